This is an optimization exercise on Yosys and OpenROAD, whose aim is small area, a short achievable clock period and few clock cycles, not a production implementation. Where RTL was checked, it was by simulation tests only, not by an equivalence proof against the original. The runs stand in the order in which they began. Some may have run side by side, so a run need not build on the results above it, and the first need not be the original design. Not every run is shown, and edits may drop behaviour that the tests do not exercise. For run 2, only the layout was checked, not whether the RTL still works.

[flow/design.v]
module st_unit (
    input             clk,
    input             rst,
    input             cmd_valid,
    output            cmd_ready,
    input      [1:0]  cmd_op,
    input      [2:0]  cmd_sel,
    input      [31:0] cmd_x,
    input      [31:0] cmd_n,
    input      [47:0] cmd_mean,
    input      [63:0] cmd_m2,
    output reg        rsp_valid,
    output reg [31:0] rsp_n,
    output reg [47:0] rsp_mean,
    output reg [63:0] rsp_m2,
    output reg [63:0] rsp_std,
    output reg        rsp_sat
);
    localparam NINST = 7;
    localparam F     = 16;
    localparam OP_OBSERVE = 2'd0;
    localparam OP_LOAD    = 2'd1;
    localparam OP_STDDEV  = 2'd2;
    localparam OP_CLEAR   = 2'd3;
    localparam [31:0] SEED_TICKS = 32'd5000;
    localparam S_IDLE  = 3'd0;
    localparam S_DIV   = 3'd1;    
    localparam S_MEAN  = 3'd2;    
    localparam S_MUL   = 3'd3;    
    localparam S_WB    = 3'd4;    
    localparam S_VDIV  = 3'd5;    
    localparam S_SQSET = 3'd6;    
    localparam S_SQRT  = 3'd7;    
    reg [31:0] st_n    [0:NINST-1];
    reg [47:0] st_mean [0:NINST-1];
    reg [63:0] st_m2   [0:NINST-1];
    reg [2:0]  state;
    reg [2:0]  sel;
    reg [47:0] xf;           
    reg [31:0] n_new;
    reg        sat_n;
    reg        neg;          
    reg [47:0] abs_delta;
    reg [63:0] div_a;        
    reg [31:0] div_r;        
    reg [31:0] div_d;        
    reg [6:0]  cnt;
    reg [95:0] mul_acc;      
    reg [79:0] sq_a;         
    reg [41:0] sq_r;         
    reg [39:0] sq_q;         
    assign cmd_ready = (state == S_IDLE);
    wire accept = cmd_valid && cmd_ready;
    wire [2:0]  rd_sel  = (state == S_IDLE) ? cmd_sel : sel;
    wire [31:0] cur_n    = st_n[rd_sel];
    wire [47:0] cur_mean = st_mean[rd_sel];
    wire [63:0] cur_m2   = st_m2[rd_sel];
    wire [47:0] in_xf     = {cmd_x, {F{1'b0}}};
    wire        n_full    = (cur_n == 32'hFFFF_FFFF);
    wire [31:0] in_n_new  = n_full ? cur_n : cur_n + 32'd1;
    wire [48:0] in_delta  = {1'b0, in_xf} - {1'b0, cur_mean};
    wire        in_neg    = in_delta[48];
    wire [47:0] in_abs    = in_neg ? (~in_delta[47:0] + 48'd1) : in_delta[47:0];
    wire [32:0] div_rs    = {div_r[31:0], div_a[63]};
    wire [33:0] div_diff  = {1'b0, div_rs} - {2'b0, div_d};
    wire        div_ge    = ~div_diff[33];
    wire [32:0] div_rn    = div_ge ? div_diff[32:0] : div_rs;
    wire [47:0] quot      = div_a[47:0];
    wire [47:0] mean_upd  = neg ? (st_mean[sel] - quot) : (st_mean[sel] + quot);
    wire [48:0] d2        = {1'b0, xf} - {1'b0, mean_upd};
    wire [47:0] abs_d2    = d2[48] ? (~d2[47:0] + 48'd1) : d2[47:0];
    wire [48:0] mul_sum   = {1'b0, mul_acc[95:48]} + (mul_acc[0] ? {1'b0, abs_delta} : 49'd0);
    wire [79:0] inc       = mul_acc[95:F];
    wire [80:0] m2_sum    = {17'd0, st_m2[sel]} + {1'b0, inc};
    wire        m2_ovf    = |m2_sum[80:64];
    wire [43:0] sq_rs     = {sq_r, sq_a[79:78]};
    wire [43:0] sq_trial  = {2'b00, sq_q, 2'b01};
    wire        sq_ge     = (sq_rs >= sq_trial);
    wire [43:0] sq_rn     = sq_ge ? (sq_rs - sq_trial) : sq_rs;
    integer i;
    always @(posedge clk) begin
        if (rst) begin
            state     <= S_IDLE;
            rsp_valid <= 1'b0;
            rsp_n     <= 32'd0;
            rsp_mean  <= 48'd0;
            rsp_m2    <= 64'd0;
            rsp_std   <= 64'd0;
            rsp_sat   <= 1'b0;
            for (i = 0; i < NINST; i = i + 1) begin
                st_n[i]    <= (i == 0) ? 32'd1 : 32'd0;
                st_mean[i] <= (i == 0) ? {SEED_TICKS, {F{1'b0}}} : 48'd0;
                st_m2[i]   <= 64'd0;
            end
        end else begin
            rsp_valid <= 1'b0;
            case (state)
            S_IDLE: begin
                if (accept) begin
                    sel <= cmd_sel;
                    case (cmd_op)
                    OP_OBSERVE: begin
                        xf        <= in_xf;
                        n_new     <= in_n_new;
                        sat_n     <= n_full;
                        neg       <= in_neg;
                        abs_delta <= in_abs;
                        div_a     <= {in_abs, 16'd0};
                        div_r     <= 32'd0;
                        div_d     <= in_n_new;
                        cnt       <= 7'd48;
                        state     <= S_DIV;
                    end
                    OP_LOAD: begin
                        st_n[cmd_sel]    <= cmd_n;
                        st_mean[cmd_sel] <= cmd_mean;
                        st_m2[cmd_sel]   <= cmd_m2;
                        rsp_valid <= 1'b1;
                        rsp_n     <= cmd_n;
                        rsp_mean  <= cmd_mean;
                        rsp_m2    <= cmd_m2;
                        rsp_std   <= 64'd0;
                        rsp_sat   <= 1'b0;
                    end
                    OP_CLEAR: begin
                        st_n[cmd_sel]    <= 32'd0;
                        st_mean[cmd_sel] <= 48'd0;
                        st_m2[cmd_sel]   <= 64'd0;
                        rsp_valid <= 1'b1;
                        rsp_n     <= 32'd0;
                        rsp_mean  <= 48'd0;
                        rsp_m2    <= 64'd0;
                        rsp_std   <= 64'd0;
                        rsp_sat   <= 1'b0;
                    end
                    OP_STDDEV: begin
                        if (cur_n < 32'd2) begin
                            rsp_valid <= 1'b1;
                            rsp_n     <= cur_n;
                            rsp_mean  <= cur_mean;
                            rsp_m2    <= cur_m2;
                            rsp_std   <= 64'd0;
                            rsp_sat   <= 1'b0;
                        end else begin
                            div_a <= cur_m2;
                            div_r <= 32'd0;
                            div_d <= cur_n - 32'd1;
                            cnt   <= 7'd64;
                            state <= S_VDIV;
                        end
                    end
                    endcase
                end
            end
            S_DIV, S_VDIV: begin
                div_r <= div_rn[31:0];
                div_a <= {div_a[62:0], div_ge};
                cnt   <= cnt - 7'd1;
                if (cnt == 7'd1)
                    state <= (state == S_DIV) ? S_MEAN : S_SQSET;
            end
            S_MEAN: begin
                st_mean[sel] <= mean_upd;
                mul_acc      <= {48'd0, abs_d2};
                cnt          <= 7'd48;
                state        <= S_MUL;
            end
            S_MUL: begin
                mul_acc <= {mul_sum, mul_acc[47:1]};
                cnt     <= cnt - 7'd1;
                if (cnt == 7'd1)
                    state <= S_WB;
            end
            S_WB: begin
                st_n[sel]  <= n_new;
                st_m2[sel] <= m2_ovf ? 64'hFFFF_FFFF_FFFF_FFFF : m2_sum[63:0];
                rsp_valid  <= 1'b1;
                rsp_n      <= n_new;
                rsp_mean   <= st_mean[sel];
                rsp_m2     <= m2_ovf ? 64'hFFFF_FFFF_FFFF_FFFF : m2_sum[63:0];
                rsp_std    <= 64'd0;
                rsp_sat    <= sat_n | m2_ovf;
                state      <= S_IDLE;
            end
            S_SQSET: begin
                sq_a  <= {div_a, {F{1'b0}}};
                sq_r  <= 42'd0;
                sq_q  <= 40'd0;
                cnt   <= 7'd40;
                state <= S_SQRT;
            end
            S_SQRT: begin
                sq_a <= {sq_a[77:0], 2'b00};
                sq_r <= sq_rn[41:0];
                sq_q <= {sq_q[38:0], sq_ge};
                cnt  <= cnt - 7'd1;
                if (cnt == 7'd1) begin
                    rsp_valid <= 1'b1;
                    rsp_n     <= st_n[sel];
                    rsp_mean  <= st_mean[sel];
                    rsp_m2    <= st_m2[sel];
                    rsp_std   <= {24'd0, sq_q[38:0], sq_ge};
                    rsp_sat   <= 1'b0;
                    state     <= S_IDLE;
                end
            end
            default: state <= S_IDLE;
            endcase
        end
    end
endmodule
[flow/run.sh]
#!/bin/bash
# synth_recipe.tcl (not shown) runs the flow's synth.tcl, then flattens the netlist and writes it again
# the make line also repeats each setting of config.mk as NAME=value (left out here)
make -C /OpenROAD-flow-scripts/flow DESIGN_CONFIG=/design/flow/config.mk WORK_HOME=/design/flow/orfs CLKGATE_MAP_FILE= SYNTH_SCRIPT=/design/flow/synth_recipe.tcl finish
[flow/config.mk]
export PLATFORM = sky130hd
export DESIGN_NAME = st_unit
export DESIGN_NICKNAME = st_unit
export VERILOG_FILES = /design/flow/design.v
export SDC_FILE = /design/flow/constraint.sdc
export NUM_CORES = 4
export LEC_CHECK = 0
export CAP_MARGIN = 20
export CORE_MARGIN = 2
export CORE_UTILIZATION = 40
export SLEW_MARGIN = 20
[flow/constraint.sdc]
create_clock -name core_clock -period 11.0 [get_ports {clk}]
set_input_delay 2.2000 -clock core_clock [delete_from_list [all_inputs] [get_ports {clk}]]
set_output_delay 2.2000 -clock core_clock [all_outputs]
set_load 0.01 [all_outputs]
==> flow_summary.yaml, run 1 <==
synth:
  synth_top_cell_by_area: "edfxtp_1"
  synthFlopType: "edfxtp_1"
  yosysUniqueCellTypes: 115
  synth_most_common_cell: "nand2_1"
  synth_mux_area_frac: 0.08594
  yosys-top-cells-count: "nand2_1, edfxtp_1, nor2_1"
  synth_xor_area_frac: 0.03683
  ys_seq_elements: 1838
  async_reset_ff_frac: 0
  synth_fa_ha_area_frac: 0.03308
  synth_area_um2: 114700
  yosys_warnings: 1
  synth_seq_area_share: 0.4518
  synth.top_cells.by_area: "edfxtp_1, nand2_1, dfxtp_1"
  synth_comb_area_leader: "simple AND/OR/NAND/NOR gates"
  syn-instance-count: 12370
  synth_top_area_frac: 0.3932
  synth-simple-area-share: 0.2149
  synth_edf_count: 1502
  synth_compound_area_frac: 0.1345
  postSynthAreaPerCell_um2: 9.272
floorplan:
  core-area_um2: 285200
  dieWidth_um: 539.5
  rows: 196
  die_area_um2: 291100
  pin_count: 395
  start_util: 0.4022
  die_y_um: 539.5
worst_setup_path:
  startpoint_type: "flop"
  cp.arrival_ps: 10800
  end_kind: "flop"
  r2r_end: "mul_acc[33]"
  cp_max_fo: 38
  reg2reg_slack_ps: 760
  path_class: "flop to flop"
  critPathRequiredTime_ps: 11570
  r2r_cells: 27
clock_tree:
  cts_max_level: 4
  clkTransAtPathRegs_ps: 70
  clockRootBuffer: "clkbuf_16"
  cts_buffer_depth: 4
  cts_sinks: 1838
  cts_buffers: 213
  cts_tree: "built"
  insertion_delay_ps: 950
timing:
  post-route-period-util: 0.9305
  period_needed_ps: 10240
  relSlewSlack: 0.2135
  hold_violations: 0
  rsz0062_at_grt: "no"
  drv_slew: 0
  setup_violations: 0
  tightestPinTransition_ps: 1180
  finalWorstSetupSlack_ps: 764.3
  clock_skew_ps: 90.61
  setup_tns_ps: 0
  fmax_mhz: 97.70
drt:
  drt-pass1-iter-count: 6
  drc_errors: 0
  vias: 103000
  routed_wl_mm: 478.5
  ant_nets: 0
  avgViaCountPerCell: 6.316
  post_drt_wl_per_cell_um: 29.34
  first_iter_violations: 14420
worst_hold_path:
  min_path_type: "flop to flop"
  holdPathStages: 2
  min_from: "rsp_std[31]"
  min_to: "rsp_std[31]"
global_routing:
  grt_overflow: 0
  grt_first_pass_wirelength_mm: 681.1
  antenna_found_initial: 24
  grt_pass1_vias: 97500
  grt_use_total: 0.3163
  grt_max_degree: 139
cells_and_area:
  area_growth_pct: 12.72
  post-route-cell-area_um2: 129300
  postLayoutCoreUtil: 0.4534
  drive_above_1_share: 0.09466
  nets: 12830
placed_design:
  dpl_worst_slack_ps: 391.3
  place_hpwl_mm: 321.3
  placed_cell_area_um2: 122200
  gp_congestion: 0.9904
  numPortBuffers: 370
flow_run:
  cap_viol_max_count: 0
run_status:
  status: "complete, no violations"
-- registers in the layout (all words and copies together), names as in the netlist, 40 cells and up, named ones only --
register / cells
abs_delta: 48
div_a: 64
mul_acc: 96
rsp_m2: 64
rsp_mean: 48
rsp_std: 40
sq_a: 64
sq_q: 40
sq_r: 42
st_m2: 512
st_mean: 384
st_n: 256
-- routing by layer --
metal	global-route usage	up-vias	wire length, um
li1	-	44580	-
met1	0.4170	50160	185100
met2	0.4746	6981	205100
met3	0.07207	1277	55800
met4	0.1862	14	32400
met5	0	-	100
-- worst max-delay path, stage by stage, from the launching register on --
cell      delay, ps
dfxtp_4         670
mux4_2          570
mux2i_1         590
ha_1            320
inv_1            60
fa_1            430
a211oi_1        350
o31ai_1         230
and4_1          350
or2_2           380
a21o_1          240
a21oi_1         190
xor2_1          710
ha_1            320
and3_1          330
and3_1          220
nand2_1          70
a31o_2          260
a211oi_1        510
o211ai_1        250
a32oi_1         470
maj3_2          360
a21oi_1          80
a21oi_1         400
a31o_2          780
a31oi_1         130
xor2_1          360
a21oi_1         140
-- cells in the final DEF, fill, tap and decap left out, types with 125 or more instances in the layout --
cell,netlist,layout
nor2_1,1481,1470
a21oi_1,779,779
nor2b_1,161,161
a21o_1,170,170
xnor2_1,299,298
edfxtp_1,1502,1502
clkbuf_16,0,218
dfxtp_1,336,333
clkdlybuf4s50_1,0,368
a211oi_1,223,222
nor3_1,212,210
nand3_1,740,727
o21ai_0,416,416
xor2_1,173,173
inv_1,329,329
ha_1,288,288
and3_1,133,125
nand2_1,2293,2291
mux2i_1,178,178
mux4_2,295,295
buf_4,42,213
mux2_2,126,125
-- stage by stage --
step / hold slack, ps / std cells
after CTS: 454.6 / 16300
final: 451.4 / 16310
after floorplan: 477.2 / 12400
after global routing: 469.3 / 16310
after detailed placement: 445.9 / 15900
after global placement: 442.7 / 15900
-- logic make-up after synthesis --
kind of cell             Yosys count
AND/OR/NAND/NOR                 5584
buffers and inverters           1200
AO/OA/AOI/OAI                   2370
adder cells (fa/ha/maj)          303
multiplexers                     600
other                              1
XOR/XNOR                         476
flip-flops                      1838
-- final cells by class --
| cell class | count | area (um^2) |
|---|---|---|
| antenna | 9 | 22.52 |
| clock buffer | 286 | 5951 |
| clock inverter | 115 | 1094 |
| fill | 26870 | 155900 |
| inverter | 330 | 1239 |
| multi-input combinational | 9357 | 58540 |
| sequential | 1838 | 51840 |
| tap | 3762 | 4707 |
| timing repair buffer | 613 | 5911 |
-- how the worst max path moves through the flow --
stage          startpoint     endpoint  slack, ps  depth (start not counted)
2_1_floorplan  cmd_sel[2]     div_d[0]        190                         15
3_3_place_gp         flop  mul_acc[47]        450                         28
3_5_place_dp         flop  mul_acc[47]        390                         28
4_1_cts              flop  mul_acc[47]        280                         28
5_1_grt          div_a[0]  mul_acc[47]        290                         33
6_report             flop  mul_acc[33]        760                         27
-- repair_timing --
action / in CTS / in global routing
hold buffers: 0 / 0
setup buffers: 0 / 1
gates resized for setup: 0 / 3
setup endpoints to repair: 0 / 8
Testbench counts, summed over its fixed seeds: cycles 275,102.
Power of run 1 is not shown: the default activity estimate is doubtful for this run.
==> run 2, diff against run 1 <==
==> flow/design.v (replaced) <==
module st_unit (
    input             clk,
    input             rst,
    input             cmd_valid,
    output reg        cmd_ready,
    input      [1:0]  cmd_op,
    input      [2:0]  cmd_sel,
    input      [31:0] cmd_x,
    input      [31:0] cmd_n,
    input      [47:0] cmd_mean,
    input      [63:0] cmd_m2,
    output reg        rsp_valid,
    output reg [31:0] rsp_n,
    output reg [47:0] rsp_mean,
    output reg [63:0] rsp_m2,
    output     [63:0] rsp_std,
    output reg        rsp_sat
);
    localparam NINST = 7;
    localparam F     = 16;
    localparam DK  = 3;                   
    localparam DNS = (64 + DK - 1) / DK;  
    localparam SK  = 3;                   
    localparam SNS = (80 + 2*SK - 1) / (2*SK);
    localparam MK  = 4;                   
    localparam MNS = (48 + MK - 1) / MK;
    localparam OP_OBSERVE = 2'd0;
    localparam OP_LOAD    = 2'd1;
    localparam OP_STDDEV  = 2'd2;
    localparam OP_CLEAR   = 2'd3;
    localparam [31:0] SEED_TICKS = 32'd5000;
    localparam S_IDLE  = 4'd0;
    localparam S_SETUP = 4'd1;    
    localparam S_DIV   = 4'd2;    
    localparam S_MEAN  = 4'd3;    
    localparam S_MUL   = 4'd4;    
    localparam S_WB    = 4'd5;    
    localparam S_VDIV  = 4'd6;    
    localparam S_SQSET = 4'd7;    
    localparam S_SQRT  = 4'd8;    
    reg [31:0] st_n    [0:NINST-1];
    reg [47:0] st_mean [0:NINST-1];
    reg [63:0] st_m2   [0:NINST-1];
    reg [NINST-1:0] st_rst;
    reg [3:0]  state;
    reg [1:0]  c_op;
    reg [2:0]  c_sel;
    reg [31:0] c_x;          
    reg [47:0] abs_d;        
    reg [63:0] A;            
    reg [47:0] R;            
    reg [39:0] D;            
    reg [79:0] acc;          
    reg        acc_ov;       
    reg [4:0]  idx;          
    reg        neg;          
    reg        sat_n;
    assign rsp_std = {24'd0, D};
    wire accept = cmd_valid & cmd_ready;
    wire        cur_rst  = st_rst[c_sel];
    wire [31:0] cur_n    = cur_rst ? ((c_sel == 3'd0) ? 32'd1 : 32'd0) : st_n[c_sel];
    wire [47:0] cur_mean = cur_rst ? ((c_sel == 3'd0) ? {SEED_TICKS, {F{1'b0}}} : 48'd0) : st_mean[c_sel];
    wire [63:0] cur_m2   = cur_rst ? 64'd0 : st_m2[c_sel];
    wire [47:0] xf       = {c_x, {F{1'b0}}};
    wire        n_full   = &cur_n;
    wire [31:0] n_new    = n_full ? cur_n : cur_n + 32'd1;
    wire [48:0] dpos     = {1'b0, xf} - {1'b0, cur_mean};
    wire [47:0] dneg     = cur_mean - xf;
    wire        d_neg    = dpos[48];
    wire [47:0] d_abs    = d_neg ? dneg : dpos[47:0];
    wire        n_lt2    = (cur_n[31:1] == 31'd0);
    wire [63:0] dvd      = (c_op == OP_OBSERVE) ? {16'd0, d_abs} : cur_m2;
    reg  [4:0]  dvd_top;
    integer j;
    always @* begin
        dvd_top = 5'd0;
        for (j = 0; j < DNS; j = j + 1)
            if (|(({{(DNS*DK-64){1'b0}}, dvd} >> (j*DK)) & {DK{1'b1}})) dvd_top = j;
    end
    wire [DNS*DK-1:0] A_ext = {{(DNS*DK-64){1'b0}}, A};
    wire [DK-1:0] dv_bits = A_ext[idx*DK +: DK];
    reg  [31:0]   dv_r;
    reg  [DK-1:0] dv_q;
    reg  [32:0]   dv_rs;
    reg  [33:0]   dv_df;
    integer t;
    always @* begin
        dv_r = R[31:0];
        for (t = DK - 1; t >= 0; t = t - 1) begin
            dv_rs = {dv_r, dv_bits[t]};
            dv_df = {1'b0, dv_rs} - {2'b0, D[31:0]};
            dv_q[t] = ~dv_df[33];
            dv_r = dv_df[33] ? dv_rs[31:0] : dv_df[31:0];
        end
    end
    reg [DNS*DK-1:0] A_qw;
    always @* begin
        A_qw = A_ext;
        A_qw[idx*DK +: DK] = dv_q;
    end
    wire [47:0] quot   = A[47:0];
    wire [47:0] d2_abs = abs_d - quot;
    reg  [4:0]  d2_top;
    always @* begin
        d2_top = 5'd0;
        for (j = 0; j < MNS; j = j + 1)
            if (|((d2_abs >> (j*MK)) & {MK{1'b1}})) d2_top = j;
    end
    wire [MNS*MK-1:0] R_ext = R;
    wire [MK-1:0] mul_dig = R_ext[idx*MK +: MK];
    reg  [47+MK:0] mul_pp;
    always @* begin
        mul_pp = 0;
        for (t = 0; t < MK; t = t + 1)
            if (mul_dig[t]) mul_pp = mul_pp + ({{MK{1'b0}}, abs_d} << t);
    end
    wire [79+MK:0] mul_sum = {acc, {MK{1'b0}}} + {{(32){1'b0}}, mul_pp};
    wire           mul_ov  = acc_ov | (|mul_sum[79+MK:80]);
    wire [47:0] mean_new = neg ? (cur_mean - quot) : (cur_mean + quot);
    wire [64:0] m2_sum   = {1'b0, cur_m2} + {1'b0, acc[79:F]};
    wire        m2_ovf   = acc_ov | m2_sum[64];
    wire [63:0] m2_new   = m2_ovf ? 64'hFFFF_FFFF_FFFF_FFFF : m2_sum[63:0];
    wire [SNS*2*SK-1:0] rad = {{(SNS*2*SK-80){1'b0}}, A, {F{1'b0}}};
    reg  [4:0] rad_top;
    always @* begin
        rad_top = 5'd0;
        for (j = 0; j < SNS; j = j + 1)
            if (|((rad >> (j*2*SK)) & {(2*SK){1'b1}})) rad_top = j;
    end
    wire [2*SK-1:0] sq_bits = rad[idx*2*SK +: 2*SK];
    reg  [40:0] sq_r;
    reg  [39:0] sq_q;
    reg  [42:0] sq_rs;
    reg  [42:0] sq_tr;
    reg  [43:0] sq_df;
    always @* begin
        sq_r = R[40:0];
        sq_q = D;
        for (t = SK - 1; t >= 0; t = t - 1) begin
            sq_rs = {sq_r, sq_bits[2*t+1 -: 2]};
            sq_tr = {1'b0, sq_q, 2'b01};
            sq_df = {1'b0, sq_rs} - {1'b0, sq_tr};
            sq_q  = {sq_q[38:0], ~sq_df[43]};
            sq_r  = sq_df[43] ? sq_rs[40:0] : sq_df[40:0];
        end
    end
    reg [31:0] n_aft;
    reg [47:0] mean_aft;
    reg [63:0] m2_aft;
    always @* begin
        case (c_op)
        OP_LOAD:    begin n_aft = c_x;      mean_aft = abs_d;    m2_aft = A;      end
        OP_CLEAR:   begin n_aft = 32'd0;    mean_aft = 48'd0;    m2_aft = 64'd0;  end
        OP_OBSERVE: begin n_aft = D[31:0];  mean_aft = mean_new; m2_aft = m2_new; end
        default:    begin n_aft = cur_n;    mean_aft = cur_mean; m2_aft = cur_m2; end
        endcase
    end
    wire st_we = (state == S_WB) | ((state == S_SETUP) & c_op[0]);
    wire last = (state == S_WB) | ((state == S_SETUP) & c_op[0]) |
                ((state == S_SQRT) & (idx == 5'd0));
    wire free = (state == S_IDLE) | last;
    reg [3:0] ns;
    reg [4:0] nidx;
    always @* begin
        ns   = state;
        nidx = idx;
        case (state)
        S_IDLE: ;
        S_SETUP: begin
            case (c_op)
            OP_OBSERVE: begin ns = S_DIV; nidx = dvd_top; end
            OP_STDDEV:  if (n_lt2) ns = S_IDLE;
                        else begin ns = S_VDIV; nidx = dvd_top; end
            default:    ns = S_IDLE;
            endcase
        end
        S_DIV:   begin nidx = idx - 5'd1; if (idx == 5'd0) ns = S_MEAN; end
        S_VDIV:  begin nidx = idx - 5'd1; if (idx == 5'd0) ns = S_SQSET; end
        S_MEAN:  begin ns = S_MUL; nidx = d2_top; end
        S_MUL:   begin nidx = idx - 5'd1; if (idx == 5'd0) ns = S_WB; end
        S_WB:    ns = S_IDLE;
        S_SQSET: begin ns = S_SQRT; nidx = rad_top; end
        S_SQRT:  begin nidx = idx - 5'd1; if (idx == 5'd0) ns = S_IDLE; end
        default: ns = S_IDLE;
        endcase
        if (accept) ns = S_SETUP;
    end
    wire ready_nx = (ns == S_IDLE) | (ns == S_WB) |
                    ((ns == S_SETUP) & cmd_op[0]) |
                    ((ns == S_SQRT) & (nidx == 5'd0));
    integer i;
    always @(posedge clk) begin
        if (rst) begin
            state     <= S_IDLE;
            cmd_ready <= 1'b1;
            rsp_valid <= 1'b0;
            st_rst    <= {NINST{1'b1}};
        end else begin
            state     <= ns;
            idx       <= nidx;
            cmd_ready <= ready_nx;
            rsp_valid <= last | ((state == S_SETUP) & (c_op == OP_STDDEV) & n_lt2);
            if (st_we) st_rst[c_sel] <= 1'b0;
        end
        if (st_we) begin
            st_n[c_sel]    <= n_aft;
            st_mean[c_sel] <= mean_aft;
            st_m2[c_sel]   <= m2_aft;
        end
        rsp_n    <= n_aft;
        rsp_mean <= mean_aft;
        rsp_m2   <= m2_aft;
        rsp_sat  <= (state == S_WB) & (sat_n | m2_ovf);
        begin
            case (state)
            S_SETUP: begin
                if (c_op == OP_OBSERVE) begin
                    abs_d <= d_abs;
                    neg   <= d_neg;
                    sat_n <= n_full;
                end
                A <= dvd;
                R <= 48'd0;
                D <= (c_op == OP_OBSERVE) ? {8'd0, n_new} :
                     n_lt2 ? 40'd0 : {8'd0, cur_n - 32'd1};
            end
            S_DIV, S_VDIV: begin
                A <= A_qw[63:0];
                R <= {16'd0, dv_r};
            end
            S_MEAN: begin
                R      <= d2_abs;
                acc    <= 80'd0;
                acc_ov <= 1'b0;
            end
            S_MUL: begin
                acc    <= mul_sum[79:0];
                acc_ov <= mul_ov;
            end
            S_SQSET: begin
                R <= 48'd0;
                D <= 40'd0;
            end
            S_SQRT: begin
                R <= {7'd0, sq_r};
                D <= sq_q;
            end
            default: ;
            endcase
        end
        if (accept) begin
            c_op  <= cmd_op;
            c_sel <= cmd_sel;
            c_x   <= (cmd_op == OP_LOAD) ? cmd_n : cmd_x;
            abs_d <= cmd_mean;
            A     <= cmd_m2;
        end
    end
endmodule
==> flow_summary.yaml, run 2 <==
global_routing:
  grt_pass1_vias: 90440
  antenna_found_initial: 57
  grt_overflow: 0
  grt_max_degree: 116
  grt_first_pass_wirelength_mm: 702.8
  grt_use_total: 0.3784
placed_design:
  dp.cells: 15070
  place_hpwl_mm: 403.9
  placed_cell_area_um2: 120200
  numPortBuffers: 370
  gp_congestion: 1.102
synth:
  synth_area_um2: 102800
  synth_most_common_cell: "edfxtp_1"
  synth_top_area_frac: 0.3893
  synth_fa_ha_area_frac: 0.07975
  synth_mux_area_frac: 0.09070
  synth_top_cell_by_area: "edfxtp_1"
  synth_seq_area_share: 0.4206
  ys_seq_elements: 1494
  synth_compound_area_frac: 0.1846
  syn-instance-count: 10370
  async_reset_ff_frac: 0
  postSynthAreaPerCell_um2: 9.919
  synthFlopType: "edfxtp_1"
  synth_comb_area_leader: "compound AO/OA/AOI/OAI gates"
  synth-simple-area-share: 0.1383
  yosys-top-cells-count: "edfxtp_1, nand2_1, nor2_1"
  synth.top_cells.by_area: "edfxtp_1, ha_1, a21oi_1"
  yosysUniqueCellTypes: 101
  synth_edf_count: 1333
  yosys_warnings: 1
  synth_xor_area_frac: 0.05034
worst_setup_path:
  path_class: "flop to flop"
  startpoint_type: "flop"
  cp_max_fo: 7
  slowest_stage: "or4_4"
  critPathRequiredTime_ps: 11570
  end_kind: "flop"
  cp.arrival_ps: 11960
  slowest_delay_ps: 560
drt:
  first_iter_violations: 11390
  drt-pass1-iter-count: 9
  post_drt_wl_per_cell_um: 33.14
  vias: 95790
  drc_errors: 0
  routed_wl_mm: 515.1
  ant_nets: 0
  avgViaCountPerCell: 6.162
timing:
  clock_skew_ps: 94.83
  hold_violations: 0
  tightestPinTransition_ps: 1349
  post-route-period-util: 1.035
  period_needed_ps: 11380
  setup_tns_ps: -17810
  relSlewSlack: 0.09377
  rsz0062_at_grt: "yes"
  finalWorstSetupSlack_ps: -383.5
  fmax_mhz: 87.85
  setup_violations: 74
  drv_slew: 0
worst_hold_path:
  min_path_type: "flop to flop"
cells_and_area:
  largestRegisters: "st_m2 x448, st_mean x336, st_n x224"
  drive_above_1_share: 0.2232
  largest_reg_flops: 448
  fin_cells: 15550
  regMostFlops: "st_m2"
  final_common_cell: "buf_4"
  post-route-cell-area_um2: 130100
  area_growth_pct: 26.48
  mostFrequentLayoutCells: "buf_4, edfxtp_1, nand2_1"
  nets: 12830
clock_tree:
  cts_buffer_depth: 4
  clkTransAtPathRegs_ps: 70
  cts_buffers: 173
  cts_tree: "built"
  cts_sinks: 1494
  ctsHoldBuffers: 0
  insertion_delay_ps: 880
  clockRootBuffer: "clkbuf_16"
  cts_max_level: 4
floorplan:
  die_area_um2: 261100
  die_y_um: 511.0
  dieWidth_um: 511.0
  pin_count: 395
  rows: 186
  start_util: 0.4013
  core-area_um2: 256200
run_status:
  status: "failed layout checks"
  violations: "setup timing"
flow_run:
  cap_viol_max_count: 0
run 2: final cells by class:
| type | count | area, um^2 |
|---|---|---|
| multi-input cells | 7986 | 58960 |
| inverters | 395 | 1485 |
| flip-flops and latches | 1494 | 43260 |
| repair buffers | 1948 | 16320 |
| clock buffers | 229 | 4741 |
| well taps | 3384 | 4234 |
| diodes | 26 | 65.06 |
| clock inverters | 83 | 993.5 |
| fillers | 23220 | 126200 |
run 2: critical path, delay by kind of cell (launching register included):
family / cells / cell delay [ps]
buf+inv: 6 / 920
simple gates: 10 / 2040
mux: 4 / 1420
flops: 1 / 400
fa+ha+maj: 3 / 700
compound gates: 26 / 5620
run 2: path summary, 6_finish.rpt:
kind	endpoint	from	depth (start not counted)	slack [ps]
setup / recovery	R[19]	idx[0]	49	-380
hold / removal	st_rst[4]	st_rst[4]	2	460
setup reg to reg	R[19]	idx[0]	49	-380
hold reg to reg	st_rst[4]	st_rst[4]	2	460
run 2: per-stage QoR:
| step | util | worst slack (ps) | hold WS (ps) |
|---|---|---|---|
| 6_report | 0.5076 | -383.5 | 464.8 |
| 5_1_grt | 0.5075 | -819.7 | 484.2 |
| 4_1_cts | 0.4982 | -354.2 | 455.4 |
| 3_5_place_dp | 0.4691 | -1178 | 446.7 |
| 3_3_place_gp | 0.4690 | -1045 | 442.4 |
| 2_1_floorplan | - | -1033 | 431.3 |
run 2: kinds of logic (layout without fill, tap and decap cells):
group	Yosys count	in the layout
XOR/XNOR	591	591
adder cells (fa/ha/maj)	649	649
AO/OA/AOI/OAI	2993	2993
other	1	50
AND/OR/NAND/NOR	3016	3017
flip-flops	1494	1494
multiplexers	712	712
buffers and inverters	911	2655
run 2: metal layers:
metal	up-vias	GRT usage	routed length, um
met5	-	0	103
met4	16	0.2373	38370
met3	1056	0.06817	45760
met2	4976	0.5682	221700
met1	47630	0.5044	209200
li1	42110	-	-
run 2: what timing repair did:
| item | in CTS | in global routing |
|---|---|---|
| pin swaps | 106 | 250 |
| setup endpoints to repair | 100 | 107 |
| cloned | 7 | 2 |
| setup buffers | 65 | 77 |
| resized for setup | 238 | 369 |
Power of run 2 is not shown: the default activity estimate is doubtful for this run.
==> run 3, diff against run 2 <==
==> flow/design.v (replaced) <==
module st_unit (
    input             clk,
    input             rst,
    input             cmd_valid,
    output reg        cmd_ready,
    input      [1:0]  cmd_op,
    input      [2:0]  cmd_sel,
    input      [31:0] cmd_x,
    input      [31:0] cmd_n,
    input      [47:0] cmd_mean,
    input      [63:0] cmd_m2,
    output reg        rsp_valid,
    output reg [31:0] rsp_n,
    output reg [47:0] rsp_mean,
    output reg [63:0] rsp_m2,
    output     [63:0] rsp_std,
    output reg        rsp_sat
);
    localparam NINST = 7;
    localparam F     = 16;
    localparam DK  = 4;                   
    localparam DNS = (64 + DK - 1) / DK;  
    localparam DW  = DNS * DK;
    localparam SK  = 3;                   
    localparam SNS = (80 + 2*SK - 1) / (2*SK);
    localparam SW  = SNS * 2 * SK;
    localparam MK  = 4;                   
    localparam MNS = (48 + MK - 1) / MK;
    localparam MW  = MNS * MK;
    localparam NS  = (DNS > SNS) ? ((DNS > MNS) ? DNS : MNS) :
                     ((SNS > MNS) ? SNS : MNS);    
    localparam OP_OBSERVE = 2'd0;
    localparam OP_LOAD    = 2'd1;
    localparam OP_STDDEV  = 2'd2;
    localparam OP_CLEAR   = 2'd3;
    localparam [31:0] SEED_TICKS = 32'd5000;
    localparam S_IDLE  = 4'd0;
    localparam S_SETUP = 4'd1;    
    localparam S_DIV   = 4'd2;    
    localparam S_MEAN  = 4'd3;    
    localparam S_MUL   = 4'd4;    
    localparam S_WB    = 4'd5;    
    localparam S_VDIV  = 4'd6;    
    localparam S_SQSET = 4'd7;    
    localparam S_SQRT  = 4'd8;    
    reg [31:0] st_n    [0:NINST-1];
    reg [47:0] st_mean [0:NINST-1];
    reg [63:0] st_m2   [0:NINST-1];
    reg [NINST-1:0] st_rst;
    reg [3:0]  state;
    reg [1:0]  c_op;
    reg [2:0]  c_sel;
    reg [31:0] c_x;          
    reg [47:0] abs_d;        
    reg [63:0] A;            
    reg [47:0] R;            
    reg [39:0] D;            
    reg [33:0] D3;           
    reg [79:0] acc;          
    reg        acc_ov;       
    reg [NS-1:0] oh;         
    reg        neg;          
    reg        sat_n;
    assign rsp_std = {24'd0, D};
    wire accept = cmd_valid & cmd_ready;
    function [NS-1:0] top1;
        input [NS-1:0] nz;
        integer k;
        reg seen;
        begin
            seen = 1'b0;
            for (k = NS - 1; k >= 1; k = k - 1) begin
                top1[k] = nz[k] & ~seen;
                seen    = seen | nz[k];
            end
            top1[0] = ~seen;
        end
    endfunction
    wire        cur_rst  = st_rst[c_sel];
    wire [31:0] cur_n    = cur_rst ? ((c_sel == 3'd0) ? 32'd1 : 32'd0) : st_n[c_sel];
    wire [47:0] cur_mean = cur_rst ? ((c_sel == 3'd0) ? {SEED_TICKS, {F{1'b0}}} : 48'd0) : st_mean[c_sel];
    wire [63:0] cur_m2   = cur_rst ? 64'd0 : st_m2[c_sel];
    wire is_obs = (c_op == OP_OBSERVE);
    wire [47:0] xf       = {c_x, {F{1'b0}}};
    wire        n_full   = &cur_n;
    wire        n_lt2    = (cur_n[31:1] == 31'd0);
    wire [31:0] n_pm     = cur_n + {{31{~is_obs}}, 1'b1};
    wire [31:0] n_new    = (is_obs & n_full) ? cur_n : n_pm;
    wire [33:0] n_x3     = (is_obs & n_full) ? {cur_n, 1'b0} + {2'b0, cur_n} :
                           {1'b0, cur_n, 1'b0} + {2'b0, cur_n} + (is_obs ? 34'd3 : {34{1'b1}} - 34'd2);
    wire [48:0] dpos     = {1'b0, xf} - {1'b0, cur_mean};
    wire [47:0] dneg     = cur_mean - xf;
    wire        d_neg    = dpos[48];
    wire [47:0] d_abs    = d_neg ? dneg : dpos[47:0];
    wire [63:0] dvd      = is_obs ? {16'd0, d_abs} : cur_m2;
    wire [DW-1:0] dvd_ext = {{(DW-64){1'b0}}, dvd};
    reg  [NS-1:0] dvd_nz;
    integer j;
    always @* begin
        dvd_nz = {NS{1'b0}};
        for (j = 0; j < DNS; j = j + 1) dvd_nz[j] = |dvd_ext[j*DK +: DK];
    end
    wire [DW-1:0] A_ext = {{(DW-64){1'b0}}, A};
    reg  [DK-1:0] dv_bits;
    always @* begin
        dv_bits = {DK{1'b0}};
        for (j = 0; j < DNS; j = j + 1)
            dv_bits = dv_bits | ({DK{oh[j]}} & A_ext[j*DK +: DK]);
    end
    reg  [31:0]   dv_r;
    reg  [DK-1:0] dv_q;
    reg  [33:0]   dv_rs;
    reg  [34:0]   dv_t1, dv_t2, dv_t3;
    integer t;
    always @* begin
        dv_r = R[31:0];
        for (t = DK/2 - 1; t >= 0; t = t - 1) begin
            dv_rs = {dv_r, dv_bits[2*t+1 -: 2]};
            dv_t1 = {1'b0, dv_rs} - {3'b0, D[31:0]};
            dv_t2 = {1'b0, dv_rs} - {2'b0, D[31:0], 1'b0};
            dv_t3 = {1'b0, dv_rs} - {1'b0, D3};
            if (!dv_t3[34]) begin
                dv_q[2*t+1 -: 2] = 2'd3; dv_r = dv_t3[31:0];
            end else if (!dv_t2[34]) begin
                dv_q[2*t+1 -: 2] = 2'd2; dv_r = dv_t2[31:0];
            end else if (!dv_t1[34]) begin
                dv_q[2*t+1 -: 2] = 2'd1; dv_r = dv_t1[31:0];
            end else begin
                dv_q[2*t+1 -: 2] = 2'd0; dv_r = dv_rs[31:0];
            end
        end
    end
    reg [DW-1:0] A_qw;
    always @* begin
        for (j = 0; j < DNS; j = j + 1)
            A_qw[j*DK +: DK] = oh[j] ? dv_q : A_ext[j*DK +: DK];
    end
    wire [47:0] quot   = A[47:0];
    wire        ad_sub = (state == S_MEAN) | neg;
    wire [47:0] ad_a   = (state == S_MEAN) ? abs_d : cur_mean;
    wire [47:0] ad_y   = ad_a + (quot ^ {48{ad_sub}}) + {47'd0, ad_sub};
    wire [47:0] d2_abs = ad_y;
    wire [47:0] mean_new = ad_y;
    wire [MW-1:0] d2_ext = d2_abs;
    reg  [NS-1:0] d2_nz;
    always @* begin
        d2_nz = {NS{1'b0}};
        for (j = 0; j < MNS; j = j + 1) d2_nz[j] = |d2_ext[j*MK +: MK];
    end
    wire [MW-1:0] R_ext = R;
    reg  [MK-1:0] mul_dig;
    always @* begin
        mul_dig = {MK{1'b0}};
        for (j = 0; j < MNS; j = j + 1)
            mul_dig = mul_dig | ({MK{oh[j]}} & R_ext[j*MK +: MK]);
    end
    localparam PW = 81 + MK;
    reg [PW-1:0] cs_s, cs_c, row;
    always @* begin
        cs_s = {1'b0, acc, {MK{1'b0}}};
        cs_c = {{(PW-64-F){1'b0}}, {64{oh[0]}} & cur_m2, {F{1'b0}}};
        for (t = 0; t < MK; t = t + 1) begin
            row  = {PW{mul_dig[t]}} & ({{(PW-48){1'b0}}, abs_d} << t);
            {cs_s, cs_c} = {cs_s ^ cs_c ^ row,
                            ((cs_s & cs_c) | (cs_s & row) | (cs_c & row)) << 1};
        end
    end
    wire [PW-1:0] mul_sum = cs_s + cs_c;
    wire          mul_ov  = acc_ov | (|mul_sum[PW-1:80]);
    wire        m2_ovf   = acc_ov;
    wire [63:0] m2_new   = m2_ovf ? 64'hFFFF_FFFF_FFFF_FFFF : acc[79:F];
    wire [SW-1:0] rad = {{(SW-80){1'b0}}, A, {F{1'b0}}};
    reg  [NS-1:0] rad_nz;
    reg  [2*SK-1:0] sq_bits;
    always @* begin
        rad_nz  = {NS{1'b0}};
        sq_bits = {2*SK{1'b0}};
        for (j = 0; j < SNS; j = j + 1) begin
            rad_nz[j] = |rad[j*2*SK +: 2*SK];
            sq_bits   = sq_bits | ({2*SK{oh[j]}} & rad[j*2*SK +: 2*SK]);
        end
    end
    reg  [40:0] sq_r;
    reg  [39:0] sq_q;
    reg  [42:0] sq_rs;
    reg  [42:0] sq_tr;
    reg  [43:0] sq_df;
    always @* begin
        sq_r = R[40:0];
        sq_q = D;
        for (t = SK - 1; t >= 0; t = t - 1) begin
            sq_rs = {sq_r, sq_bits[2*t+1 -: 2]};
            sq_tr = {1'b0, sq_q, 2'b01};
            sq_df = {1'b0, sq_rs} - {1'b0, sq_tr};
            sq_q  = {sq_q[38:0], ~sq_df[43]};
            sq_r  = sq_df[43] ? sq_rs[40:0] : sq_df[40:0];
        end
    end
    reg [31:0] n_aft;
    reg [47:0] mean_aft;
    reg [63:0] m2_aft;
    always @* begin
        case (c_op)
        OP_LOAD:    begin n_aft = c_x;      mean_aft = abs_d;    m2_aft = A;      end
        OP_CLEAR:   begin n_aft = 32'd0;    mean_aft = 48'd0;    m2_aft = 64'd0;  end
        OP_OBSERVE: begin n_aft = D[31:0];  mean_aft = mean_new; m2_aft = m2_new; end
        default:    begin n_aft = cur_n;    mean_aft = cur_mean; m2_aft = cur_m2; end
        endcase
    end
    wire st_we = (state == S_WB) | ((state == S_SETUP) & c_op[0]);
    wire last = (state == S_WB) | ((state == S_SETUP) & c_op[0]) |
                ((state == S_SQRT) & oh[0]);
    reg [3:0]    ns;
    reg [NS-1:0] noh;
    always @* begin
        ns  = state;
        noh = oh >> 1;
        case (state)
        S_IDLE: ;
        S_SETUP: begin
            noh = top1(dvd_nz);
            case (c_op)
            OP_OBSERVE: ns = S_DIV;
            OP_STDDEV:  ns = n_lt2 ? S_IDLE : S_VDIV;
            default:    ns = S_IDLE;
            endcase
        end
        S_DIV:   if (oh[0]) ns = S_MEAN;
        S_VDIV:  if (oh[0]) ns = S_SQSET;
        S_MEAN:  begin ns = S_MUL; noh = top1(d2_nz); end
        S_MUL:   if (oh[0]) ns = S_WB;
        S_WB:    ns = S_IDLE;
        S_SQSET: begin ns = S_SQRT; noh = top1(rad_nz); end
        S_SQRT:  if (oh[0]) ns = S_IDLE;
        default: ns = S_IDLE;
        endcase
        if (accept) ns = S_SETUP;
    end
    wire ready_nx = (ns == S_IDLE) | (ns == S_WB) |
                    ((ns == S_SETUP) & cmd_op[0]) |
                    ((ns == S_SQRT) & noh[0]);
    always @(posedge clk) begin
        if (rst) begin
            state     <= S_IDLE;
            cmd_ready <= 1'b1;
            rsp_valid <= 1'b0;
            st_rst    <= {NINST{1'b1}};
        end else begin
            state     <= ns;
            cmd_ready <= ready_nx;
            rsp_valid <= last | ((state == S_SETUP) & (c_op == OP_STDDEV) & n_lt2);
            if (st_we) st_rst[c_sel] <= 1'b0;
        end
        oh <= noh;
        if (st_we) begin
            st_n[c_sel]    <= n_aft;
            st_mean[c_sel] <= mean_aft;
            st_m2[c_sel]   <= m2_aft;
        end
        rsp_n    <= n_aft;
        rsp_mean <= mean_aft;
        rsp_m2   <= m2_aft;
        rsp_sat  <= (state == S_WB) & (sat_n | m2_ovf);
        case (state)
        S_SETUP: begin
            if (is_obs) begin
                abs_d <= d_abs;
                neg   <= d_neg;
                sat_n <= n_full;
            end
            A <= dvd;
            R <= 48'd0;
            D <= (~is_obs & n_lt2) ? 40'd0 : {8'd0, n_new};
            D3 <= n_x3;
        end
        S_DIV, S_VDIV: begin
            A <= A_qw[63:0];
            R <= {16'd0, dv_r};
        end
        S_MEAN: begin
            R      <= d2_abs;
            acc    <= 80'd0;
            acc_ov <= 1'b0;
        end
        S_MUL: begin
            acc    <= mul_sum[79:0];
            acc_ov <= mul_ov;
        end
        S_SQSET: begin
            R <= 48'd0;
            D <= 40'd0;
        end
        S_SQRT: begin
            R <= {7'd0, sq_r};
            D <= sq_q;
        end
        default: ;
        endcase
        if (accept) begin
            c_op  <= cmd_op;
            c_sel <= cmd_sel;
            c_x   <= (cmd_op == OP_LOAD) ? cmd_n : cmd_x;
            abs_d <= cmd_mean;
            A     <= cmd_m2;
        end
    end
endmodule
--- a/flow/config.mk
+++ b/flow/config.mk
@@ -5,7 +5,9 @@
 export SDC_FILE = /design/flow/constraint.sdc
 export NUM_CORES = 4
 export LEC_CHECK = 0
+export ABC_CLOCK_PERIOD_IN_PS = 5000
 export CAP_MARGIN = 20
 export CORE_MARGIN = 2
 export CORE_UTILIZATION = 40
+export SETUP_SLACK_MARGIN = 5
 export SLEW_MARGIN = 20
==> flow_summary.yaml, run 3 <==
timing:
  setup_tns_ps: 0
  hold_violations: 0
  tightestPinTransition_ps: 1251
  finalWorstSetupSlack_ps: 1782
  clock_skew_ps: 67.87
  setup_violations: 0
  post-route-period-util: 0.8380
  fmax_mhz: 108.5
  drv_slew: 0
  relSlewSlack: 0.1635
  rsz0062_at_grt: "yes"
  period_needed_ps: 9218
worst_hold_path:
  min_path_type: "flop to flop"
  min_to: "st_rst[0]"
  holdPathStages: 1
  min_from: "st_rst[0]"
worst_setup_path:
  r2r_end: "R[32]"
  critPathRequiredTime_ps: 11620
  cp.arrival_ps: 9840
  slowest_stage: "or4_4"
  cp_max_fo: 7
  slowest_delay_ps: 470
  path_class: "flop to flop"
  r2r_cells: 43
  cp_common_cell: "o21ai_1"
  rr_startpoint: "R[7]"
  startpoint_type: "flop"
  reg2reg_slack_ps: 1780
  end_kind: "flop"
clock_tree:
  cts_buffer_depth: 3
  cts_max_level: 4
  cts_sinks: 1539
  cts_tree: "built"
  clockRootBuffer: "clkbuf_16"
  clkTransAtPathRegs_ps: 70
  insertion_delay_ps: 900
  cts_buffers: 171
cells_and_area:
  mostFrequentLayoutCells: "edfxtp_1, nand2_1, buf_4"
  drive_above_1_share: 0.2288
  largest_reg_flops: 448
  largestRegisters: "st_m2 x448, st_mean x336, st_n x224"
  regMostFlops: "st_m2"
  final_common_cell: "edfxtp_1"
  fin_cells: 14660
  area_growth_pct: 28.38
  n_fill_cell: 22650
  multi_input_area_um2: 62590
  regArea_um2: 44460
  nets: 12250
synth:
  syn-instance-count: 10020
  synth_most_common_cell: "edfxtp_1"
  yosysUniqueCellTypes: 97
  async_reset_ff_frac: 0
  ys_seq_elements: 1539
  synth_area_um2: 103600
  synth_edf_count: 1362
  yosys_warnings: 1
  yosys-top-cells-count: "edfxtp_1, nand2_1, nor2_1"
  synth_seq_area_share: 0.4289
  postSynthAreaPerCell_um2: 10.34
  synthFlopType: "edfxtp_1"
  synth_top_area_frac: 0.3947
  synth_top_cell_by_area: "edfxtp_1"
  synth.top_cells.by_area: "edfxtp_1, ha_1, mux2i_1"
drt:
  post_drt_wl_per_cell_um: 32.20
  routed_wl_mm: 472.1
  drt-pass1-iter-count: 7
  first_iter_violations: 10180
  avgViaCountPerCell: 6.156
  vias: 90240
  drc_errors: 0
  ant_nets: 0
global_routing:
  grt_max_degree: 106
  antenna_found_initial: 33
  grt_first_pass_wirelength_mm: 651.1
  grt_use_total: 0.3460
  grt_pass1_vias: 87150
  grt_overflow: 0
floorplan:
  dieWidth_um: 513.0
  core-area_um2: 257200
  rows: 186
  die_area_um2: 263100
  die_y_um: 513.0
  pin_count: 395
  start_util: 0.4029
run_status:
  status: "complete, no violations"
flow_run:
  cap_viol_max_count: 0
placed_design:
  gp_congestion: 1.034
  numPortBuffers: 370
  dp.cells: 13760
  place_hpwl_mm: 345.2
  dpl_worst_slack_ps: 256.2
## run 3: cell types whose count changed in the layout (fill, tap and decap cells not counted), moves of 94 or more
cell and change:
a21oi_1 -169, buf_4 -753, fa_1 +159, inv_1 +102
mux2_2 -100, nor2_1 -145, o21ai_0 -94, xnor2_1 -97
## run 3: routing by layer
metal  wire length (um)  track usage  share of wire
met1             180400       0.4294           0.38
met2             208600       0.5376           0.44
met3              39910      0.06792          0.085
met4              42970       0.2515          0.091
met5                228            0        0.00048
## run 3: critical path: cells and delay by family, from the launching register on
family                   cells  cell delay [ps]
buffers and inverters        7             1140
adder cells (fa/ha/maj)      3              960
XOR/XNOR                     1              160
AO/OA/AOI/OAI               24             4830
AND/OR/NAND/NOR              8             1380
flip-flops                   1              430
## run 3: cells by family after synthesis
kind of cell             after synthesis  synth area share
AO/OA/AOI/OAI                       2786            0.1699
AND/OR/NAND/NOR                     2575            0.1129
flip-flops                          1539            0.4289
buffers and inverters               1022           0.03871
adder cells (fa/ha/maj)              949            0.1278
multiplexers                         626           0.07727
XOR/XNOR                             526           0.04446
other                                  1        0.00003619
## run 3: how the worst max path moves through the flow
stage,startpoint,end,slack (ps)
finish,R[7],R[32],1780
global route,R[5],R[40],1500
CTS,A[19],R[38],2020
detailed placement,A[42],R[29],260
global placement,A[42],R[29],250
floorplan,R[7],R[38],2330
## run 3: cell type report
type | count | share of cell area
sequential | 1539 | 0.3342
tap | 3384 | 0.03183
timing repair inverter | 1 | 0.00008465
antenna | 6 | 0.0001129
inverter | 534 | 0.01539
clock inverter | 98 | 0.008803
timing repair buffer | 1379 | 0.1035
multi-input combinational | 7493 | 0.4704
clock buffer | 225 | 0.03568
## run 3: stage by stage
| stage | hold WS, ps | cell area (um^2) | utilization |
|---|---|---|---|
| 2_1_floorplan | 421.8 | 104600 | - |
| 3_3_place_gp | 437.3 | 114000 | 0.4433 |
| 3_5_place_dp | 444.6 | 114000 | 0.4434 |
| 4_1_cts | 469.9 | 128900 | 0.5013 |
| 5_1_grt | 490.1 | 133000 | 0.5173 |
| 6_report | 472.1 | 133000 | 0.5173 |
## run 3: what timing repair did
item	4_1_cts	5_1_grt
pin swaps	442	409
hold buffers	0	0
setup endpoints to repair	597	397
cloned	29	5
setup buffers	353	184
gates resized for setup	1193	513
Testbench counts for the RTL of run 3, summed over its fixed seeds: cycles 44,419.
Power of run 3 is not shown: the default activity estimate is doubtful for this run.
==> run 4, diff against run 3 <==
==> flow/design.v (replaced) <==
module st_unit (
    input             clk,
    input             rst,
    input             cmd_valid,
    output reg        cmd_ready,
    input      [1:0]  cmd_op,
    input      [2:0]  cmd_sel,
    input      [31:0] cmd_x,
    input      [31:0] cmd_n,
    input      [47:0] cmd_mean,
    input      [63:0] cmd_m2,
    output reg        rsp_valid,
    output reg [31:0] rsp_n,
    output reg [47:0] rsp_mean,
    output reg [63:0] rsp_m2,
    output     [63:0] rsp_std,
    output reg        rsp_sat
);
    localparam NINST = 7;
    localparam F     = 16;
    localparam DK  = 4;                   
    localparam DNS = (64 + DK - 1) / DK;  
    localparam DW  = DNS * DK;
    localparam NS  = DNS;                 
    localparam PW  = 98;                  
    localparam OP_OBSERVE = 2'd0;
    localparam OP_LOAD    = 2'd1;
    localparam OP_STDDEV  = 2'd2;
    localparam OP_CLEAR   = 2'd3;
    localparam [31:0] SEED_TICKS = 32'd5000;
    localparam S_IDLE  = 4'd0;
    localparam S_SETUP = 4'd1;    
    localparam S_DIV   = 4'd2;    
    localparam S_MFIN  = 4'd4;    
    localparam S_WB    = 4'd5;    
    localparam S_VDIV  = 4'd6;    
    reg [31:0] st_n    [0:NINST-1];
    reg [47:0] st_mean [0:NINST-1];
    reg [63:0] st_m2   [0:NINST-1];
    reg [NINST-1:0] st_rst;
    reg [3:0]  state;
    reg [1:0]  c_op;
    reg [2:0]  c_sel;
    reg [31:0] c_x;          
    reg [47:0] abs_d;        
    reg [63:0] A;            
    reg [31:0] R;            
    reg [31:0] D;            
    reg [40:0] SR;           
    reg [39:0] Q;            
    reg [33:0] D3;           
    reg [PW-1:0] pS, pC;     
    reg [DK-1:0] md_a, md_q; 
    reg [NS-1:0] oh;         
    reg [DK-1:0] nb;         
    reg [4:0]    tl;         
    reg        neg;          
    reg        sat_n;
    assign rsp_std = {24'd0, Q};
    wire accept = cmd_valid & cmd_ready;
    function [NS-1:0] top1;
        input [NS-1:0] nz;
        integer k;
        reg seen;
        begin
            seen = 1'b0;
            for (k = NS - 1; k >= 1; k = k - 1) begin
                top1[k] = nz[k] & ~seen;
                seen    = seen | nz[k];
            end
            top1[0] = ~seen;
        end
    endfunction
    wire        cur_rst  = st_rst[c_sel];
    wire [31:0] cur_n    = cur_rst ? ((c_sel == 3'd0) ? 32'd1 : 32'd0) : st_n[c_sel];
    wire [47:0] cur_mean = cur_rst ? ((c_sel == 3'd0) ? {SEED_TICKS, {F{1'b0}}} : 48'd0) : st_mean[c_sel];
    wire [63:0] cur_m2   = cur_rst ? 64'd0 : st_m2[c_sel];
    wire is_obs = (c_op == OP_OBSERVE);
    wire [47:0] xf       = {c_x, {F{1'b0}}};
    wire        n_full   = &cur_n;
    wire        n_lt2    = (cur_n[31:1] == 31'd0);
    wire [31:0] n_pm     = cur_n + {{31{~is_obs}}, 1'b1};
    wire [31:0] n_new    = (is_obs & n_full) ? cur_n : n_pm;
    wire [33:0] x3_a     = {1'b0, cur_n, 1'b0};
    wire [33:0] x3_b     = {2'b0, cur_n};
    wire [33:0] x3_c     = is_obs ? (n_full ? 34'd0 : 34'd3) : {{32{1'b1}}, 2'b01};
    wire [33:0] n_x3     = (x3_a ^ x3_b ^ x3_c) +
                           (((x3_a & x3_b) | (x3_a & x3_c) | (x3_b & x3_c)) << 1);
    wire [47:0] ad_p = xf ^ ~cur_mean;
    reg  [47:0] ad_g, ad_pp;
    integer l, j;
    always @* begin
        ad_g  = xf & ~cur_mean;
        ad_pp = ad_p;
        for (l = 0; l < 6; l = l + 1)
            for (j = 0; j < 48; j = j + 1)
                if (((j >> l) & 1) == 1) begin
                    ad_g[j]  = ad_g[j] | (ad_pp[j] & ad_g[((j >> l) << l) - 1]);
                    ad_pp[j] = ad_pp[j] & ad_pp[((j >> l) << l) - 1];
                end
    end
    wire [47:0] ad_c0  = {ad_g[46:0], 1'b0};
    wire [47:0] ad_c1  = {ad_g[46:0] | ad_pp[46:0], 1'b1};
    wire [47:0] ad_s0  = ad_p ^ ad_c0;
    wire [47:0] ad_s1  = ad_p ^ ad_c1;
    wire        d_neg  = ~(ad_g[47] | ad_pp[47]);
    wire [47:0] d_abs  = d_neg ? ~ad_s0 : ad_s1;
    wire [63:0] dvd      = is_obs ? {16'd0, d_abs} : cur_m2;
    wire [DW-1:0] dvd_ext = {{(DW-64){1'b0}}, dvd};
    reg  [NS-1:0] dvd_nz;
    always @* begin
        dvd_nz = {NS{1'b0}};
        for (j = 0; j < DNS; j = j + 1) dvd_nz[j] = |dvd_ext[j*DK +: DK];
    end
    wire [DW-1:0] A_ext = {{(DW-64){1'b0}}, A};
    wire [DK-1:0] dv_bits = nb;
    reg  [31:0]   dv_r;
    reg  [DK-1:0] dv_q;
    reg  [33:0]   dv_rs;
    reg  [34:0]   dv_t1, dv_t2, dv_t3;
    integer t;
    always @* begin
        dv_r = R[31:0];
        for (t = DK/2 - 1; t >= 0; t = t - 1) begin
            dv_rs = {dv_r, dv_bits[2*t+1 -: 2]};
            dv_t1 = {1'b0, dv_rs} - {3'b0, D[31:0]};
            dv_t2 = {1'b0, dv_rs} - {2'b0, D[31:0], 1'b0};
            dv_t3 = {1'b0, dv_rs} - {1'b0, D3};
            if (!dv_t3[34]) begin
                dv_q[2*t+1 -: 2] = 2'd3; dv_r = dv_t3[31:0];
            end else if (!dv_t2[34]) begin
                dv_q[2*t+1 -: 2] = 2'd2; dv_r = dv_t2[31:0];
            end else if (!dv_t1[34]) begin
                dv_q[2*t+1 -: 2] = 2'd1; dv_r = dv_t1[31:0];
            end else begin
                dv_q[2*t+1 -: 2] = 2'd0; dv_r = dv_rs[31:0];
            end
        end
    end
    reg [DW-1:0] A_qw;
    always @* begin
        for (j = 0; j < DNS; j = j + 1)
            A_qw[j*DK +: DK] = oh[j] ? dv_q : A_ext[j*DK +: DK];
    end
    wire [DK:0]   md_d = {1'b0, md_a} + {1'b0, ~md_q} + {{DK{1'b0}}, state == S_MFIN};
    reg  [PW-1:0] cs_s, cs_c, row;
    always @* begin
        cs_s = pS << DK;
        cs_c = pC << DK;
        for (t = 0; t <= DK; t = t + 1) begin
            row  = {PW{md_d[t]}} & ({{(PW-48){1'b0}}, abs_d} << t);
            {cs_s, cs_c} = {cs_s ^ cs_c ^ row,
                            ((cs_s & cs_c) | (cs_s & row) | (cs_c & row)) << 1};
        end
    end
    wire [47:0] quot     = A[47:0];
    wire [47:0] mean_new = cur_mean + (quot ^ {48{neg}}) + {47'd0, neg};
    wire [PW-1:0] m2_row = {{(PW-64-F){1'b0}}, cur_m2, {F{1'b0}}};
    wire [PW-1:0] wb_s   = pS ^ pC ^ m2_row;
    wire [PW-1:0] wb_c   = ((pS & pC) | (pS & m2_row) | (pC & m2_row)) << 1;
    wire [PW-1:0] m2_sum = wb_s + wb_c;
    wire        m2_ovf   = |m2_sum[PW-1:64+F];
    wire [63:0] m2_new   = m2_ovf ? 64'hFFFF_FFFF_FFFF_FFFF : m2_sum[63+F:F];
    wire        tl_busy = |tl;
    wire [3:0]  sq_bits = (tl_busy & ~tl[4]) ? 4'd0 : md_q;
    reg  [40:0] sq_r;
    reg  [39:0] sq_q;
    reg  [42:0] sq_rs;
    reg  [42:0] sq_tr;
    reg  [43:0] sq_df;
    always @* begin
        sq_r = SR;
        sq_q = Q;
        for (t = 1; t >= 0; t = t - 1) begin
            sq_rs = {sq_r, sq_bits[2*t+1 -: 2]};
            sq_tr = {1'b0, sq_q, 2'b01};
            sq_df = {1'b0, sq_rs} - {1'b0, sq_tr};
            sq_q  = {sq_q[38:0], ~sq_df[43]};
            sq_r  = sq_df[43] ? sq_rs[40:0] : sq_df[40:0];
        end
    end
    reg [31:0] n_aft;
    reg [47:0] mean_aft;
    reg [63:0] m2_aft;
    always @* begin
        case (c_op)
        OP_LOAD:    begin n_aft = c_x;      mean_aft = abs_d;    m2_aft = A;      end
        OP_CLEAR:   begin n_aft = 32'd0;    mean_aft = 48'd0;    m2_aft = 64'd0;  end
        OP_OBSERVE: begin n_aft = D;        mean_aft = mean_new; m2_aft = m2_new; end
        default:    begin n_aft = cur_n;    mean_aft = cur_mean; m2_aft = cur_m2; end
        endcase
    end
    wire st_we = (state == S_WB) | ((state == S_SETUP) & c_op[0]);
    wire setup_wait = tl_busy & (~is_obs | ~(|dvd_nz[NS-1:3]));
    wire v_end = (state == S_VDIV) & oh[0];
    wire last  = (state == S_WB) | ((state == S_SETUP) & c_op[0] & ~tl_busy) | v_end;
    wire [4:0] tl_nx = v_end ? 5'b10000 : (tl >> 1);
    wire rsp_ld = (state == S_WB) | v_end |
                  ((state == S_SETUP) & ~setup_wait & (c_op[0] | ((c_op == OP_STDDEV) & n_lt2)));
    reg [3:0]    ns;
    reg [NS-1:0] noh;
    always @* begin
        ns  = state;
        noh = oh >> 1;
        case (state)
        S_IDLE: ;
        S_SETUP: begin
            noh = top1(dvd_nz);
            if (!setup_wait)
                case (c_op)
                OP_OBSERVE: ns = S_DIV;
                OP_STDDEV:  ns = n_lt2 ? S_IDLE : S_VDIV;
                default:    ns = S_IDLE;
                endcase
        end
        S_DIV:   if (oh[0]) ns = S_MFIN;
        S_MFIN:  ns = S_WB;
        S_VDIV:  if (oh[0]) ns = S_IDLE;
        S_WB:    ns = S_IDLE;
        default: ns = S_IDLE;
        endcase
        if (accept) ns = S_SETUP;
    end
    wire [DW-1:0] nb_src = (state == S_SETUP) ? dvd_ext : A_ext;
    reg  [DK-1:0] nb_nx;
    always @* begin
        nb_nx = {DK{1'b0}};
        for (j = 0; j < DNS; j = j + 1)
            nb_nx = nb_nx | ({DK{noh[j]}} & nb_src[j*DK +: DK]);
    end
    wire [1:0] op_nx = accept ? cmd_op : c_op;
    wire ready_nx = (ns == S_IDLE) | (ns == S_WB) |
                    ((ns == S_SETUP) & op_nx[0] & (tl_nx == 5'd0)) |
                    ((ns == S_VDIV) & noh[0]);
    always @(posedge clk) begin
        if (rst) begin
            state     <= S_IDLE;
            cmd_ready <= 1'b1;
            rsp_valid <= 1'b0;
            tl        <= 5'd0;
            st_rst    <= {NINST{1'b1}};
        end else begin
            state     <= ns;
            cmd_ready <= ready_nx;
            rsp_valid <= (rsp_ld & ~v_end) | tl[0];
            tl        <= tl_nx;
            if (st_we) st_rst[c_sel] <= 1'b0;
        end
        oh <= noh;
        nb <= nb_nx;
        if (st_we) begin
            st_n[c_sel]    <= n_aft;
            st_mean[c_sel] <= mean_aft;
            st_m2[c_sel]   <= m2_aft;
        end
        if (rsp_ld) begin
            rsp_n    <= n_aft;
            rsp_mean <= mean_aft;
            rsp_m2   <= m2_aft;
            rsp_sat  <= (state == S_WB) & (sat_n | m2_ovf);
        end
        case (state)
        S_SETUP: begin
            if (is_obs) begin
                abs_d <= d_abs;
                neg   <= d_neg;
                sat_n <= n_full;
            end
            if (!c_op[0]) A <= dvd;    
            D <= n_new;
            D3 <= n_x3;
        end
        S_DIV, S_VDIV: begin
            A <= A_qw[63:0];
        end
        default: ;
        endcase
        if ((state == S_SETUP) & ~tl_busy) begin
            SR   <= 41'd0;
            Q    <= 40'd0;
        end else begin
            SR   <= sq_r;
            Q    <= sq_q;
        end
        if (state == S_SETUP) begin
            R    <= 32'd0;
            pS   <= ~{{(PW-48){1'b0}}, d_abs};
            pC   <= {{(PW-1){1'b0}}, 1'b1};
            md_a <= {DK{1'b0}};
            md_q <= {DK{1'b0}};
        end else begin
            R    <= dv_r;
            pS   <= cs_s;
            pC   <= cs_c;
            md_a <= dv_bits;
            md_q <= dv_q;
        end
        if (accept) begin
            c_op  <= cmd_op;
            c_sel <= cmd_sel;
            c_x   <= (cmd_op == OP_LOAD) ? cmd_n : cmd_x;
            abs_d <= cmd_mean;
            A     <= cmd_m2;
        end
    end
endmodule
==> flow/config.mk (replaced) <==
export PLATFORM = sky130hd
export DESIGN_NAME = st_unit
export DESIGN_NICKNAME = st_unit
export VERILOG_FILES = /design/flow/design.v
export SDC_FILE = /design/flow/constraint.sdc
export NUM_CORES = 4
export LEC_CHECK = 0
export ABC_CLOCK_PERIOD_IN_PS = 6000
export CAP_MARGIN = 20
export CORE_MARGIN = 2
export CORE_UTILIZATION = 60
export SETUP_SLACK_MARGIN = 3
export SLEW_MARGIN = 20
==> flow_summary.yaml, run 4 <==
drt:
  drt-pass1-iter-count: 9
  avgViaCountPerCell: 6.532
  first_iter_violations: 10610
  ant_nets: 0
  post_drt_wl_per_cell_um: 29.61
  vias: 83730
  drc_errors: 0
  routed_wl_mm: 379.5
worst_setup_path:
  slowest_delay_ps: 420
  path_class: "flop to flop"
  startpoint_type: "flop"
  critPathRequiredTime_ps: 11600
  cp.arrival_ps: 8700
  end_kind: "flop"
  path_delay_family: "compound AO/OA/AOI/OAI gates"
  cp_common_cell: "a21oi_2"
  slowest_stage: "edfxtp_1"
  cp_num_buf_inv: 4
  critPathLaunch: "D[10]"
  cp_max_fo: 26
  rr_startpoint: "D[10]"
timing:
  post-route-period-util: 0.7369
  drv_slew: 0
  clock_skew_ps: 48.83
  setup_tns_ps: 0
  rsz0062_at_grt: "yes"
  relSlewSlack: 0.1495
  fmax_mhz: 123.4
  fin_hold_ws_ps: 456.1
  hold_violations: 0
  tightestPinTransition_ps: 1272
  period_needed_ps: 8106
  setup_violations: 0
clock_tree:
  ctsHoldBuffers: 0
  cts_tree: "built"
  cts_buffer_depth: 3
  clkTransAtPathRegs_ps: 60
  cts_max_level: 4
  insertion_delay_ps: 900
  clockRootBuffer: "clkbuf_16"
  cts_buffers: 179
  cts_sinks: 1723
synth:
  yosys_warnings: 1
  synth_top_cell_by_area: "edfxtp_1"
  ys_seq_elements: 1723
  synth_seq_area_share: 0.4479
  synth_area_um2: 107600
  synth_edf_count: 1368
  synth_most_common_cell: "edfxtp_1"
  syn-instance-count: 9783
  async_reset_ff_frac: 0
  postSynthAreaPerCell_um2: 11.00
  synth_top_area_frac: 0.3819
  synthFlopType: "edfxtp_1"
  yosys-top-cells-count: "edfxtp_1, ha_1, nand2_1"
  synth.top_cells.by_area: "edfxtp_1, ha_1, dfxtp_1"
  yosysUniqueCellTypes: 114
placed_design:
  place_hpwl_mm: 265.9
  placed_cell_area_um2: 114100
  numPortBuffers: 370
  gp_congestion: 1.040
global_routing:
  grt_overflow: 0
  grt_first_pass_wirelength_mm: 535.4
  grt_pass1_vias: 80320
  antenna_found_initial: 16
  grt_use_total: 0.4026
  grt_max_degree: 196
floorplan:
  dieWidth_um: 427.4
  die_area_um2: 182700
  rows: 155
  start_util: 0.6036
  pin_count: 395
  die_y_um: 427.4
  core-area_um2: 178200
run_status:
  status: "complete, no violations"
worst_hold_path:
  min_path_type: "flop to flop"
  min_from: "nb[2]"
cells_and_area:
  nets: 11640
  largest_reg_flops: 448
  regMostFlops: "st_m2"
  area_growth_pct: 16.64
  post-route-cell-area_um2: 125500
  largestRegisters: "st_m2 x448, st_mean x336, st_n x224"
  drive_above_1_share: 0.1309
  final_common_cell: "edfxtp_1"
  mostFrequentLayoutCells: "edfxtp_1, nand2_1, ha_1"
flow_run:
  cap_viol_max_count: 0
## run 4: changes by cell type after synthesis, moves of 106 or more
cell / change
o21ai_0: -133
xnor2_1: -106
and2_1: +142
o22ai_1: -109
nand2_1: -114
dfxtp_1: +178
fa_1: +170
## run 4: area by class of cell
type,instances,area [um^2]
antenna,7,17.52
clock buffer,210,4669
sequential,1723,48200
multi-input combinational,7013,58010
tap,2355,2947
clock inverter,119,1304
timing repair buffer,776,7964
fill,12850,52750
inverter,616,2359
## run 4: worst register-to-register path, delay by kind of cell (launching register included)
| family | cells | cell delay [ps] |
|---|---|---|
| buffers and inverters | 4 | 690 |
| flip-flops | 1 | 420 |
| AND/OR/NAND/NOR | 6 | 1060 |
| adder cells (fa/ha/maj) | 2 | 620 |
| AO/OA/AOI/OAI | 26 | 5060 |
## run 4: final timing paths
path	to	slack (ps)	cells past startpoint
hold / removal	md_a[2]	460	2
setup / recovery	A[25]	2890	38
setup reg to reg	A[25]	2890	38
hold reg to reg	md_a[2]	460	2
## run 4: logic make-up (layout without fill, tap and decap cells)
kind of cell / Yosys count / count (layout) / share of synthesized area
AO/OA/AOI/OAI: 2249 / 2249 / 0.1323
XOR/XNOR: 445 / 445 / 0.03623
adder cells (fa/ha/maj): 1151 / 1151 / 0.1585
buffers and inverters: 1073 / 1721 / 0.04076
flip-flops: 1723 / 1723 / 0.4479
multiplexers: 596 / 596 / 0.07225
other: 1 / 32 / 0.00003486
AND/OR/NAND/NOR: 2545 / 2547 / 0.1120
## run 4: metal layers
layer  part of all wire  GRT usage  wire (um)  vias up
met3               0.10    0.08511      39430     1132
met4              0.081     0.2692      30870       18
met2               0.44     0.6095     167400     4863
li1                   -          -          -    36530
met5            0.00033          0        126        -
met1               0.37     0.5234     141700    41190
## run 4: what timing repair did
item	in CTS	in global routing
setup buffers	121	84
pin swaps	60	160
gates cloned	7	21
endpoints found under the setup margin	680	676
resized for setup	262	419
## run 4: through the flow
step	utilization	setup WS (ps)	cells
after floorplan	-	2586	9807
after global placement	0.6403	732.3	12250
after detailed placement	0.6404	650.4	12250
after CTS	0.6863	2939	12710
after global routing	0.7039	2670	12810
final	0.7040	2894	12820
Testbench counts for the RTL of run 4, summed over its fixed seeds: cycles 27,761.
Power of run 4 is not shown: the default activity estimate is doubtful for this run.
==> run 5, diff against run 4 <==
--- a/flow/design.v
+++ b/flow/design.v
@@ -32,7 +32,6 @@
     localparam S_SETUP = 4'd1;    
     localparam S_DIV   = 4'd2;    
     localparam S_MFIN  = 4'd4;    
-    localparam S_WB    = 4'd5;    
     localparam S_VDIV  = 4'd6;    
     reg [31:0] st_n    [0:NINST-1];
     reg [47:0] st_mean [0:NINST-1];
@@ -54,6 +53,8 @@
     reg [NS-1:0] oh;         
     reg [DK-1:0] nb;         
     reg [4:0]    tl;         
+    reg          wb_v;       
+    reg [2:0]    wb_sel;
     reg        neg;          
     reg        sat_n;
     assign rsp_std = {24'd0, Q};
@@ -72,9 +73,11 @@
         end
     endfunction
     wire        cur_rst  = st_rst[c_sel];
+    wire [63:0] m2_new;      
+    wire        cur_fwd  = wb_v & (c_sel == wb_sel);
     wire [31:0] cur_n    = cur_rst ? ((c_sel == 3'd0) ? 32'd1 : 32'd0) : st_n[c_sel];
     wire [47:0] cur_mean = cur_rst ? ((c_sel == 3'd0) ? {SEED_TICKS, {F{1'b0}}} : 48'd0) : st_mean[c_sel];
-    wire [63:0] cur_m2   = cur_rst ? 64'd0 : st_m2[c_sel];
+    wire [63:0] cur_m2   = cur_fwd ? m2_new : cur_rst ? 64'd0 : st_m2[c_sel];
     wire is_obs = (c_op == OP_OBSERVE);
     wire [47:0] xf       = {c_x, {F{1'b0}}};
     wire        n_full   = &cur_n;
@@ -112,6 +115,33 @@
         dvd_nz = {NS{1'b0}};
         for (j = 0; j < DNS; j = j + 1) dvd_nz[j] = |dvd_ext[j*DK +: DK];
     end
+    wire [NS-1:0] dv_top = top1(dvd_nz);
+    reg  [DK-1:0] dv_tdig;
+    always @* begin
+        dv_tdig = {DK{1'b0}};
+        for (j = 0; j < DNS; j = j + 1) begin
+            dv_tdig = dv_tdig | ({DK{dv_top[j]}} & dvd_ext[j*DK +: DK]);
+        end
+    end
+    reg  [NS-1:0] m2_nz;
+    always @* begin
+        m2_nz = {NS{1'b0}};
+        for (j = 0; j < DNS; j = j + 1)
+            m2_nz[j] = |({{(DW-64){1'b0}}, cur_m2} >> (j*DK)) & {DK{1'b1}};
+    end
+    wire [NS-1:0] m2_top = top1(m2_nz);
+    reg  [DK-1:0] m2_tdig, m2_nxt;
+    always @* begin
+        m2_tdig = {DK{1'b0}};
+        m2_nxt  = {DK{1'b0}};
+        for (j = 0; j < DNS; j = j + 1) begin
+            m2_tdig = m2_tdig | ({DK{m2_top[j]}} & (({{(DW-64){1'b0}}, cur_m2} >> (j*DK)) & {DK{1'b1}}));
+            if (j > 0)
+                m2_nxt = m2_nxt | ({DK{m2_top[j]}} & (({{(DW-64){1'b0}}, cur_m2} >> ((j-1)*DK)) & {DK{1'b1}}));
+        end
+    end
+    wire sk = ~is_obs & ~m2_top[0] &
+              ((cur_n[31:5] != 27'd0) | ({1'b0, m2_tdig} + 5'd2 <= cur_n[4:0]));
     wire [DW-1:0] A_ext = {{(DW-64){1'b0}}, A};
     wire [DK-1:0] dv_bits = nb;
     reg  [31:0]   dv_r;
@@ -155,12 +185,12 @@
     end
     wire [47:0] quot     = A[47:0];
     wire [47:0] mean_new = cur_mean + (quot ^ {48{neg}}) + {47'd0, neg};
-    wire [PW-1:0] m2_row = {{(PW-64-F){1'b0}}, cur_m2, {F{1'b0}}};
-    wire [PW-1:0] wb_s   = pS ^ pC ^ m2_row;
-    wire [PW-1:0] wb_c   = ((pS & pC) | (pS & m2_row) | (pC & m2_row)) << 1;
-    wire [PW-1:0] m2_sum = wb_s + wb_c;
+    wire [PW-1:0] m2_row = {{(PW-64-F){1'b0}}, {64{state == S_MFIN}} & cur_m2, {F{1'b0}}};
+    wire [PW-1:0] mf_s   = cs_s ^ cs_c ^ m2_row;
+    wire [PW-1:0] mf_c   = ((cs_s & cs_c) | (cs_s & m2_row) | (cs_c & m2_row)) << 1;
+    wire [PW-1:0] m2_sum = pS + pC;
     wire        m2_ovf   = |m2_sum[PW-1:64+F];
-    wire [63:0] m2_new   = m2_ovf ? 64'hFFFF_FFFF_FFFF_FFFF : m2_sum[63+F:F];
+    assign      m2_new   = m2_ovf ? 64'hFFFF_FFFF_FFFF_FFFF : m2_sum[63+F:F];
     wire        tl_busy = |tl;
     wire [3:0]  sq_bits = (tl_busy & ~tl[4]) ? 4'd0 : md_q;
     reg  [40:0] sq_r;
@@ -186,17 +216,24 @@
         case (c_op)
         OP_LOAD:    begin n_aft = c_x;      mean_aft = abs_d;    m2_aft = A;      end
         OP_CLEAR:   begin n_aft = 32'd0;    mean_aft = 48'd0;    m2_aft = 64'd0;  end
-        OP_OBSERVE: begin n_aft = D;        mean_aft = mean_new; m2_aft = m2_new; end
         default:    begin n_aft = cur_n;    mean_aft = cur_mean; m2_aft = cur_m2; end
         endcase
+        if (state == S_MFIN) begin
+            n_aft = D; mean_aft = mean_new;
+        end
+        if (wb_v) m2_aft = m2_new;
     end
-    wire st_we = (state == S_WB) | ((state == S_SETUP) & c_op[0]);
-    wire setup_wait = tl_busy & (~is_obs | ~(|dvd_nz[NS-1:3]));
+    wire k_ok = |dvd_nz[NS-1:3];
+    wire setup_wait = (tl_busy & (~is_obs | ~k_ok)) |
+                      (wb_v & (c_op[0] | ((c_op == OP_STDDEV) & n_lt2)));
     wire v_end = (state == S_VDIV) & oh[0];
-    wire last  = (state == S_WB) | ((state == S_SETUP) & c_op[0] & ~tl_busy) | v_end;
+    wire last  = (state == S_MFIN) | ((state == S_SETUP) & c_op[0] & ~setup_wait) | v_end;
+    wire st_we = (state == S_MFIN) | ((state == S_SETUP) & c_op[0] & ~setup_wait);
+    wire [2:0] st_a = wb_v ? wb_sel : c_sel;
     wire [4:0] tl_nx = v_end ? 5'b10000 : (tl >> 1);
-    wire rsp_ld = (state == S_WB) | v_end |
+    wire rsp_ld = wb_v | v_end |
                   ((state == S_SETUP) & ~setup_wait & (c_op[0] | ((c_op == OP_STDDEV) & n_lt2)));
+    wire rsp_ld_nm = (state == S_MFIN) | (rsp_ld & ~wb_v);
     reg [3:0]    ns;
     reg [NS-1:0] noh;
     always @* begin
@@ -205,7 +242,7 @@
         case (state)
         S_IDLE: ;
         S_SETUP: begin
-            noh = top1(dvd_nz);
+            noh = sk ? (m2_top >> 1) : dv_top;
             if (!setup_wait)
                 case (c_op)
                 OP_OBSERVE: ns = S_DIV;
@@ -214,23 +251,22 @@
                 endcase
         end
         S_DIV:   if (oh[0]) ns = S_MFIN;
-        S_MFIN:  ns = S_WB;
+        S_MFIN:  ns = S_IDLE;
         S_VDIV:  if (oh[0]) ns = S_IDLE;
-        S_WB:    ns = S_IDLE;
         default: ns = S_IDLE;
         endcase
         if (accept) ns = S_SETUP;
     end
-    wire [DW-1:0] nb_src = (state == S_SETUP) ? dvd_ext : A_ext;
-    reg  [DK-1:0] nb_nx;
+    reg  [DK-1:0] nb_dv;
     always @* begin
-        nb_nx = {DK{1'b0}};
+        nb_dv = {DK{1'b0}};
         for (j = 0; j < DNS; j = j + 1)
-            nb_nx = nb_nx | ({DK{noh[j]}} & nb_src[j*DK +: DK]);
+            nb_dv = nb_dv | ({DK{noh[j]}} & A_ext[j*DK +: DK]);
     end
+    wire [DK-1:0] nb_nx = (state == S_SETUP) ? (sk ? m2_nxt : dv_tdig) : nb_dv;
     wire [1:0] op_nx = accept ? cmd_op : c_op;
-    wire ready_nx = (ns == S_IDLE) | (ns == S_WB) |
-                    ((ns == S_SETUP) & op_nx[0] & (tl_nx == 5'd0)) |
+    wire ready_nx = (ns == S_IDLE) | (ns == S_MFIN) |
+                    ((ns == S_SETUP) & op_nx[0] & (tl_nx == 5'd0) & (state != S_MFIN)) |
                     ((ns == S_VDIV) & noh[0]);
     always @(posedge clk) begin
         if (rst) begin
@@ -238,26 +274,34 @@
             cmd_ready <= 1'b1;
             rsp_valid <= 1'b0;
             tl        <= 5'd0;
+            wb_v      <= 1'b0;
             st_rst    <= {NINST{1'b1}};
         end else begin
             state     <= ns;
             cmd_ready <= ready_nx;
             rsp_valid <= (rsp_ld & ~v_end) | tl[0];
             tl        <= tl_nx;
+            wb_v      <= (state == S_MFIN);
             if (st_we) st_rst[c_sel] <= 1'b0;
         end
         oh <= noh;
+        if (state == S_MFIN) begin
+            wb_sel  <= c_sel;
+        end
         nb <= nb_nx;
         if (st_we) begin
             st_n[c_sel]    <= n_aft;
             st_mean[c_sel] <= mean_aft;
-            st_m2[c_sel]   <= m2_aft;
         end
-        if (rsp_ld) begin
+        if (st_we | wb_v)
+            st_m2[st_a]    <= m2_aft;
+        if (rsp_ld_nm) begin
             rsp_n    <= n_aft;
             rsp_mean <= mean_aft;
+        end
+        if (rsp_ld) begin
             rsp_m2   <= m2_aft;
-            rsp_sat  <= (state == S_WB) & (sat_n | m2_ovf);
+            rsp_sat  <= wb_v & (sat_n | m2_ovf);
         end
         case (state)
         S_SETUP: begin
@@ -283,15 +327,15 @@
             Q    <= sq_q;
         end
         if (state == S_SETUP) begin
-            R    <= 32'd0;
+            R    <= sk ? {{(32-DK){1'b0}}, m2_tdig} : 32'd0;
             pS   <= ~{{(PW-48){1'b0}}, d_abs};
             pC   <= {{(PW-1){1'b0}}, 1'b1};
             md_a <= {DK{1'b0}};
             md_q <= {DK{1'b0}};
         end else begin
             R    <= dv_r;
-            pS   <= cs_s;
-            pC   <= cs_c;
+            pS   <= mf_s;
+            pC   <= mf_c;
             md_a <= dv_bits;
             md_q <= dv_q;
         end
==> flow/config.mk (replaced) <==
export PLATFORM = sky130hd
export DESIGN_NAME = st_unit
export DESIGN_NICKNAME = st_unit
export VERILOG_FILES = /design/flow/design.v
export SDC_FILE = /design/flow/constraint.sdc
export NUM_CORES = 4
export LEC_CHECK = 0
export ABC_CLOCK_PERIOD_IN_PS = 5500
export CAP_MARGIN = 20
export CORE_MARGIN = 2
export CORE_UTILIZATION = 65
export SETUP_SLACK_MARGIN = 4
export SLEW_MARGIN = 20
==> flow_summary.yaml, run 5 <==
floorplan:
  dieWidth_um: 418.6
  rows: 152
  start_util: 0.6528
  pin_count: 395
  die_y_um: 418.6
placed_design:
  dp.cells: 13060
  place_hpwl_mm: 333.5
  gp_congestion: 1.127
  numPortBuffers: 370
clock_tree:
  cts_buffers: 178
  cts_buffer_depth: 3
  cts_sinks: 1726
  cts_max_level: 4
  clockRootBuffer: "clkbuf_16"
synth:
  syn-instance-count: 10670
  synth_top_cell_by_area: "edfxtp_1"
  synth_area_um2: 111700
  synth_most_common_cell: "edfxtp_1"
  synthFlopType: "edfxtp_1"
  synth.top_cells.by_area: "edfxtp_1, ha_1, fa_1"
  postSynthAreaPerCell_um2: 10.47
  ys_seq_elements: 1726
  synth_top_area_frac: 0.3685
  synth_edf_count: 1371
  async_reset_ff_frac: 0
  yosysUniqueCellTypes: 123
  synth_seq_area_share: 0.4321
  yosys_warnings: 1
  yosys-top-cells-count: "edfxtp_1, nand2_1, nor2_1"
global_routing:
  grt_use_total: 0.6711
  grt_overflow: 140
  grt_max_degree: 135
  antenna_found_initial: 126
run_status:
  status: "aborted with a tool error"
  stop_stage: "global routing"
  firstError: "[ERROR GRT-0232] Routing congestion too high. Check the congestion heatmap in the GUI."
timing:
  endpoint_type: "register input"
  crit_endpoint: "R[3]$_DFF_P_/D"
## run 5: cell types whose count changed after synthesis, moves of 36 or more
cell      change
a21o_1       -86
o22ai_1      -70
a221oi_1     +84
nand2_1     +283
inv_1       +202
clkbuf_1     +71
mux2i_1     -147
fa_1         +36
nand2b_1     -61
a21oi_1     +125
o21ai_0     +135
nor2_1      +101
## run 5: layer usage
| layer | GRT overflow | global-route usage |
|---|---|---|
| met1 | 10 | 0.7274 |
| met2 | 64 | 0.8528 |
| met3 | 5 | 0.4762 |
| met4 | 61 | 0.5573 |
| met5 | 0 | 0.2353 |
## run 5: repair_timing
item	in CTS
cloned	14
setup buffers	212
resized for setup	447
pin swaps	163
endpoints found under the setup margin	326
hold buffers	0
## run 5: per-stage QoR
step | setup slack, ps | cell area (um^2) | util
2_1_floorplan | 2680 | 112700 | -
3_3_place_gp | 78.89 | 118900 | 0.6947
3_5_place_dp | -71.63 | 119000 | 0.6950
4_1_cts | 2135 | 128900 | 0.7532
## run 5: worst max-delay path by stage
stage / start / end / slack (ps) / cells after the start
3_5_place_dp: nb[2] / R[3] / -70 / 43
2_1_floorplan: flop / D3[33] / 2680 / 48
4_1_cts: flop / D3[33] / 2140 / 34
3_3_place_gp: nb[2] / R[3] / 80 / 43
## run 5: kinds of logic after synthesis
logic type                 Yosys count  synth area share
and+or+nand+nor                   2941            0.1215
AOI/OAI and AO/OA                 2559            0.1447
DFF                               1726            0.4321
buffers and inverters             1325           0.04743
adders and majority gates         1170            0.1572
muxes                              489           0.06120
xor gates and xnor gates           457           0.03582
other                                1        0.00003356
Testbench counts for the RTL of run 5, summed over its fixed seeds: cycles 25,971.
==> run 6, diff against run 5 <==
--- a/flow/design.v
+++ b/flow/design.v
@@ -148,6 +148,7 @@
     reg  [DK-1:0] dv_q;
     reg  [33:0]   dv_rs;
     reg  [34:0]   dv_t1, dv_t2, dv_t3;
+    reg           dv_g1, dv_g2, dv_g3;
     integer t;
     always @* begin
         dv_r = R[31:0];
@@ -156,15 +157,14 @@
             dv_t1 = {1'b0, dv_rs} - {3'b0, D[31:0]};
             dv_t2 = {1'b0, dv_rs} - {2'b0, D[31:0], 1'b0};
             dv_t3 = {1'b0, dv_rs} - {1'b0, D3};
-            if (!dv_t3[34]) begin
-                dv_q[2*t+1 -: 2] = 2'd3; dv_r = dv_t3[31:0];
-            end else if (!dv_t2[34]) begin
-                dv_q[2*t+1 -: 2] = 2'd2; dv_r = dv_t2[31:0];
-            end else if (!dv_t1[34]) begin
-                dv_q[2*t+1 -: 2] = 2'd1; dv_r = dv_t1[31:0];
-            end else begin
-                dv_q[2*t+1 -: 2] = 2'd0; dv_r = dv_rs[31:0];
-            end
+            dv_g3 = ~dv_t3[34];
+            dv_g2 = ~dv_t2[34];
+            dv_g1 = ~dv_t1[34];
+            dv_q[2*t+1 -: 2] = {dv_g2, dv_g3 | (dv_g1 & ~dv_g2)};
+            dv_r = ({32{dv_g3}}           & dv_t3[31:0]) |
+                   ({32{dv_g2 & ~dv_g3}}  & dv_t2[31:0]) |
+                   ({32{dv_g1 & ~dv_g2}}  & dv_t1[31:0]) |
+                   ({32{~dv_g1}}          & dv_rs[31:0]);
         end
     end
     reg [DW-1:0] A_qw;
--- a/flow/config.mk
+++ b/flow/config.mk
@@ -8,6 +8,6 @@
 export ABC_CLOCK_PERIOD_IN_PS = 5500
 export CAP_MARGIN = 20
 export CORE_MARGIN = 2
-export CORE_UTILIZATION = 65
+export CORE_UTILIZATION = 58
 export SETUP_SLACK_MARGIN = 4
 export SLEW_MARGIN = 20
==> flow_summary.yaml, run 6 <==
run_status:
  status: "complete, no violations"
global_routing:
  antenna_found_initial: 42
  use_met2: 0.6945
  grt_use_met1: 0.6255
  grt_first_pass_wirelength_mm: 674.5
  grt_overflow: 0
  grt_use_total: 0.4783
  grt-busiest-layer: "met2"
  grt_pass1_vias: 93830
  grt_max_degree: 114
  use_met3: 0.1492
worst_setup_path:
  critPathRequiredTime_ps: 11750
  rr_startpoint: "pS[27]"
  cp.arrival_ps: 9610
  path_class: "flop to flop"
  cp_common_cell: "o21a_1"
  slowest_delay_ps: 660
  critPathLaunch: "pS[27]"
  cp_max_fo: 6
  startpoint_type: "flop"
  slowest_stage: "xnor2_1"
  end_kind: "flop"
clock_tree:
  cts_buffers: 182
  cts_tree: "built"
  cts_max_level: 4
  clockRootBuffer: "clkbuf_16"
  insertion_delay_ps: 940
  clkTransAtPathRegs_ps: 70
  cts_sinks: 1726
  cts_buffer_depth: 3
drt:
  ant_nets: 0
  vias: 98640
  routed_wl_mm: 490.5
  post_drt_wl_per_cell_um: 34.95
  drc_errors: 0
  drt-pass1-iter-count: 11
  first_iter_violations: 17240
  avgViaCountPerCell: 7.029
floorplan:
  die_area_um2: 196900
  core-area_um2: 192400
  die_y_um: 443.7
  pin_count: 395
  rows: 161
  dieWidth_um: 443.7
  start_util: 0.5830
timing:
  relSlewSlack: 0.1217
  period_needed_ps: 8855
  setup_tns_ps: 0
  hold_violations: 0
  post-route-period-util: 0.8050
  clock_skew_ps: 146.0
  fmax_mhz: 112.9
  rsz0062_at_grt: "yes"
  tightestPinTransition_ps: 1317
  setup_violations: 0
  drv_slew: 0
cells_and_area:
  final_common_cell: "edfxtp_1"
  nets: 12680
  regMostFlops: "st_m2"
  area_growth_pct: 18.97
  mostFrequentLayoutCells: "edfxtp_1, nor2_1, nand2_1"
  largestRegisters: "st_m2 x448, st_mean x336, st_n x224"
  largest_reg_flops: 448
  drive_above_1_share: 0.1654
synth:
  synth_area_um2: 112200
  yosys-top-cells-count: "edfxtp_1, nor2_1, nand2_1"
  syn-instance-count: 10630
  synth_top_cell_by_area: "edfxtp_1"
  async_reset_ff_frac: 0
  synth_seq_area_share: 0.4304
  synth_top_area_frac: 0.3671
  synthFlopType: "edfxtp_1"
  yosys_warnings: 1
  synth_most_common_cell: "edfxtp_1"
  yosysUniqueCellTypes: 112
  postSynthAreaPerCell_um2: 10.55
  ys_seq_elements: 1726
  synth.top_cells.by_area: "edfxtp_1, ha_1, fa_1"
  synth_edf_count: 1371
worst_hold_path:
  min_path_type: "flop to flop"
  min_from: "st_rst[3]"
placed_design:
  numPortBuffers: 370
  place_hpwl_mm: 343.8
  gp_congestion: 1.115
flow_run:
  cap_viol_max_count: 0
==> run 6: cell count changes after synthesis, moves of 31 or more <==
cell | before | now
nand2_1 | 1081 | 840
nor2_1 | 836 | 985
o21ai_0 | 703 | 569
mux2i_1 | 232 | 310
nand2b_1 | 116 | 183
inv_1 | 813 | 758
clkbuf_1 | 348 | 302
and2_1 | 190 | 152
o22ai_1 | 16 | 49
o22a_1 | 5 | 36
==> run 6: area by class of cell <==
type                       count  area [um^2]
antenna                       23        57.56
clock buffer                 222         4795
clock inverter               120         1479
fill                       13470        58950
inverter                     762         2914
multi-input combinational   7672        63310
sequential                  1726        48310
tap                         2526         3161
timing repair buffer         981         9405
timing repair inverter         1        7.507
==> run 6: kinds of logic (layout without fill, tap and decap cells) <==
family,count (synthesis),count (layout),synth area share
simple gates,2972,2975,0.1239
compound gates,2476,2477,0.1419
flops,1726,1726,0.4304
buf+inv,1259,2086,0.04537
fa+ha+maj,1170,1170,0.1566
mux,539,539,0.06381
xor+xnor,486,486,0.03795
other cells,1,48,0.00003344
==> run 6: worst max-delay path: cells and delay by family (launching register included) <==
family                     cells  cell delay [ps]
AOI/OAI and AO/OA             15             3240
xor gates and xnor gates       1              660
adders and majority gates      3              810
buffers and inverters          2              300
DFF                            1              340
and+or+nand+nor               13             3370
==> run 6: through the flow <==
step | worst slack, ps | utilization | cells | hold slack (ps) | area (um^2)
4_1_cts | 2455 | 0.6814 | 13900 | 470.4 | 131100
5_1_grt | 2066 | 0.6933 | 14010 | 493.7 | 133400
2_1_floorplan | 2882 | - | 10650 | 420.6 | 113600
3_3_place_gp | 240.4 | 0.6259 | 13370 | 433.2 | 120400
6_report | 2145 | 0.6936 | 14030 | 483.6 | 133400
3_5_place_dp | 606.5 | 0.6263 | 13370 | 440.6 | 120500
==> run 6: final timing paths <==
check	endpoint	cells past startpoint	slack, ps
worst min-delay path	st_rst[3]	1	480
worst max register to register	nb[3]	34	2140
worst max-delay path	nb[3]	34	2140
worst min register to register	st_rst[3]	1	480
==> run 6: what timing repair did <==
action	in CTS	in global routing
gates resized for setup	538	329
endpoints found under the setup margin	418	257
pin swaps	158	166
hold buffers	0	0
setup buffers	173	102
gates cloned	15	6
==> run 6: metal layers <==
metal | vias up | wire length (um)
met2 | 8827 | 205400
met1 | 48100 | 172900
li1 | 39840 | -
met4 | 26 | 39340
met5 | - | 184
met3 | 1854 | 72640
Testbench counts for the RTL of run 6, summed over its fixed seeds: cycles 25,971.
Power of run 6 is not shown: the default activity estimate is doubtful for this run.
==> run 7, diff against run 6 <==
--- a/flow/design.v
+++ b/flow/design.v
@@ -74,10 +74,9 @@
     endfunction
     wire        cur_rst  = st_rst[c_sel];
     wire [63:0] m2_new;      
-    wire        cur_fwd  = wb_v & (c_sel == wb_sel);
     wire [31:0] cur_n    = cur_rst ? ((c_sel == 3'd0) ? 32'd1 : 32'd0) : st_n[c_sel];
     wire [47:0] cur_mean = cur_rst ? ((c_sel == 3'd0) ? {SEED_TICKS, {F{1'b0}}} : 48'd0) : st_mean[c_sel];
-    wire [63:0] cur_m2   = cur_fwd ? m2_new : cur_rst ? 64'd0 : st_m2[c_sel];
+    wire [63:0] cur_m2   = cur_rst ? 64'd0 : st_m2[c_sel];
     wire is_obs = (c_op == OP_OBSERVE);
     wire [47:0] xf       = {c_x, {F{1'b0}}};
     wire        n_full   = &cur_n;
@@ -225,7 +224,7 @@
     end
     wire k_ok = |dvd_nz[NS-1:3];
     wire setup_wait = (tl_busy & (~is_obs | ~k_ok)) |
-                      (wb_v & (c_op[0] | ((c_op == OP_STDDEV) & n_lt2)));
+                      (wb_v & (c_op[0] | ((c_op == OP_STDDEV) & n_lt2) | (c_sel == wb_sel)));
     wire v_end = (state == S_VDIV) & oh[0];
     wire last  = (state == S_MFIN) | ((state == S_SETUP) & c_op[0] & ~setup_wait) | v_end;
     wire st_we = (state == S_MFIN) | ((state == S_SETUP) & c_op[0] & ~setup_wait);
==> flow/config.mk (replaced) <==
export PLATFORM = sky130hd
export DESIGN_NAME = st_unit
export DESIGN_NICKNAME = st_unit
export VERILOG_FILES = /design/flow/design.v
export SDC_FILE = /design/flow/constraint.sdc
export NUM_CORES = 4
export LEC_CHECK = 0
export ABC_CLOCK_PERIOD_IN_PS = 6000
export CAP_MARGIN = 20
export CORE_MARGIN = 2
export CORE_UTILIZATION = 60
export SETUP_SLACK_MARGIN = 3
export SLEW_MARGIN = 20
==> flow_summary.yaml, run 7 <==
run_status:
  status: "complete, no violations"
synth:
  synthFlopType: "edfxtp_1"
  postSynthAreaPerCell_um2: 10.86
  synth_top_cell_by_area: "edfxtp_1"
  synth_most_common_cell: "edfxtp_1"
  yosys_warnings: 1
  yosys-top-cells-count: "edfxtp_1, nand2_1, ha_1"
  yosysUniqueCellTypes: 105
  synth_top_area_frac: 0.3744
  ys_seq_elements: 1726
  synth_seq_area_share: 0.4390
  synth_area_um2: 110000
  synth_edf_count: 1371
  async_reset_ff_frac: 0
  syn-instance-count: 10120
  synth.top_cells.by_area: "edfxtp_1, ha_1, fa_1"
worst_setup_path:
  slowest_delay_ps: 450
  cp_max_fo: 6
  reg2reg_slack_ps: 2660
  startpoint_type: "flop"
  slowest_stage: "a211o_2"
  critPathRequiredTime_ps: 11600
  cp.arrival_ps: 8940
  end_kind: "flop"
  path_class: "flop to flop"
  cp_common_cell: "buf_6"
drt:
  avgViaCountPerCell: 6.562
  routed_wl_mm: 380.1
  drc_errors: 0
  ant_nets: 0
  first_iter_violations: 9815
  drt-pass1-iter-count: 10
  vias: 85600
  post_drt_wl_per_cell_um: 29.14
clock_tree:
  ctsHoldBuffers: 0
  cts_sinks: 1726
  insertion_delay_ps: 870
  cts_tree: "built"
  cts_buffers: 182
  cts_max_level: 4
  clockRootBuffer: "clkbuf_16"
  cts_buffer_depth: 3
  clkTransAtPathRegs_ps: 70
cells_and_area:
  drive_above_1_share: 0.1065
  nets: 11830
  mostFrequentLayoutCells: "edfxtp_1, nand2_1, ha_1"
  final_common_cell: "edfxtp_1"
  largestRegisters: "st_m2 x448, st_mean x336, st_n x224"
  regMostFlops: "st_m2"
  n_fill_cell: 13500
  largest_reg_flops: 448
  area_growth_pct: 13.51
timing:
  rsz0062_at_grt: "yes"
  finalWorstSetupSlack_ps: 2660
  hold_violations: 0
  clock_skew_ps: 71.12
  drv_slew: 0
  tightestPinTransition_ps: 1207
  fmax_mhz: 119.9
  post-route-period-util: 0.7581
  period_needed_ps: 8340
  setup_tns_ps: 0
  relSlewSlack: 0.1956
  setup_violations: 0
placed_design:
  place_hpwl_mm: 279.2
  dpl_worst_slack_ps: 1028
  gp_congestion: 1.042
  numPortBuffers: 370
global_routing:
  grt_use_total: 0.3973
  grt-busiest-layer: "met2"
  grt_pass1_vias: 82420
  use_met3: 0.07211
  use_met2: 0.6242
  grt_max_degree: 122
  grt_overflow: 0
  grt_use_met1: 0.5046
  grt_first_pass_wirelength_mm: 544.5
  antenna_found_initial: 27
floorplan:
  core-area_um2: 182700
  dieWidth_um: 432.1
  rows: 157
  die_area_um2: 186700
  die_y_um: 432.1
  pin_count: 395
  start_util: 0.6019
worst_hold_path:
  min_path_type: "flop to flop"
flow_run:
  cap_viol_max_count: 0
[run 7: cell families (layout without fill, tap and decap cells)]
logic type,after synthesis,after routing,share of synthesized area
multiplexers,490,490,0.06151
flip-flops,1726,1726,0.4390
other,1,46,0.00003410
XOR/XNOR,454,454,0.03616
AO/OA/AOI/OAI,2325,2325,0.1372
buffers and inverters,1149,1637,0.04383
adder cells (fa/ha/maj),1170,1170,0.1597
AND/OR/NAND/NOR,2807,2812,0.1226
[run 7: critical path: cells and delay by family, from the launching register on]
kind,cells,cell delay [ps]
flip-flops,1,410
AND/OR/NAND/NOR,7,1610
AO/OA/AOI/OAI,20,4180
buffers and inverters,8,1010
adder cells (fa/ha/maj),3,840
[run 7: final cells by class]
cell class              count  area (um^2)  share of cell area
clock inverters           109         1299             0.01040
repair buffers            637         6267             0.05021
diodes                     21        52.55           0.0004210
flip-flops and latches   1726        48290              0.3869
well taps                2385         2984             0.02391
inverters                 656         2492             0.01997
clock buffers             235         4970             0.03981
multi-input cells        7276        58470              0.4684
[run 7: metrics by stage]
step	util	instance area (um^2)	hold WS [ps]	cells
after floorplan	-	110500	421.2	10150
after global placement	0.6356	116100	428.2	12570
after detailed placement	0.6356	116100	440.4	12570
after CTS	0.6763	123600	453.6	12970
after global routing	0.6830	124800	475.1	13030
final	0.6833	124800	455.8	13050
[run 7: what timing repair did]
item                                   4_1_cts  5_1_grt
endpoints found under the hold margin        0        0
setup buffers                               52       45
gates resized for setup                    144      169
setup endpoints to repair                  133      373
pin swaps                                   57       90
gates cloned                                 7        5
[run 7: worst paths after layout]
check,from,end,cells past startpoint
min,st_rst[6],st_rst[6],1
max reg2reg,D[0],A[52],38
max,D[0],A[52],38
min reg2reg,st_rst[6],st_rst[6],1
[run 7: per-layer routing]
layer  vias to the layer above  part of all wire
li1                      37520                 -
met1                     42220              0.38
met2                      4722              0.46
met3                      1129             0.089
met4                        16             0.078
met5                         -           0.00029
Testbench counts for the RTL of run 7, summed over its fixed seeds: cycles 26,654.
Power of run 7 is not shown: the default activity estimate is doubtful for this run.
==> run 8, diff against run 7 <==
--- a/flow/design.v
+++ b/flow/design.v
@@ -32,6 +32,7 @@
     localparam S_SETUP = 4'd1;    
     localparam S_DIV   = 4'd2;    
     localparam S_MFIN  = 4'd4;    
+    localparam S_WB    = 4'd5;    
     localparam S_VDIV  = 4'd6;    
     reg [31:0] st_n    [0:NINST-1];
     reg [47:0] st_mean [0:NINST-1];
@@ -53,8 +54,6 @@
     reg [NS-1:0] oh;         
     reg [DK-1:0] nb;         
     reg [4:0]    tl;         
-    reg          wb_v;       
-    reg [2:0]    wb_sel;
     reg        neg;          
     reg        sat_n;
     assign rsp_std = {24'd0, Q};
@@ -73,7 +72,6 @@
         end
     endfunction
     wire        cur_rst  = st_rst[c_sel];
-    wire [63:0] m2_new;      
     wire [31:0] cur_n    = cur_rst ? ((c_sel == 3'd0) ? 32'd1 : 32'd0) : st_n[c_sel];
     wire [47:0] cur_mean = cur_rst ? ((c_sel == 3'd0) ? {SEED_TICKS, {F{1'b0}}} : 48'd0) : st_mean[c_sel];
     wire [63:0] cur_m2   = cur_rst ? 64'd0 : st_m2[c_sel];
@@ -118,9 +116,8 @@
     reg  [DK-1:0] dv_tdig;
     always @* begin
         dv_tdig = {DK{1'b0}};
-        for (j = 0; j < DNS; j = j + 1) begin
+        for (j = 0; j < DNS; j = j + 1)
             dv_tdig = dv_tdig | ({DK{dv_top[j]}} & dvd_ext[j*DK +: DK]);
-        end
     end
     reg  [NS-1:0] m2_nz;
     always @* begin
@@ -184,12 +181,12 @@
     end
     wire [47:0] quot     = A[47:0];
     wire [47:0] mean_new = cur_mean + (quot ^ {48{neg}}) + {47'd0, neg};
-    wire [PW-1:0] m2_row = {{(PW-64-F){1'b0}}, {64{state == S_MFIN}} & cur_m2, {F{1'b0}}};
-    wire [PW-1:0] mf_s   = cs_s ^ cs_c ^ m2_row;
-    wire [PW-1:0] mf_c   = ((cs_s & cs_c) | (cs_s & m2_row) | (cs_c & m2_row)) << 1;
-    wire [PW-1:0] m2_sum = pS + pC;
+    wire [PW-1:0] m2_row = {{(PW-64-F){1'b0}}, cur_m2, {F{1'b0}}};
+    wire [PW-1:0] wb_s   = pS ^ pC ^ m2_row;
+    wire [PW-1:0] wb_c   = ((pS & pC) | (pS & m2_row) | (pC & m2_row)) << 1;
+    wire [PW-1:0] m2_sum = wb_s + wb_c;
     wire        m2_ovf   = |m2_sum[PW-1:64+F];
-    assign      m2_new   = m2_ovf ? 64'hFFFF_FFFF_FFFF_FFFF : m2_sum[63+F:F];
+    wire [63:0] m2_new   = m2_ovf ? 64'hFFFF_FFFF_FFFF_FFFF : m2_sum[63+F:F];
     wire        tl_busy = |tl;
     wire [3:0]  sq_bits = (tl_busy & ~tl[4]) ? 4'd0 : md_q;
     reg  [40:0] sq_r;
@@ -215,24 +212,17 @@
         case (c_op)
         OP_LOAD:    begin n_aft = c_x;      mean_aft = abs_d;    m2_aft = A;      end
         OP_CLEAR:   begin n_aft = 32'd0;    mean_aft = 48'd0;    m2_aft = 64'd0;  end
+        OP_OBSERVE: begin n_aft = D;        mean_aft = mean_new; m2_aft = m2_new; end
         default:    begin n_aft = cur_n;    mean_aft = cur_mean; m2_aft = cur_m2; end
         endcase
-        if (state == S_MFIN) begin
-            n_aft = D; mean_aft = mean_new;
-        end
-        if (wb_v) m2_aft = m2_new;
     end
-    wire k_ok = |dvd_nz[NS-1:3];
-    wire setup_wait = (tl_busy & (~is_obs | ~k_ok)) |
-                      (wb_v & (c_op[0] | ((c_op == OP_STDDEV) & n_lt2) | (c_sel == wb_sel)));
+    wire st_we = (state == S_WB) | ((state == S_SETUP) & c_op[0]);
+    wire setup_wait = tl_busy & (~is_obs | ~(|dvd_nz[NS-1:3]));
     wire v_end = (state == S_VDIV) & oh[0];
-    wire last  = (state == S_MFIN) | ((state == S_SETUP) & c_op[0] & ~setup_wait) | v_end;
-    wire st_we = (state == S_MFIN) | ((state == S_SETUP) & c_op[0] & ~setup_wait);
-    wire [2:0] st_a = wb_v ? wb_sel : c_sel;
+    wire last  = (state == S_WB) | ((state == S_SETUP) & c_op[0] & ~tl_busy) | v_end;
     wire [4:0] tl_nx = v_end ? 5'b10000 : (tl >> 1);
-    wire rsp_ld = wb_v | v_end |
+    wire rsp_ld = (state == S_WB) | v_end |
                   ((state == S_SETUP) & ~setup_wait & (c_op[0] | ((c_op == OP_STDDEV) & n_lt2)));
-    wire rsp_ld_nm = (state == S_MFIN) | (rsp_ld & ~wb_v);
     reg [3:0]    ns;
     reg [NS-1:0] noh;
     always @* begin
@@ -250,8 +240,9 @@
                 endcase
         end
         S_DIV:   if (oh[0]) ns = S_MFIN;
-        S_MFIN:  ns = S_IDLE;
+        S_MFIN:  ns = S_WB;
         S_VDIV:  if (oh[0]) ns = S_IDLE;
+        S_WB:    ns = S_IDLE;
         default: ns = S_IDLE;
         endcase
         if (accept) ns = S_SETUP;
@@ -264,8 +255,8 @@
     end
     wire [DK-1:0] nb_nx = (state == S_SETUP) ? (sk ? m2_nxt : dv_tdig) : nb_dv;
     wire [1:0] op_nx = accept ? cmd_op : c_op;
-    wire ready_nx = (ns == S_IDLE) | (ns == S_MFIN) |
-                    ((ns == S_SETUP) & op_nx[0] & (tl_nx == 5'd0) & (state != S_MFIN)) |
+    wire ready_nx = (ns == S_IDLE) | (ns == S_WB) |
+                    ((ns == S_SETUP) & op_nx[0] & (tl_nx == 5'd0)) |
                     ((ns == S_VDIV) & noh[0]);
     always @(posedge clk) begin
         if (rst) begin
@@ -273,34 +264,26 @@
             cmd_ready <= 1'b1;
             rsp_valid <= 1'b0;
             tl        <= 5'd0;
-            wb_v      <= 1'b0;
             st_rst    <= {NINST{1'b1}};
         end else begin
             state     <= ns;
             cmd_ready <= ready_nx;
             rsp_valid <= (rsp_ld & ~v_end) | tl[0];
             tl        <= tl_nx;
-            wb_v      <= (state == S_MFIN);
             if (st_we) st_rst[c_sel] <= 1'b0;
         end
         oh <= noh;
-        if (state == S_MFIN) begin
-            wb_sel  <= c_sel;
-        end
         nb <= nb_nx;
         if (st_we) begin
             st_n[c_sel]    <= n_aft;
             st_mean[c_sel] <= mean_aft;
+            st_m2[c_sel]   <= m2_aft;
         end
-        if (st_we | wb_v)
-            st_m2[st_a]    <= m2_aft;
-        if (rsp_ld_nm) begin
+        if (rsp_ld) begin
             rsp_n    <= n_aft;
             rsp_mean <= mean_aft;
-        end
-        if (rsp_ld) begin
             rsp_m2   <= m2_aft;
-            rsp_sat  <= wb_v & (sat_n | m2_ovf);
+            rsp_sat  <= (state == S_WB) & (sat_n | m2_ovf);
         end
         case (state)
         S_SETUP: begin
@@ -333,8 +316,8 @@
             md_q <= {DK{1'b0}};
         end else begin
             R    <= dv_r;
-            pS   <= mf_s;
-            pC   <= mf_c;
+            pS   <= cs_s;
+            pC   <= cs_c;
             md_a <= dv_bits;
             md_q <= dv_q;
         end
==> flow_summary.yaml, run 8 <==
synth:
  synth_fa_ha_area_frac: 0.1591
  yosys-top-cells-count: "edfxtp_1, ha_1, nand2_1"
  synth_compound_area_frac: 0.1332
  synth_top_cell_by_area: "edfxtp_1"
  synth_seq_area_share: 0.4476
  synth_area_um2: 107700
  yosys_warnings: 1
  synth.top_cells.by_area: "edfxtp_1, ha_1, dfxtp_1"
  synth_most_common_cell: "edfxtp_1"
  postSynthAreaPerCell_um2: 11.05
  ys_seq_elements: 1723
  async_reset_ff_frac: 0
  synth_comb_area_leader: "adder cells"
  synthFlopType: "edfxtp_1"
  syn-instance-count: 9744
  synth_top_area_frac: 0.3816
  synth_mux_area_frac: 0.06903
  synth-simple-area-share: 0.1119
  synth_xor_area_frac: 0.03775
  synth_edf_count: 1368
  yosysUniqueCellTypes: 111
cells_and_area:
  multi_input_area_um2: 58830
  nets: 11730
  mostFrequentLayoutCells: "edfxtp_1, ha_1, nand2_1"
  largest_reg_flops: 448
  drive_above_1_share: 0.1547
  regMostFlops: "st_m2"
  area_growth_pct: 18.81
  n_fill_cell: 12500
  largestRegisters: "st_m2 x448, st_mean x336, st_n x224"
  regArea_um2: 48200
  final_common_cell: "edfxtp_1"
global_routing:
  grt_max_degree: 134
  grt_use_total: 0.4149
  grt_first_pass_wirelength_mm: 549.5
  grt_pass1_vias: 81090
  antenna_found_initial: 23
  grt_overflow: 0
timing:
  clock_skew_ps: 52.96
  hold_violations: 0
  post-route-period-util: 0.7496
  setup_tns_ps: 0
  relSlewSlack: 0.1633
  tightestPinTransition_ps: 1250
  drv_slew: 0
  period_needed_ps: 8246
  rsz0062_at_grt: "yes"
  fmax_mhz: 121.3
  setup_violations: 0
floorplan:
  core-area_um2: 178400
  die_area_um2: 182800
  rows: 155
  dieWidth_um: 427.6
  pin_count: 395
  die_y_um: 427.6
  start_util: 0.6034
worst_hold_path:
  holdPathStages: 2
  min_path_type: "flop to flop"
  min_to: "Q[12]"
  min_from: "Q[10]"
clock_tree:
  ctsHoldBuffers: 0
  cts_sinks: 1723
  cts_tree: "built"
  insertion_delay_ps: 880
  clkTransAtPathRegs_ps: 60
  cts_buffer_depth: 3
  clockRootBuffer: "clkbuf_16"
  cts_max_level: 4
  cts_buffers: 186
worst_setup_path:
  slowest_stage: "edfxtp_1"
  end_kind: "flop"
  reg2reg_slack_ps: 2750
  rr_startpoint: "D[0]"
  r2r_end: "A[20]"
  slowest_delay_ps: 430
  r2r_cells: 40
  startpoint_type: "flop"
  cp.arrival_ps: 8870
  critPathRequiredTime_ps: 11620
  cp_max_fo: 7
  path_class: "flop to flop"
placed_design:
  place_hpwl_mm: 269.2
  numPortBuffers: 370
  gp_congestion: 1.027
run_status:
  status: "complete, no violations"
drt:
  avgViaCountPerCell: 6.630
  first_iter_violations: 11620
  drc_errors: 0
  vias: 85650
  drt-pass1-iter-count: 12
  routed_wl_mm: 393.7
  post_drt_wl_per_cell_um: 30.48
  ant_nets: 0
flow_run:
  cap_viol_max_count: 0
-- run 8: changes by cell type in the layout (fill, tap and decap cells not counted), moves of 80 or more --
cell and change:
a21oi_1 -101, a221oi_1 -138, buf_4 +181, mux2i_1 +80
nand2_1 -81, nor2_1 -106
-- run 8: worst max-delay path by stage --
stage	cells past startpoint	start	to	slack (ps)
6_report	40	D[0]	A[20]	2750
5_1_grt	38	D[0]	R[31]	2580
4_1_cts	36	c_sel[1]	D3[33]	2990
3_5_place_dp	39	D[0]	A[40]	720
3_3_place_gp	38	D[0]	A[32]	790
2_1_floorplan	42	D[0]	A[40]	2280
-- run 8: logic make-up (layout without fill, tap and decap cells) --
group,Yosys count,count (layout)
buf+inv,1081,1858
fa+ha+maj,1157,1157
compound gates,2273,2275
xor+xnor,464,464
other cells,1,41
mux,558,559
flops,1723,1723
simple gates,2487,2487
-- run 8: area by class of cell --
class,instances,share of cell area
Antenna cell,16,0.0003130
Clock buffer,226,0.03894
Clock inverter,118,0.01022
Inverter,629,0.01905
Multi-Input combinational cell,6967,0.4599
Sequential cell,1723,0.3768
Tap cell,2355,0.02304
Timing Repair Buffer,884,0.07161
Timing Repair inverter,1,0.00006847
-- run 8: stage by stage --
| stage | hold WS, ps | setup WS [ps] | cells | utilization | area, um^2 |
|---|---|---|---|---|---|
| 2_1_floorplan | 428.1 | 2283 | 9768 | - | 108300 |
| 3_3_place_gp | 458.2 | 791.5 | 12210 | 0.6402 | 114200 |
| 6_report | 504.3 | 2754 | 12920 | 0.7169 | 127900 |
| 4_1_cts | 493.0 | 2988 | 12730 | 0.6970 | 124400 |
| 5_1_grt | 514.0 | 2583 | 12900 | 0.7167 | 127900 |
| 3_5_place_dp | 465.6 | 719.2 | 12210 | 0.6403 | 114200 |
-- run 8: layer usage --
layer / GRT usage / share of wire
met1: 0.5547 / 0.38
met2: 0.6185 / 0.44
met3: 0.1028 / 0.12
met4: 0.2389 / 0.071
met5: 0 / 0.00032
-- run 8: worst max-delay path: cells and delay by family, from the launching register on --
family	cells	cell delay (ps)
AO/OA/AOI/OAI	27	5140
AND/OR/NAND/NOR	6	1050
adder cells (fa/ha/maj)	3	810
buffers and inverters	4	510
flip-flops	1	430
-- run 8: what timing repair did --
item,CTS,global route
endpoints found under the setup margin,773,677
pin swaps,121,241
setup buffers,155,154
resized for setup,388,417
gates cloned,21,15
Testbench counts for the RTL of run 8, summed over its fixed seeds: cycles 27,351.
Power of run 8 is not shown: the default activity estimate is doubtful for this run.
==> run 9, diff against run 8 <==
==> flow/design.v: back to that of run 7 <==
--- a/flow/config.mk
+++ b/flow/config.mk
@@ -5,7 +5,7 @@
 export SDC_FILE = /design/flow/constraint.sdc
 export NUM_CORES = 4
 export LEC_CHECK = 0
-export ABC_CLOCK_PERIOD_IN_PS = 6000
+export ABC_CLOCK_PERIOD_IN_PS = 6500
 export CAP_MARGIN = 20
 export CORE_MARGIN = 2
 export CORE_UTILIZATION = 60
==> flow_summary.yaml, run 9 <==
run_status:
  status: "complete, no violations"
drt:
  vias: 85600
  avgViaCountPerCell: 6.562
  post_drt_wl_per_cell_um: 29.14
  first_iter_violations: 9815
  routed_wl_mm: 380.1
  drc_errors: 0
  ant_nets: 0
  drt-pass1-iter-count: 10
synth:
  synth-simple-area-share: 0.1226
  yosys-top-cells-count: "edfxtp_1, nand2_1, ha_1"
  syn-instance-count: 10120
  synth_edf_count: 1371
  synth_xor_area_frac: 0.03616
  synth_compound_area_frac: 0.1372
  async_reset_ff_frac: 0
  ys_seq_elements: 1726
  postSynthAreaPerCell_um2: 10.86
  synth_seq_area_share: 0.4390
  synth_mux_area_frac: 0.06151
  yosys_warnings: 1
  synth_area_um2: 110000
  synth_most_common_cell: "edfxtp_1"
  yosysUniqueCellTypes: 105
  synth_top_area_frac: 0.3744
  synth.top_cells.by_area: "edfxtp_1, ha_1, fa_1"
  synth_comb_area_leader: "adder cells"
  synth_fa_ha_area_frac: 0.1597
  synth_top_cell_by_area: "edfxtp_1"
  synthFlopType: "edfxtp_1"
worst_setup_path:
  cp_common_cell: "buf_6"
  startpoint_type: "flop"
  end_kind: "flop"
  slowest_delay_ps: 450
  cp_max_fo: 6
  cp_num_buf_inv: 8
  slowest_stage: "a211o_2"
  path_delay_family: "compound AO/OA/AOI/OAI gates"
  critPathRequiredTime_ps: 11600
  cp.arrival_ps: 8940
  path_class: "flop to flop"
clock_tree:
  clkTransAtPathRegs_ps: 70
  cts_buffers: 182
  clockRootBuffer: "clkbuf_16"
  cts_tree: "built"
  ctsHoldBuffers: 0
  cts_sinks: 1726
  cts_max_level: 4
  cts_buffer_depth: 3
  insertion_delay_ps: 870
cells_and_area:
  nets: 11830
  area_growth_pct: 13.51
  mostFrequentLayoutCells: "edfxtp_1, nand2_1, ha_1"
  final_common_cell: "edfxtp_1"
  drive_above_1_share: 0.1065
  largestRegisters: "st_m2 x448, st_mean x336, st_n x224"
  regMostFlops: "st_m2"
  largest_reg_flops: 448
  n_fill_cell: 13500
floorplan:
  die_y_um: 432.1
  start_util: 0.6019
  dieWidth_um: 432.1
  core-area_um2: 182700
  die_area_um2: 186700
  rows: 157
  pin_count: 395
global_routing:
  grt_max_degree: 122
  grt_pass1_vias: 82420
  antenna_found_initial: 27
  grt_use_total: 0.3973
  grt_first_pass_wirelength_mm: 544.5
  grt_overflow: 0
timing:
  clock_skew_ps: 71.12
  post-route-period-util: 0.7581
  tightestPinTransition_ps: 1207
  rsz0062_at_grt: "yes"
  setup_violations: 0
  fmax_mhz: 119.9
  hold_violations: 0
  setup_tns_ps: 0
  drv_slew: 0
  relSlewSlack: 0.1956
  period_needed_ps: 8340
placed_design:
  numPortBuffers: 370
  gp_congestion: 1.042
  place_hpwl_mm: 279.2
flow_run:
  cap_viol_max_count: 0
worst_hold_path:
  min_path_type: "flop to flop"
[run 9: cell types whose count changed in the layout (fill, tap and decap cells not counted), sizes merged, moves of 46 or more]
cell    change
nor2       +90
nand2      +73
o21ai      -78
nor3       +50
a221oi    +130
mux2i      -84
a21oi      +64
buf       -231
a22oi      +51
o22ai      -72
nand3      +46
a21o       -52
[run 9: worst register-to-register path, delay by kind of cell (launching register included)]
| kind | cells | cell delay [ps] |
|---|---|---|
| flops | 1 | 410 |
| simple gates | 7 | 1620 |
| fa+ha+maj | 3 | 850 |
| compound gates | 20 | 4190 |
| buf+inv | 8 | 1010 |
[run 9: cell families (layout without fill, tap and decap cells)]
logic type | Yosys count | in the layout
buffers and inverters | 1149 | 1637
adders and majority gates | 1170 | 1170
and+or+nand+nor | 2807 | 2812
AOI/OAI and AO/OA | 2325 | 2325
xor gates and xnor gates | 454 | 454
muxes | 490 | 490
DFF | 1726 | 1726
other | 1 | 46
[run 9: layer usage]
metal  share of wire  vias up  global-route usage
met2            0.46     4722              0.6242
met3           0.089     1129             0.07211
li1                -    37520                   -
met1            0.38    42220              0.5046
met4           0.078       16              0.2658
met5         0.00029        -                   0
[run 9: timing repair]
action	in CTS	in global routing
gates cloned	7	5
pin swaps	57	90
resized for setup	144	169
endpoints found under the setup margin	133	373
setup buffers	52	45
[run 9: final cells by class]
type,instances,area (um^2),share of cell area
clock inverter,109,1299,0.01040
clock buffer,235,4970,0.03981
antenna,21,52.55,0.0004210
multi-input combinational,7276,58470,0.4684
timing repair buffer,637,6267,0.05021
tap,2385,2984,0.02391
sequential,1726,48290,0.3869
inverter,656,2492,0.01997
[run 9: worst paths after layout]
| path | to | slack (ps) | startpoint | depth (start not counted) |
|---|---|---|---|---|
| hold / removal | st_rst[6] | 460 | st_rst[6] | 1 |
| setup / recovery | A[52] | 2660 | D[0] | 38 |
| hold reg to reg | st_rst[6] | 460 | st_rst[6] | 1 |
| setup reg to reg | A[52] | 2660 | D[0] | 38 |
[run 9: per-stage QoR]
| stage | cells | setup WS, ps | instance area (um^2) | utilization | hold slack, ps |
|---|---|---|---|---|---|
| detailed placement | 12570 | 1028 | 116100 | 0.6356 | 440.4 |
| CTS | 12970 | 2669 | 123600 | 0.6763 | 453.6 |
| global route | 13030 | 2403 | 124800 | 0.6830 | 475.1 |
| floorplan | 10150 | 2878 | 110500 | - | 421.2 |
| global placement | 12570 | 1189 | 116100 | 0.6356 | 428.2 |
| finish | 13050 | 2660 | 124800 | 0.6833 | 455.8 |
Testbench counts for the RTL of run 9, summed over its fixed seeds: cycles 26,654.
Power of run 9 is not shown: the default activity estimate is doubtful for this run.
==> run 10, diff against run 9 <==
==> flow/config.mk (replaced) <==
export PLATFORM = sky130hd
export DESIGN_NAME = st_unit
export DESIGN_NICKNAME = st_unit
export VERILOG_FILES = /design/flow/design.v
export SDC_FILE = /design/flow/constraint.sdc
export NUM_CORES = 4
export LEC_CHECK = 0
export ABC_CLOCK_PERIOD_IN_PS = 6000
export CAP_MARGIN = 20
export CORE_MARGIN = 2
export CORE_UTILIZATION = 57
export SETUP_SLACK_MARGIN = 3
export SLEW_MARGIN = 20
==> flow_summary.yaml, run 10 <==
timing:
  tightestPinTransition_ps: 1266
  relSlewSlack: 0.1500
  setup_tns_ps: 0
  drv_slew: 0
  setup_violations: 0
  period_needed_ps: 8202
  fmax_mhz: 121.9
  hold_violations: 0
  post-route-period-util: 0.7457
  rsz0062_at_grt: "yes"
  clock_skew_ps: 85.43
run_status:
  status: "complete, no violations"
synth:
  postSynthAreaPerCell_um2: 10.86
  synthFlopType: "edfxtp_1"
  yosys-top-cells-count: "edfxtp_1, nand2_1, ha_1"
  synth_area_um2: 110000
  synth.top_cells.by_area: "edfxtp_1, ha_1, fa_1"
  synth_most_common_cell: "edfxtp_1"
  synth_top_area_frac: 0.3744
  synth_seq_area_share: 0.4390
  synth_edf_count: 1371
  ys_seq_elements: 1726
  yosys_warnings: 1
  async_reset_ff_frac: 0
  synth_top_cell_by_area: "edfxtp_1"
  syn-instance-count: 10120
  yosysUniqueCellTypes: 105
worst_setup_path:
  cp.arrival_ps: 8820
  path_delay_family: "compound AO/OA/AOI/OAI gates"
  cp_max_fo: 6
  path_class: "flop to flop"
  startpoint_type: "flop"
  cp_common_cell: "a211o_1"
  cp_num_buf_inv: 7
  critPathRequiredTime_ps: 11610
  slowest_stage: "o211ai_1"
  r2r_cells: 36
  end_kind: "flop"
  slowest_delay_ps: 450
  cp_num_cells: 36
worst_hold_path:
  min_path_type: "flop to flop"
  holdPathStages: 1
floorplan:
  rows: 161
  dieWidth_um: 443.2
  die_y_um: 443.2
  start_util: 0.5722
  core-area_um2: 192200
  die_area_um2: 196400
  pin_count: 395
drt:
  avgViaCountPerCell: 6.433
  drc_errors: 0
  drt-pass1-iter-count: 10
  vias: 85070
  routed_wl_mm: 383.3
  first_iter_violations: 9436
  post_drt_wl_per_cell_um: 28.99
  ant_nets: 0
cells_and_area:
  largestRegisters: "st_m2 x448, st_mean x336, st_n x224"
  regMostFlops: "st_m2"
  final_common_cell: "edfxtp_1"
  largest_reg_flops: 448
  regArea_um2: 48290
  n_fill_cell: 14910
  mostFrequentLayoutCells: "edfxtp_1, nand2_1, ha_1"
  nets: 11880
  area_growth_pct: 14.33
  drive_above_1_share: 0.1109
  multi_input_area_um2: 58540
placed_design:
  numPortBuffers: 370
  place_hpwl_mm: 282.4
  gp_congestion: 1.067
global_routing:
  grt_max_degree: 160
  grt_first_pass_wirelength_mm: 549.8
  antenna_found_initial: 25
  grt_use_total: 0.3801
  grt_pass1_vias: 81940
  grt_overflow: 0
clock_tree:
  cts_max_level: 4
  insertion_delay_ps: 910
  cts_tree: "built"
  clockRootBuffer: "clkbuf_16"
  cts_sinks: 1726
  cts_buffer_depth: 3
  clkTransAtPathRegs_ps: 70
  cts_buffers: 184
flow_run:
  cap_viol_max_count: 0
-- run 10: cell families after synthesis --
kind of cell / share of synthesized area
AO/OA/AOI/OAI: 0.1372
XOR/XNOR: 0.03616
adder cells (fa/ha/maj): 0.1597
buffers and inverters: 0.04383
flip-flops: 0.4390
multiplexers: 0.06151
other: 0.00003410
AND/OR/NAND/NOR: 0.1226
-- run 10: worst paths after layout --
kind / from / end / slack, ps
worst max register to register: nb[2] / A[24] / 2800
worst min register to register: st_rst[0] / st_rst[0] / 460
worst max-delay path: nb[2] / A[24] / 2800
worst min-delay path: st_rst[0] / st_rst[0] / 460
-- run 10: timing repair --
| item | in CTS | in global routing |
|---|---|---|
| setup buffers | 55 | 61 |
| gates cloned | 5 | 8 |
| pin swaps | 71 | 78 |
| hold buffers | 0 | 0 |
| resized for setup | 183 | 164 |
| setup endpoints to repair | 158 | 157 |
-- run 10: metrics by stage --
stage,hold slack (ps),utilization,worst slack (ps),area (um^2),cells
2_1_floorplan,421.2,-,2878,110500,10150
3_3_place_gp,428.5,0.6060,1473,116500,12730
3_5_place_dp,440.7,0.6061,1267,116500,12730
4_1_cts,454.8,0.6466,2858,124300,13140
5_1_grt,492.3,0.6541,2610,125700,13210
6_report,460.6,0.6542,2798,125700,13220
-- run 10: metal layers --
layer | GRT usage | wire, um | vias up
met5 | 0 | 124 | -
met4 | 0.2399 | 28850 | 20
met3 | 0.07859 | 33150 | 1052
met2 | 0.5973 | 174600 | 4259
met1 | 0.4821 | 146600 | 42120
li1 | - | - | 37620
-- run 10: cell type report --
class,instances,share of cell area
inverters,656,0.01982
well taps,2526,0.02514
multi-input cells,7272,0.4656
clock inverters,119,0.01256
diodes,14,0.0002787
flip-flops and latches,1726,0.3841
repair buffers,682,0.05420
clock buffers,228,0.03826
-- run 10: worst register-to-register path: cells and delay by family (launching register included) --
family | cells | cell delay (ps)
AND/OR/NAND/NOR | 4 | 620
flip-flops | 1 | 340
adder cells (fa/ha/maj) | 3 | 820
buffers and inverters | 7 | 900
AO/OA/AOI/OAI | 22 | 5290
Power of run 10 is not shown: the default activity estimate is doubtful for this run.
==> run 11, diff against run 10 <==
--- a/flow/config.mk
+++ b/flow/config.mk
@@ -8,6 +8,6 @@
 export ABC_CLOCK_PERIOD_IN_PS = 6000
 export CAP_MARGIN = 20
 export CORE_MARGIN = 2
-export CORE_UTILIZATION = 57
+export CORE_UTILIZATION = 62
 export SETUP_SLACK_MARGIN = 3
 export SLEW_MARGIN = 20
==> flow_summary.yaml, run 11 <==
run_status:
  status: "complete, no violations"
cells_and_area:
  nets: 11860
  final_common_cell: "edfxtp_1"
  mostFrequentLayoutCells: "edfxtp_1, nand2_1, ha_1"
  drive_above_1_share: 0.1094
  regMostFlops: "st_m2"
  largest_reg_flops: 448
  area_growth_pct: 14.00
  largestRegisters: "st_m2 x448, st_mean x336, st_n x224"
  n_fill_cell: 12500
synth:
  yosys-top-cells-count: "edfxtp_1, nand2_1, ha_1"
  synth_area_um2: 110000
  syn-instance-count: 10120
  synth_edf_count: 1371
  postSynthAreaPerCell_um2: 10.86
  synth_top_cell_by_area: "edfxtp_1"
  synthFlopType: "edfxtp_1"
  ys_seq_elements: 1726
  synth.top_cells.by_area: "edfxtp_1, ha_1, fa_1"
  synth_top_area_frac: 0.3744
  async_reset_ff_frac: 0
  synth_most_common_cell: "edfxtp_1"
  yosysUniqueCellTypes: 105
  yosys_warnings: 1
  synth_seq_area_share: 0.4390
drt:
  post_drt_wl_per_cell_um: 29.19
  first_iter_violations: 10810
  wl_met3_mm: 38.23
  drt-pass1-iter-count: 10
  drc_errors: 0
  wl_met2_mm: 170.1
  met1_length_mm: 137.7
  vias: 86600
  routed_wl_mm: 380.0
  top_layer: "met5"
  avgViaCountPerCell: 6.651
  ant_nets: 0
global_routing:
  antenna_found_initial: 25
  grt_pass1_vias: 83030
  grt_use_total: 0.4084
  grt_max_degree: 119
  grt_first_pass_wirelength_mm: 542.2
  grt_overflow: 0
worst_setup_path:
  slowest_stage: "nor3_1"
  reg2reg_slack_ps: 2980
  r2r_cells: 35
  slowest_delay_ps: 400
  path_class: "flop to flop"
  cp.arrival_ps: 8650
  cp_max_fo: 19
  end_kind: "flop"
  critPathRequiredTime_ps: 11630
  startpoint_type: "flop"
placed_design:
  gp_congestion: 1.049
  dpl_worst_slack_ps: 1013
  place_hpwl_mm: 274.5
  numPortBuffers: 370
timing:
  rsz0062_at_grt: "yes"
  hold_violations: 0
  clock_skew_ps: 82.33
  drv_slew: 0
  fmax_mhz: 124.8
  post-route-period-util: 0.7287
  relSlewSlack: 0.08269
  tightestPinTransition_ps: 1367
  period_needed_ps: 8016
  setup_violations: 0
  setup_tns_ps: 0
  finalWorstSetupSlack_ps: 2984
floorplan:
  pin_count: 395
  die_y_um: 425.1
  start_util: 0.6244
  die_area_um2: 180700
  core-area_um2: 176100
  rows: 154
  dieWidth_um: 425.1
clock_tree:
  cts_sinks: 1726
  ctsHoldBuffers: 0
  cts_buffers: 182
  cts_tree: "built"
  insertion_delay_ps: 910
  clockRootBuffer: "clkbuf_16"
  cts_buffer_depth: 3
  clkTransAtPathRegs_ps: 60
  cts_max_level: 4
worst_hold_path:
  min_path_type: "flop to flop"
  holdPathStages: 1
flow_run:
  cap_viol_max_count: 0
## run 11: cell counts after synthesis
No cell type changed its count.
## run 11: worst paths after layout
check | start | end
setup / recovery | D[6] | A[12]
hold reg to reg | st_rst[0] | st_rst[0]
setup reg to reg | D[6] | A[12]
hold / removal | st_rst[0] | st_rst[0]
## run 11: kinds of logic after synthesis
kind of cell               share of synthesized area
muxes                                        0.06151
and+or+nand+nor                               0.1226
AOI/OAI and AO/OA                             0.1372
DFF                                           0.4390
adders and majority gates                     0.1597
xor gates and xnor gates                     0.03616
buffers and inverters                        0.04383
other                                     0.00003410
## run 11: critical path, delay by kind of cell, from the launching register on
kind / cells / cell delay (ps)
AND/OR/NAND/NOR: 6 / 1750
AO/OA/AOI/OAI: 21 / 4190
adder cells (fa/ha/maj): 2 / 500
flip-flops: 1 / 320
buffers and inverters: 6 / 950
## run 11: area by class of cell
class	count	area, um^2	area share
Multi-Input combinational cell	7278	58600	0.4675
Tap cell	2340	2928	0.02336
Clock buffer	219	4757	0.03795
Clock inverter	124	1705	0.01360
Antenna cell	12	30.03	0.0002396
Sequential cell	1726	48290	0.3852
Inverter	656	2496	0.01991
Timing Repair Buffer	665	6546	0.05222
## run 11: repair_timing
action,in CTS,in global routing
endpoints found under the setup margin,127,160
pin swaps,49,72
resized for setup,137,185
gates cloned,5,11
setup buffers,69,49
## run 11: layer usage
metal | vias up | global-route usage
li1 | 37600 | -
met1 | 42420 | 0.5124
met2 | 5253 | 0.6322
met3 | 1309 | 0.08482
met4 | 18 | 0.2927
met5 | - | 0
## run 11: metrics by stage
step | hold WS (ps) | instance area (um^2) | cells | utilization
2_1_floorplan | 421.2 | 110500 | 10150 | -
3_5_place_dp | 447.8 | 116100 | 12530 | 0.6592
3_3_place_gp | 434.5 | 116100 | 12530 | 0.6592
6_report | 470.1 | 125400 | 13020 | 0.7118
5_1_grt | 470.3 | 125300 | 13010 | 0.7116
4_1_cts | 461.7 | 123900 | 12950 | 0.7034
Power of run 11 is not shown: the default activity estimate is doubtful for this run.

==> re-timing with driven ports <==
No port has a modelled driver above. Below, the same layouts with a new extraction and two added sets of constraints. Step 1 sets driving cells, clkbuf_16 on the clock port and buf_2 on the other inputs (assumed; they add their load-dependent delay and slew). Step 2 also shifts input and output timing later by t, the mid clock arrival at the registers, as if the neighbouring blocks saw the same clock. Three values: ideal, step 1, step 2; two values: the first two.
| run | t, ns | setup slack, ns | hold WS [ns] | latest minus earliest clock arrival (ns) | worst data-port slew with drivers (ns) |
|---|---|---|---|---|---|
| run 1 | 1.017 | 0.764 / 0.764 / 0.471 | 0.451 / 0.451 / 0.451 | 0.092 / 0.092 | 0.25 |
| run 2 | 0.946 | -0.384 / -0.384 / -0.384 | 0.465 / 0.465 / 0.465 | 0.099 / 0.099 | 0.10 |
| run 3 | 0.964 | 1.782 / 1.782 / 1.782 | 0.472 / 0.472 / 0.472 | 0.068 / 0.068 | 0.06 |
| run 4 | 0.972 | 2.894 / 2.894 / 2.894 | 0.456 / 0.456 / 0.456 | 0.049 / 0.049 | 0.10 |
| run 6 | 0.974 | 2.145 / 2.145 / 2.145 | 0.484 / 0.484 / 0.484 | 0.146 / 0.146 | 0.12 |
| run 7 | 0.939 | 2.660 / 2.660 / 2.660 | 0.456 / 0.456 / 0.456 | 0.071 / 0.071 | 0.12 |
| run 8 | 0.942 | 2.754 / 2.754 / 2.754 | 0.504 / 0.504 / 0.504 | 0.055 / 0.055 | 0.08 |
| run 9 | 0.939 | 2.660 / 2.660 / 2.660 | 0.456 / 0.456 / 0.456 | 0.071 / 0.071 | 0.12 |
| run 10 | 0.968 | 2.798 / 2.798 / 2.798 | 0.461 / 0.461 / 0.461 | 0.086 / 0.085 | 0.13 |
| run 11 | 0.967 | 2.984 / 2.984 / 2.984 | 0.470 / 0.470 / 0.470 | 0.083 / 0.083 | 0.16 |
For run 1, which loses most, drivers alone change the setup slack by 0.000 ns; drivers and shift together by -0.293 ns.
